This is an optimization exercise on Yosys and OpenROAD, whose aim is small area, not a production implementation. Only simulation tests tie the RTL to the original design; equivalence was not proved. Order is by start time. A run may have started before the one above it ended, and the first run may already hold edits. Some runs may be left out. An edit can pass the tests and still lose a function that they never use. Power figures rest on the tool's default switching activity, not on a simulated workload.

==> flow/design.v <==
module pe_cmd_rom (
    input  wire [2:0]  cmd,
    input  wire [16:0] idx,
    output reg  [7:0]  data,
    output reg  [16:0] len
);
    always @* begin
        data = 8'h00;
        len  = 17'd1;
        case (cmd)
            3'd0: begin  
                len = 17'd5;
                case (idx)
                    17'd0: data = 8'h61; 17'd1: data = 8'h00; 17'd2: data = 8'h01;
                    17'd3: data = 8'h00; 17'd4: data = 8'h33;
                    default: data = 8'h00;
                endcase
            end
            3'd1: begin  
                len = 17'd5;
                case (idx)
                    17'd0: data = 8'h61; 17'd1: data = 8'h00; 17'd2: data = 8'h01;
                    17'd3: data = 8'h00; 17'd4: data = 8'h30;
                    default: data = 8'h00;
                endcase
            end
            3'd2: begin  
                len = 17'd5;
                case (idx)
                    17'd0: data = 8'h61; 17'd1: data = 8'h00; 17'd2: data = 8'h01;
                    17'd3: data = 8'h00; 17'd4: data = 8'h31;
                    default: data = 8'h00;
                endcase
            end
            3'd3: begin  
                len = 17'd17;
                case (idx)
                    17'd0:  data = 8'h61; 17'd1:  data = 8'h00; 17'd2:  data = 8'h0D;
                    17'd3:  data = 8'h00; 17'd4:  data = 8'h0A; 17'd5:  data = 8'h01;
                    17'd6:  data = 8'h30; 17'd7:  data = 8'h07; 17'd8:  data = 8'h63;
                    17'd9:  data = 8'h40; 17'd10: data = 8'h00; 17'd11: data = 8'h00;
                    17'd12: data = 8'h00; 17'd13: data = 8'h00; 17'd14: data = 8'h00;
                    17'd15: data = 8'h00; 17'd16: data = 8'h48;
                    default: data = 8'h00;
                endcase
            end
            3'd4: begin  
                len = 17'd7;
                case (idx)
                    17'd0: data = 8'h61; 17'd1: data = 8'h00; 17'd2: data = 8'h03;
                    17'd3: data = 8'h00; 17'd4: data = 8'h15; 17'd5: data = 8'h00;
                    17'd6: data = 8'h00;
                    default: data = 8'h00;
                endcase
            end
            3'd5: begin  
                len = 17'd15;
                case (idx)
                    17'd0:  data = 8'h61; 17'd1:  data = 8'h00; 17'd2:  data = 8'h0B;
                    17'd3:  data = 8'h01; 17'd4:  data = 8'h01; 17'd5:  data = 8'h48;
                    17'd6:  data = 8'h9E; 17'd7:  data = 8'h8D; 17'd8:  data = 8'h32;
                    17'd9:  data = 8'h88; 17'd10: data = 8'h26; 17'd11: data = 8'h1A;
                    17'd12: data = 8'h3F; 17'd13: data = 8'h61; 17'd14: data = 8'hE8;
                    default: data = 8'h00;
                endcase
            end
            default: begin
                data = 8'h00;
                len  = 17'd1;
            end
        endcase
    end
endmodule
module pe_tpl_rom (
    input  wire [1:0]  tpl,
    input  wire [16:0] idx,
    output reg  [7:0]  data,
    output reg  [16:0] len
);
    always @* begin
        data = 8'h00;
        len  = 17'd1;
        case (tpl)
            2'd0: begin  
                len = 17'd4;
                case (idx)
                    17'd0: data = 8'h00; 17'd1: data = 8'h01; 17'd2: data = 8'h00;
                    17'd3: data = 8'h39;
                    default: data = 8'h00;
                endcase
            end
            2'd1: begin  
                len = 17'd3;
                case (idx)
                    17'd0: data = 8'h00; 17'd1: data = 8'h0A; 17'd2: data = 8'h00;
                    default: data = 8'h00;
                endcase
            end
            2'd2: begin  
                len = 17'd3;
                case (idx)
                    17'd0: data = 8'h00; 17'd1: data = 8'h15; 17'd2: data = 8'h00;
                    default: data = 8'h00;
                endcase
            end
            default: begin  
                len = 17'd3;
                case (idx)
                    17'd0: data = 8'h02; 17'd1: data = 8'h00; 17'd2: data = 8'hA0;
                    default: data = 8'h00;
                endcase
            end
        endcase
    end
endmodule
module thumbdv_pe (
    input  wire        clk,
    input  wire        rst,           
    output wire        tx_valid,
    output wire [7:0]  tx_data,
    output wire [16:0] tx_count,
    input  wire        tx_ready,
    input  wire        tx_fault,
    output wire        rx_ready,
    input  wire        rx_valid,
    input  wire [7:0]  rx_data,
    input  wire        rx_short,
    input  wire        rx_fault,
    output reg  [16:0] rd_count,
    output reg  [16:0] rd_got,
    output wire [2:0]  sstate,
    output wire [2:0]  step,
    output wire        failed,
    output wire [2:0]  fail_step,
    output wire [2:0]  fail_cause,
    output reg         id_valid,
    output reg         id_sel,
    output reg  [7:0]  id_data,
    output reg         id_done,
    output reg         progress
);
    localparam [2:0] ST_UNINIT     = 3'd0;
    localparam [2:0] ST_RESET      = 3'd1;
    localparam [2:0] ST_CONFIGURED = 3'd2;
    localparam [2:0] ST_STREAMING  = 3'd3;
    localparam [2:0] ST_FAILED     = 3'd4;
    localparam [2:0] PH_TX        = 3'd0;
    localparam [2:0] PH_RX_MARK   = 3'd1;
    localparam [2:0] PH_RX_LEN_HI = 3'd2;
    localparam [2:0] PH_RX_LEN_LO = 3'd3;
    localparam [2:0] PH_RX_PAY    = 3'd4;
    localparam [2:0] PH_HALT      = 3'd5;
    localparam [2:0] C_NONE     = 3'd0;
    localparam [2:0] C_IO       = 3'd1;
    localparam [2:0] C_SHORT    = 3'd2;
    localparam [2:0] C_MARKER   = 3'd3;
    localparam [2:0] C_CONTENT  = 3'd4;
    localparam [2:0] C_LENGTH   = 3'd5;
    localparam [7:0]  MARKER     = 8'h61;
    localparam [15:0] STREAM_L   = 16'd322;    
    reg [2:0]  sstate_q;
    reg [2:0]  step_q;
    reg [2:0]  ph;
    reg [16:0] txi;
    reg [15:0] len;
    reg [16:0] pcnt;
    reg        mis;            
    reg [2:0]  fail_step_q;
    reg [2:0]  fail_cause_q;
    reg [2:0] cmd_sel;
    reg [1:0] tpl_sel;
    always @* begin
        case (step_q)
            3'd0: begin cmd_sel = 3'd0; tpl_sel = 2'd0; end
            3'd1: begin cmd_sel = 3'd1; tpl_sel = 2'd0; end
            3'd2: begin cmd_sel = 3'd2; tpl_sel = 2'd0; end
            3'd3: begin cmd_sel = 3'd3; tpl_sel = 2'd1; end
            3'd4: begin cmd_sel = 3'd4; tpl_sel = 2'd2; end
            default: begin cmd_sel = 3'd5; tpl_sel = 2'd3; end
        endcase
    end
    wire [7:0]  cmd_byte;
    wire [16:0] cmd_len;
    pe_cmd_rom u_cmd_rom (.cmd(cmd_sel), .idx(txi), .data(cmd_byte), .len(cmd_len));
    wire [7:0]  tpl_byte;
    wire [16:0] tpl_len;
    pe_tpl_rom u_tpl_rom (.tpl(tpl_sel), .idx(pcnt), .data(tpl_byte), .len(tpl_len));
    assign tx_valid   = (ph == PH_TX);
    assign tx_data    = cmd_byte;
    assign tx_count   = cmd_len;
    assign rx_ready   = (ph == PH_RX_MARK) || (ph == PH_RX_LEN_HI) ||
                        (ph == PH_RX_LEN_LO) || (ph == PH_RX_PAY);
    assign sstate     = sstate_q;
    assign step       = step_q;
    assign failed     = (sstate_q == ST_FAILED);
    assign fail_step  = fail_step_q;
    assign fail_cause = fail_cause_q;
    always @* begin
        case (ph)
            PH_RX_MARK:   begin rd_count = 17'd1; rd_got = 17'd0; end
            PH_RX_LEN_HI: begin rd_count = 17'd2; rd_got = 17'd0; end
            PH_RX_LEN_LO: begin rd_count = 17'd2; rd_got = 17'd1; end
            PH_RX_PAY:    begin rd_count = {1'b0, len} + 17'd1; rd_got = pcnt; end
            default:      begin rd_count = 17'd0; rd_got = 17'd0; end
        endcase
    end
    wire        tx_last   = (txi + 17'd1 == cmd_len);
    wire        pay_last  = (pcnt == {1'b0, len});
    wire        byte_mis  = (pcnt < tpl_len) && (rx_data != tpl_byte);
    wire        mis_all   = mis | byte_mis;
    wire        long_enough = ({1'b0, len} + 17'd1 >= tpl_len);
    wire        prefix_ok = !mis_all && long_enough;
    always @(posedge clk) begin
        if (rst) begin
            sstate_q     <= ST_UNINIT;
            step_q       <= 3'd0;
            ph           <= PH_TX;
            txi          <= 17'd0;
            len          <= 16'd0;
            pcnt         <= 17'd0;
            mis          <= 1'b0;
            fail_step_q  <= 3'd0;
            fail_cause_q <= C_NONE;
            id_valid     <= 1'b0;
            id_sel       <= 1'b0;
            id_data      <= 8'h00;
            id_done      <= 1'b0;
            progress     <= 1'b0;
        end else begin
            id_valid <= 1'b0;
            id_done  <= 1'b0;
            progress <= 1'b0;
            case (ph)
                PH_TX: begin
                    if (tx_fault) begin
                        fail_step_q  <= step_q;
                        fail_cause_q <= C_IO;
                        sstate_q     <= ST_FAILED;
                        ph           <= PH_HALT;
                    end else if (tx_ready) begin
                        txi <= txi + 17'd1;
                        if (tx_last) begin
                            ph <= PH_RX_MARK;
                            if (step_q == 3'd5) begin
                                sstate_q <= ST_STREAMING;
                                step_q   <= 3'd6;
                            end
                        end
                    end
                end
                PH_RX_MARK, PH_RX_LEN_HI, PH_RX_LEN_LO, PH_RX_PAY: begin
                    if (rx_fault) begin
                        fail_step_q  <= step_q;
                        fail_cause_q <= C_IO;
                        sstate_q     <= ST_FAILED;
                        ph           <= PH_HALT;
                    end else if (rx_short) begin
                        fail_step_q  <= step_q;
                        fail_cause_q <= C_SHORT;
                        sstate_q     <= ST_FAILED;
                        ph           <= PH_HALT;
                    end else if (rx_valid) begin
                        case (ph)
                            PH_RX_MARK: begin
                                if (rx_data == MARKER) begin
                                    ph <= PH_RX_LEN_HI;
                                end else begin
                                    fail_step_q  <= step_q;
                                    fail_cause_q <= C_MARKER;
                                    sstate_q     <= ST_FAILED;
                                    ph           <= PH_HALT;
                                end
                            end
                            PH_RX_LEN_HI: begin
                                len[15:8] <= rx_data;
                                ph        <= PH_RX_LEN_LO;
                            end
                            PH_RX_LEN_LO: begin
                                len[7:0] <= rx_data;
                                pcnt     <= 17'd0;
                                mis      <= 1'b0;
                                ph       <= PH_RX_PAY;
                            end
                            default: begin  
                                pcnt <= pcnt + 17'd1;
                                mis  <= mis_all;
                                if ((step_q == 3'd1 || step_q == 3'd2) && pcnt >= 17'd2) begin
                                    id_valid <= 1'b1;
                                    id_sel   <= (step_q == 3'd2);
                                    id_data  <= rx_data;
                                end
                                if (pay_last) begin
                                    case (step_q)
                                        3'd1, 3'd2: begin
                                            id_done <= 1'b1;
                                            id_sel  <= (step_q == 3'd2);
                                            step_q  <= step_q + 3'd1;
                                            ph      <= PH_TX;
                                            txi     <= 17'd0;
                                        end
                                        3'd6: begin
                                            if (len != STREAM_L) begin
                                                fail_step_q  <= step_q;
                                                fail_cause_q <= C_LENGTH;
                                                sstate_q     <= ST_FAILED;
                                                ph           <= PH_HALT;
                                            end else if (mis_all) begin
                                                fail_step_q  <= step_q;
                                                fail_cause_q <= C_CONTENT;
                                                sstate_q     <= ST_FAILED;
                                                ph           <= PH_HALT;
                                            end else begin
                                                progress <= 1'b1;
                                                ph       <= PH_TX;
                                                txi      <= 17'd0;
                                            end
                                        end
                                        default: begin  
                                            if (prefix_ok) begin
                                                if (step_q == 3'd0) sstate_q <= ST_RESET;
                                                if (step_q == 3'd3) sstate_q <= ST_CONFIGURED;
                                                step_q <= step_q + 3'd1;
                                                ph     <= PH_TX;
                                                txi    <= 17'd0;
                                            end else begin
                                                fail_step_q  <= step_q;
                                                fail_cause_q <= C_CONTENT;
                                                sstate_q     <= ST_FAILED;
                                                ph           <= PH_HALT;
                                            end
                                        end
                                    endcase
                                end
                            end
                        endcase
                    end
                end
                default: ;  
            endcase
        end
    end
endmodule
==> flow/run.sh <==
#!/bin/bash
# synth_recipe.tcl (not shown) runs the flow's synth.tcl, then flattens the netlist and writes it again
# the make line also repeats each setting of config.mk as NAME=value (left out here)
make -C /OpenROAD-flow-scripts/flow DESIGN_CONFIG=/design/flow/config.mk WORK_HOME=/design/flow/orfs CLKGATE_MAP_FILE= SYNTH_SCRIPT=/design/flow/synth_recipe.tcl finish
==> flow/config.mk <==
export PLATFORM = sky130hd
export DESIGN_NAME = thumbdv_pe
export DESIGN_NICKNAME = thumbdv_pe
export VERILOG_FILES = /design/flow/design.v
export SDC_FILE = /design/flow/constraint.sdc
export NUM_CORES = 4
export LEC_CHECK = 0
export CAP_MARGIN = 20
export CORE_MARGIN = 2
export CORE_UTILIZATION = 40
export SLEW_MARGIN = 20
==> flow/constraint.sdc <==
create_clock -name core_clock -period 6.0 [get_ports {clk}]
set_input_delay 1.2000 -clock core_clock [delete_from_list [all_inputs] [get_ports {clk}]]
set_output_delay 1.2000 -clock core_clock [all_outputs]
set_load 0.01 [all_outputs]
==> results_dict.tcl, run 1 <==
set metrics [dict create \
    layout.cells.non_filler 1161 \
    drc_errors 0 \
    core.rowCount 47 \
    place.gp.congestion 0.9154 \
    crit_type "register to register" \
    drv_cap 0 \
    multi_input_area_um2 4502 \
    numPortBuffers 87 \
    hp-start "mis$_SDFFE_PP0P_" \
    avgSynthCellArea_um2 7.609 \
    area.growth.synth_to_final_pct 18.04 \
    ys_ff_latch 93 \
    synth-edff-count 0 \
    power_density_nw_per_um2 231.2 \
    hold_end "mis$_SDFFE_PP0P_" \
    cts_resized 0 \
    worstPathArrival_ns 5.76 \
    hold_viol 0 \
    dp_slack_ns 0.5696 \
    hold_path.class "register to register" \
    grt_max_degree 39 \
    antenna_found_initial 0 \
    ctsHoldBuffers 0 \
    die-area_um2 18050 \
    syn-cell-area_um2 6795 \
    reg2reg_slack_ns 0.48 \
    drtPass1Iterations 5 \
    grt_pass1_wl_um 33020 \
    synth_cell_types 81 \
    worst_slew_margin_rel 0.2747 \
    fmax_mhz 181.2 \
    pwr-share-clk 0.312 \
    p_leak_nw 3.040 \
    setup_tns_ns 0 \
    cp-start-kind "register" \
    die_y_um 134.3 \
    rr_worst_depth 22 \
    grt_setup_unrepaired "false" \
    hold_depth 2 \
    power_switching_mw 0.6567 \
    fill_cells 1639 \
    stdcell_area_um2 8021 \
    cts_tree "done" \
    slowest_stage "or4_1" \
    cp_common_cell "inv_1" \
    final.min_clock_period_ns 5.520 \
    num_vias 6537 \
    crit_chain "inv_1 -> ha_1 -> or4_1 -> nand3_2 -> inv_1 -> ha_1 -> or4_1 -> a21oi_1 -> o21bai_1 -> a2bb2oi_2 -> nand3_2 -> a31oi_4 -> a22oi_1 -> nor2_1 -> inv_1 -> ha_1 -> inv_1 -> and3_1 -> nor3_1 -> a21oi_1 -> nand3_1 -> a311o_1" \
    path_clk_slew_ns 0.07 \
    drtIter0Drc 458 \
    drv_slew 0 \
    ys_seq_area_frac 0.2740 \
    postCtsSetupBuffers 0 \
    num_antenna_cells 0 \
    grtUsageTotal 0.2292 \
    critPathRequiredTime_ns 6.25 \
    crit_fanout 10 \
    grt_overflow 0 \
    drt.antenna.violating_nets 0 \
    path_delay_family "simple AND/OR/NAND/NOR gates" \
    dpl-instance-area_um2 7726 \
    placed_cells 1145 \
    final_core_util 0.4837 \
    drive_gt1_frac 0.06589 \
    first_global_vias 6157 \
    setup_viol 0 \
    routed_via_density 5.630 \
    cts_buffer_depth 2 \
    seq_area_um2 1862 \
    ys.flop_type "dfxtp_1" \
    clk_latency_ns 0.35 \
    combPwrFrac 0.309 \
    worst_slack_ns 0.4802 \
    synthArstFlopShare 0 \
    syn_inst 893 \
    p_seq_frac 0.379 \
    htree_levels 3 \
    cts_made_buffers 9 \
    peakVddDrop_v 0.0001757 \
    dp_hpwl_um 15120 \
    nNetsFinal 973 \
    initial_core_util 0.4098 \
    swShare 0.3541 \
    p_int_mw 1.198 \
    critPathBufInv 4 \
    endpoint_kind "register" \
    coreArea_um2 16580 \
    routedWlPerCell_um 17.72 \
    fin_crit_sh 0.9200 \
    critPathMaxStageDelay_ns 0.67 \
    synth_warnings 3 \
    tightest_slew_ns 1.087 \
    clock_skew_ns 0.007244 \
    status "finished clean" \
    cts_sinks 93 \
    drt_wl_total_um 20570 \
    ios 101 \
    die_w_um 134.3 \
    root_buffer "clkbuf_16" \
    rr_startpoint "step_q[0]$_SDFFE_PP0P_" \
]
## placed cells by master (no fill, tap or decap), types with 8 or more instances in the layout
master,netlist,layout
a211oi_1,8,8
a21oi_1,55,55
a311oi_1,9,9
and2_1,9,9
and3_1,35,35
buf_4,14,13
clkbuf_16,0,9
clkdlybuf4s50_1,0,86
conb_1,2,13
dfxtp_1,93,93
ha_1,22,22
inv_1,32,32
mux2i_1,31,31
nand2_1,59,59
nand2b_1,8,8
nand3_1,34,34
nand4_1,18,18
nor2_1,113,113
nor2b_1,13,13
nor3_1,41,41
nor4_1,9,9
o21ai_0,32,32
xnor2_1,37,37
xor2_1,21,21
## logic make-up after synthesis
kind of cell    share of synthesized area
simple gates                       0.2941
mux                               0.05395
xor+xnor                          0.07476
buf+inv                           0.07144
compound gates                     0.1885
other cells                      0.001105
fa+ha+maj                         0.04216
flops                              0.2740
## per-layer routing
metal,track usage,vias up,wire length (µm)
met3,0.04837,41,1138
li1,-,3261,-
met5,0,-,0
met2,0.3716,216,9551
met1,0.2926,3019,9189
met4,0.1035,0,692
## tightest hold or removal path: cells and delay by family (launching register included)
kind               cells  cell delay, ns
AOI/OAI and AO/OA      1            0.04
DFF                    1            0.34
and+or+nand+nor        1            0.07
## Yosys cell counts, types with 8 or more instances
master	count	share of area
ha_1	22	0.041
nand4_1	18	0.017
clkbuf_1	52	0.029
o21ai_0	32	0.024
buf_4	14	0.015
mux2i_1	31	0.046
a311oi_1	9	0.012
nor2b_1	13	0.012
buf_2	10	0.0074
and2_1	9	0.0083
and3_1	35	0.032
inv_1	32	0.018
nand2b_1	8	0.0074
nor4_1	9	0.0083
xor2_1	21	0.027
nand2_1	59	0.033
dfxtp_1	93	0.27
nor3_1	41	0.030
a211oi_1	8	0.0088
a21oi_1	55	0.041
nand3_1	34	0.025
xnor2_1	37	0.048
nor2_1	113	0.062
## area by class of cell
type	instances	area share
Multi-Input combinational cell	699	0.5612
Sequential cell	93	0.2321
Timing Repair Buffer	100	0.1201
Tap cell	220	0.03432
Clock buffer	11	0.03151
Inverter	33	0.01544
Clock inverter	5	0.005303
## worst max path at each step
stage                     cells past startpoint              startpoint        to
after floorplan                              24  step_q[0]$_SDFFE_PP0P_  register
after global placement                       22  step_q[0]$_SDFFE_PP0P_  register
after detailed placement                     22  step_q[0]$_SDFFE_PP0P_  register
after CTS                                    22  step_q[0]$_SDFFE_PP0P_  register
after global routing                         22  step_q[0]$_SDFFE_PP0P_  register
final                                        22  step_q[0]$_SDFFE_PP0P_  register
## per-stage QoR
stage / hold WS (ns) / total power [mW]
2_1_floorplan: 0.4367 / 1.085
3_3_place_gp: 0.4609 / 1.288
3_5_place_dp: 0.4653 / 1.282
4_1_cts: 0.4814 / 1.860
5_1_grt: 0.5093 / 1.951
6_report: 0.4817 / 1.854
## power groups by stage
stage	combinational, mW	sequential [mW]	clock, mW
after global routing	0.629	0.707	0.615
after floorplan	0.387	0.698	0
after global placement	0.571	0.717	0
after CTS	0.570	0.702	0.588
final	0.574	0.702	0.579
after detailed placement	0.566	0.717	0
==> run 2: changes to the inputs <==
==> flow/design.v (replaced) <==
module pe_cmd_rom (
    input  wire [2:0]  step,
    input  wire [4:0]  idx,
    output reg  [7:0]  data,
    output reg  [4:0]  len
);
    always @* begin
        data = 8'h00;
        len  = 5'd15;
        case (step)
            3'd0, 3'd1, 3'd2: begin  
                len = 5'd5;
                case (idx)
                    5'd0: data = 8'h61; 5'd2: data = 8'h01;
                    5'd4: data = (step == 3'd0) ? 8'h33 :
                                 (step == 3'd1) ? 8'h30 : 8'h31;
                    default: data = 8'h00;
                endcase
            end
            3'd3: begin  
                len = 5'd17;
                case (idx)
                    5'd0:  data = 8'h61; 5'd2:  data = 8'h0D; 5'd4:  data = 8'h0A;
                    5'd5:  data = 8'h01; 5'd6:  data = 8'h30; 5'd7:  data = 8'h07;
                    5'd8:  data = 8'h63; 5'd9:  data = 8'h40; 5'd16: data = 8'h48;
                    default: data = 8'h00;
                endcase
            end
            3'd4: begin  
                len = 5'd7;
                case (idx)
                    5'd0: data = 8'h61; 5'd2: data = 8'h03; 5'd4: data = 8'h15;
                    default: data = 8'h00;
                endcase
            end
            default: begin  
                len = 5'd15;
                case (idx)
                    5'd0:  data = 8'h61; 5'd2:  data = 8'h0B; 5'd3:  data = 8'h01;
                    5'd4:  data = 8'h01; 5'd5:  data = 8'h48; 5'd6:  data = 8'h9E;
                    5'd7:  data = 8'h8D; 5'd8:  data = 8'h32; 5'd9:  data = 8'h88;
                    5'd10: data = 8'h26; 5'd11: data = 8'h1A; 5'd12: data = 8'h3F;
                    5'd13: data = 8'h61; 5'd14: data = 8'hE8;
                    default: data = 8'h00;
                endcase
            end
        endcase
    end
endmodule
module pe_tpl_rom (
    input  wire [2:0]  step,
    input  wire        idx_lt4,    
    input  wire [1:0]  idx,      
    input  wire [7:0]  data,
    output reg         mis,
    output reg         long_enough
);
    reg [7:0] t;
    reg       in_tpl;
    always @* begin
        t = 8'h00;
        in_tpl = idx_lt4 && (idx != 2'd3);
        long_enough = !idx_lt4 || idx[1];
        case (step)
            3'd0: begin  
                in_tpl = idx_lt4;
                long_enough = !idx_lt4 || (idx == 2'd3);
                case (idx)
                    2'd1: t = 8'h01; 2'd3: t = 8'h39;
                    default: t = 8'h00;
                endcase
            end
            3'd3: t = (idx == 2'd1) ? 8'h0A : 8'h00;  
            3'd4: t = (idx == 2'd1) ? 8'h15 : 8'h00;  
            default:  
                case (idx)
                    2'd0: t = 8'h02; 2'd2: t = 8'hA0;
                    default: t = 8'h00;
                endcase
        endcase
        mis = in_tpl && (data != t);
    end
endmodule
module thumbdv_pe (
    input  wire        clk,
    input  wire        rst,           
    output wire        tx_valid,
    output wire [7:0]  tx_data,
    output wire [16:0] tx_count,
    input  wire        tx_ready,
    input  wire        tx_fault,
    output wire        rx_ready,
    input  wire        rx_valid,
    input  wire [7:0]  rx_data,
    input  wire        rx_short,
    input  wire        rx_fault,
    output wire [16:0] rd_count,
    output wire [16:0] rd_got,
    output wire [2:0]  sstate,
    output wire [2:0]  step,
    output wire        failed,
    output wire [2:0]  fail_step,
    output wire [2:0]  fail_cause,
    output reg         id_valid,
    output wire        id_sel,
    output reg  [7:0]  id_data,
    output wire        id_done,
    output wire        progress
);
    localparam [2:0] C_IO       = 3'd1;
    localparam [2:0] C_SHORT    = 3'd2;
    localparam [2:0] C_MARKER   = 3'd3;
    localparam [2:0] C_CONTENT  = 3'd4;
    localparam [2:0] C_LENGTH   = 3'd5;
    localparam [7:0]  MARKER    = 8'h61;
    localparam [16:0] STREAM_N  = 17'd323;    
    reg        rx_q;       
    reg        pay_q;      
    reg [2:0]  step_q;
    reg [2:0]  cause_q;    
    reg [15:0] got_q;      
    reg [16:0] cnt_q;      
    reg        mis_q;      
    reg        fin_q;      
    wire halted = |cause_q;
    wire ph_mark  = rx_q && !pay_q && cnt_q[0];
    wire ph_lenlo = rx_q && !pay_q && !cnt_q[0] && got_q[0];
    wire [7:0] cmd_byte;
    wire [4:0] cmd_len;
    pe_cmd_rom u_cmd_rom (.step(step_q), .idx(got_q[4:0]), .data(cmd_byte), .len(cmd_len));
    wire idx_lt4 = (got_q[15:2] == 14'd0);
    wire byte_mis, long_enough;
    pe_tpl_rom u_tpl_rom (.step(step_q), .idx_lt4(idx_lt4), .idx(got_q[1:0]), .data(rx_data),
                          .mis(byte_mis), .long_enough(long_enough));
    assign tx_valid   = !rx_q && !halted;
    assign tx_data    = cmd_byte;
    assign tx_count   = {12'd0, cmd_len};
    assign rx_ready   = rx_q;
    assign rd_count   = cnt_q;
    assign rd_got     = {1'b0, got_q};
    assign step       = step_q;
    assign failed     = halted;
    assign fail_cause = cause_q;
    assign fail_step  = halted ? step_q : 3'd0;
    assign sstate     = halted       ? 3'd4 :
                        step_q == 3'd0 ? 3'd0 :
                        step_q <  3'd4 ? 3'd1 :
                        step_q <  3'd6 ? 3'd2 : 3'd3;
    assign id_done    = fin_q && (step_q == 3'd2 || step_q == 3'd3);
    assign progress   = fin_q && (step_q == 3'd6);
    assign id_sel     = fin_q ? step_q[0] : step_q[1];
    wire [16:0] inc = (ph_lenlo ? {1'b0, id_data, rx_data} : {1'b0, got_q}) + 17'd1;
    wire tx_acc   = tx_valid && !tx_fault && tx_ready;
    wire tx_last  = (got_q[4:0] + 5'd1 == cmd_len);
    wire rx_acc   = rx_q && !rx_fault && !rx_short && rx_valid;
    wire pay_last = (inc == cnt_q);
    wire mis_all  = mis_q || byte_mis;
    wire id_step  = (step_q == 3'd1) || (step_q == 3'd2);
    wire pay_end  = rx_acc && pay_q && pay_last;
    reg       fr_ok;
    reg [2:0] fr_cause;
    always @* begin
        fr_ok = 1'b0;
        fr_cause = C_CONTENT;
        if (id_step) begin
            fr_ok = 1'b1;
        end else if (step_q == 3'd6) begin
            if (cnt_q != STREAM_N) fr_cause = C_LENGTH;
            else fr_ok = !mis_all;
        end else begin
            fr_ok = !mis_all && long_enough;
        end
    end
    reg [2:0] fail_now;
    always @* begin
        fail_now = 3'd0;
        if (tx_valid && tx_fault) fail_now = C_IO;
        else if (rx_q && rx_fault) fail_now = C_IO;
        else if (rx_q && rx_short) fail_now = C_SHORT;
        else if (rx_acc && ph_mark && rx_data != MARKER) fail_now = C_MARKER;
        else if (pay_end && !fr_ok) fail_now = fr_cause;
    end
    wire frame_ok = pay_end && fr_ok;
    always @(posedge clk) begin
        if (rst) begin
            rx_q     <= 1'b0;
            step_q   <= 3'd0;
            cause_q  <= 3'd0;
            got_q    <= 16'd0;
            fin_q    <= 1'b0;
            id_valid <= 1'b0;
        end else begin
            fin_q    <= frame_ok;
            id_valid <= rx_acc && pay_q && id_step && (!idx_lt4 || got_q[1]);
            if (fail_now != 3'd0) begin
                cause_q <= fail_now;
                rx_q    <= 1'b0;
            end else if (tx_acc && tx_last) begin
                rx_q <= 1'b1;
                if (step_q == 3'd5) step_q <= 3'd6;
            end else if (frame_ok) begin
                rx_q <= 1'b0;
                if (step_q != 3'd6) step_q <= step_q + 3'd1;
            end
            if ((!rx_q && tx_ready) || (rx_q && rx_valid)) begin
                if ((!rx_q && tx_last) || ph_mark || ph_lenlo || (rx_q && pay_q && pay_last))
                    got_q <= 16'd0;
                else
                    got_q <= inc[15:0];
            end
        end
        pay_q <= rx_q && (pay_q || (ph_lenlo && rx_valid));
        mis_q <= pay_q && (mis_q || (rx_valid && byte_mis));
        if (!rx_q)
            cnt_q <= 17'd1;
        else if (ph_mark && rx_valid)
            cnt_q <= 17'd2;
        else if (ph_lenlo && rx_valid)
            cnt_q <= inc;
        if (rx_valid)
            id_data <= rx_data;
    end
endmodule
==> run 2 against run 1 <==
Against the previous run:
- global-route usage increased by 4.6 points
- total power decreased by 37%
- largest cell class unchanged
- non-clock buffer count increased by 9
- worst setup slack got worse by 0.095 ns
- critical path type is now input port to register
==> results_dict.tcl, run 2 <==
set metrics [dict create \
    status "finished clean" \
    ios 101 \
    area.growth.synth_to_final_pct 26.57 \
    endpoint_kind "register" \
    clk_latency_ns 0.35 \
    dp_hpwl_um 13450 \
    cp-start-kind "input port" \
    worst_slack_ns 0.3854 \
    p_leak_nw 2.345 \
    path_clk_slew_ns 0.06 \
    drv_cap 0 \
    drt_wl_total_um 17880 \
    cts_made_buffers 9 \
    drive_gt1_frac 0.08511 \
    avgSynthCellArea_um2 7.983 \
    routedWlPerCell_um 20.48 \
    placed_cells 857 \
    synth_top_area_frac 0.2386 \
    crit_chain "clkdlybuf4s50_1 -> or4b_1 -> nand2_1 -> inv_1 -> ha_1 -> nand4_1 -> nor4_1 -> o22ai_1 -> a211o_1 -> a21oi_1 -> nand4_1 -> o21a_1 -> a22o_1 -> and2_1 -> inv_2 -> ha_1 -> or3_1 -> a211oi_1" \
    setup_tns_ns 0 \
    fin_hold_ws_ns 0.4758 \
    drv_slew 0 \
    syn_inst 620 \
    dp_slack_ns 0.1468 \
    synth_cell_types 80 \
    crit_type "input port to register" \
    core.rowCount 40 \
    num_vias 4986 \
    final_cell_mix "clkdlybuf4s50_1 (86), nand2_1 (70), nor2_1 (59), dfxtp_1 (59), nand3_1 (30)" \
    die_w_um 115.2 \
    grt_max_degree 33 \
    postCtsSetupBuffers 0 \
    drc_errors 0 \
    final_common_cell "clkdlybuf4s50_1" \
    initial_core_util 0.4104 \
    cts_buffer_depth 2 \
    cts_tree "done" \
    first_global_vias 4749 \
    clock_skew_ns 0.006303 \
    fin_crit_sh 0.9358 \
    dpl-instance-area_um2 5961 \
    grt_setup_unrepaired "false" \
    root_buffer "clkbuf_16" \
    cts_resized 0 \
    grt_pass1_wl_um 27720 \
    routed_via_density 5.711 \
    hold_path.class "register to register" \
    fill_cells 1159 \
    critPathRequiredTime_ns 6.26 \
    critPathBufInv 3 \
    power_density_nw_per_um2 186.7 \
    synth-edff-count 8 \
    rr_startpoint "cnt_q[0]$_SDFFE_PN1P_" \
    coreArea_um2 12060 \
    cts_sinks 67 \
    final_core_util 0.5194 \
    layout.cells.non_filler 873 \
    fmax_mhz 178.1 \
    crit_fanout 7 \
    num_antenna_cells 0 \
    ys_seq_area_frac 0.2872 \
    setup_viol 0 \
    hp-start "mis_q$_DFF_P_" \
    hold_end "mis_q$_DFF_P_" \
    yosys-top-cells-count "nand2_1 (70), dfxtp_1 (59), nor2_1 (59)" \
    drtIter0Drc 513 \
    htree_levels 3 \
    die_y_um 115.2 \
    path_delay_family "simple AND/OR/NAND/NOR gates" \
    ctsHoldBuffers 0 \
    hold_depth 1 \
    die-area_um2 13280 \
    syn-cell-area_um2 4950 \
    grtUsageTotal 0.2757 \
    numPortBuffers 86 \
    drt.antenna.violating_nets 0 \
    synth_top_area_cell "dfxtp_1" \
    finalPower_mw 1.170 \
    final.min_clock_period_ns 5.615 \
    antenna_found_initial 0 \
    ys_ff_latch 67 \
    grt_overflow 0 \
    nNetsFinal 732 \
    peakVddDrop_v 0.00009274 \
    synth_area_leaders "dfxtp_1 (24%), nand2_1 (5.3%), edfxtp_1 (4.9%)" \
    synthArstFlopShare 0 \
    synth_warnings 3 \
    rr_worst_depth 17 \
    worstPathArrival_ns 5.88 \
    hold_viol 0 \
    tightest_slew_ns 0.8575 \
    place.gp.congestion 0.9711 \
    yosysMostFrequentCell "nand2_1" \
    slowest_stage "nor4_1" \
    drtPass1Iterations 5 \
    stdcell_area_um2 6265 \
    worst_slew_margin_rel 0.4230 \
    reg2reg_slack_ns 0.88 \
    ys.flop_type "dfxtp_1" \
    critPathMaxStageDelay_ns 0.75 \
]
run 2: cell count changes after synthesis, sizes merged, moves of 24 or more:
cell / delta
and3: -24
a21oi: -28
nor3: -24
clkbuf: -30
nor2: -54
dfxtp: -34
run 2: area by class of cell:
type | count | area [µm²] | share of cell area
clock buffer | 10 | 239.0 | 0.03815
clock inverter | 6 | 65.06 | 0.01039
inverter | 23 | 86.33 | 0.01378
multi-input combinational | 490 | 3209 | 0.5123
sequential | 67 | 1421 | 0.2269
tap | 168 | 210.2 | 0.03355
timing repair buffer | 109 | 1033 | 0.1650
run 2: worst max-delay path by stage:
stage,startpoint,end,depth (start not counted)
finish,rx_data[0],register,18
global route,rx_data[0],register,18
CTS,rx_data[0],register,18
detailed placement,rx_data[0],register,18
global placement,rx_data[0],register,18
floorplan,got_q[0]$_SDFFE_PP0N_,register,23
run 2: logic make-up after synthesis:
family	count (synthesis)	share of synthesized area
flops	67	0.2872
xor+xnor	48	0.09353
other cells	2	0.001517
simple gates	259	0.2682
compound gates	134	0.1924
mux	18	0.03766
buf+inv	75	0.07659
fa+ha+maj	17	0.04297
run 2: layer usage:
metal  up-vias  GRT usage  part of all wire
met4         0    0.07229             0.015
met3        27    0.06220             0.075
met2       206     0.4086              0.44
met5         -          0                 0
met1      2396     0.4029              0.47
li1       2357          -                 -
run 2: power breakdown:
| group | leakage (nW) | switching, mW | internal, mW |
|---|---|---|---|
| combinational | 1.64 | 0.0846 | 0.0635 |
| clock | 0.148 | 0.212 | 0.333 |
| sequential | 0.556 | 0.00984 | 0.467 |
| total | 2.35 | 0.306 | 0.864 |
==> run 3: changes to the inputs <==
--- a/flow/design.v
+++ b/flow/design.v
@@ -3,47 +3,71 @@
     input  wire [4:0]  idx,
-    output reg  [7:0]  data,
-    output reg  [4:0]  len
+    output wire [7:0]  data,
+    output wire        last,
+    output wire [4:0]  len
 );
-    always @* begin
-        data = 8'h00;
-        len  = 5'd15;
-        case (step)
-            3'd0, 3'd1, 3'd2: begin  
-                len = 5'd5;
-                case (idx)
-                    5'd0: data = 8'h61; 5'd2: data = 8'h01;
-                    5'd4: data = (step == 3'd0) ? 8'h33 :
-                                 (step == 3'd1) ? 8'h30 : 8'h31;
-                    default: data = 8'h00;
-                endcase
-            end
-            3'd3: begin  
-                len = 5'd17;
-                case (idx)
-                    5'd0:  data = 8'h61; 5'd2:  data = 8'h0D; 5'd4:  data = 8'h0A;
-                    5'd5:  data = 8'h01; 5'd6:  data = 8'h30; 5'd7:  data = 8'h07;
-                    5'd8:  data = 8'h63; 5'd9:  data = 8'h40; 5'd16: data = 8'h48;
-                    default: data = 8'h00;
-                endcase
-            end
-            3'd4: begin  
-                len = 5'd7;
-                case (idx)
-                    5'd0: data = 8'h61; 5'd2: data = 8'h03; 5'd4: data = 8'h15;
-                    default: data = 8'h00;
-                endcase
-            end
-            default: begin  
-                len = 5'd15;
-                case (idx)
-                    5'd0:  data = 8'h61; 5'd2:  data = 8'h0B; 5'd3:  data = 8'h01;
-                    5'd4:  data = 8'h01; 5'd5:  data = 8'h48; 5'd6:  data = 8'h9E;
-                    5'd7:  data = 8'h8D; 5'd8:  data = 8'h32; 5'd9:  data = 8'h88;
-                    5'd10: data = 8'h26; 5'd11: data = 8'h1A; 5'd12: data = 8'h3F;
-                    5'd13: data = 8'h61; 5'd14: data = 8'hE8;
-                    default: data = 8'h00;
-                endcase
-            end
-        endcase
-    end
+    assign data[0] = (!idx[4] & !idx[3] & !idx[2] & !idx[0]) |
+        (!step[0] & idx[2] & !idx[1] & !idx[0]) |
+        (step[2] & idx[3] & idx[2] & !idx[1]) |
+        (!idx[3] & idx[2] & idx[1] & idx[0]) |
+        (!step[2] & !idx[3] & idx[2] & idx[0]) |
+        (step[2] & idx[2] & !idx[1] & !idx[0]) |
+        (step[2] & step[1] & !idx[3] & idx[1] & idx[0]) |
+        (step[2] & step[0] & !idx[3] & idx[1] & idx[0]) |
+        (!step[2] & idx[3] & !idx[2] & !idx[1] & !idx[0]);
+    assign data[1] = (step[2] & !idx[2] & idx[1] & !idx[0]) |
+        (!step[2] & !step[1] & !step[0] & idx[2]) |
+        (step[1] & step[0] & !idx[3] & idx[2] & !idx[1] & !idx[0]) |
+        (idx[3] & !idx[2] & !idx[1] & !idx[0]) |
+        (step[2] & idx[3] & !idx[2] & idx[1]) |
+        (step[2] & idx[3] & !idx[1] & !idx[0]) |
+        (step[2] & step[1] & !idx[3] & idx[1] & !idx[0]) |
+        (step[2] & step[0] & !idx[3] & idx[1] & !idx[0]) |
+        (!step[2] & !idx[3] & idx[2] & idx[1] & idx[0]);
+    assign data[2] = (step[1] & step[0] & !idx[3] & !idx[2] & idx[1] & !idx[0]) |
+        (step[2] & !step[1] & !step[0] & idx[2] & !idx[1] & !idx[0]) |
+        (!idx[3] & idx[2] & idx[1] & idx[0]) |
+        (step[2] & idx[3] & !idx[2] & idx[1] & !idx[0]) |
+        (step[2] & idx[3] & idx[2] & !idx[1] & !idx[0]) |
+        (step[1] & !step[0] & !idx[3] & idx[2] & idx[1]) |
+        (!step[1] & step[0] & !idx[3] & idx[2] & idx[1]);
+    assign data[3] = (step[2] & step[1] & !idx[3] & idx[1] & !idx[0]) |
+        (step[2] & step[0] & !idx[3] & idx[1] & !idx[0]) |
+        (step[1] & step[0] & !idx[3] & !idx[2] & idx[1] & !idx[0]) |
+        (step[1] & step[0] & !idx[3] & idx[2] & !idx[1] & !idx[0]) |
+        (idx[4]) |
+        (step[2] & idx[3] & !idx[2] & idx[0]) |
+        (step[2] & idx[3] & idx[2] & !idx[0]) |
+        (step[2] & idx[2] & idx[1] & idx[0]) |
+        (step[1] & !step[0] & !idx[3] & idx[2] & idx[0]) |
+        (!step[1] & step[0] & !idx[3] & idx[2] & idx[0]);
+    assign data[4] = (!step[1] & !step[0] & idx[2] & !idx[1] & !idx[0]) |
+        (!step[2] & !step[1] & idx[2]) |
+        (!step[2] & !step[0] & idx[2]) |
+        (step[0] & !idx[3] & idx[2] & idx[1] & !idx[0]) |
+        (step[1] & !idx[3] & idx[2] & idx[1] & !idx[0]) |
+        (step[2] & idx[3] & !idx[1] & !idx[0]) |
+        (step[2] & idx[3] & idx[1] & idx[0]);
+    assign data[5] = (!idx[4] & !idx[2] & !idx[1] & !idx[0]) |
+        (step[2] & idx[3] & !idx[0]) |
+        (!step[2] & !step[1] & idx[2]) |
+        (step[2] & idx[3] & idx[2]) |
+        (!step[2] & !step[0] & idx[2]) |
+        (!step[2] & !idx[3] & idx[2] & idx[1] & !idx[0]);
+    assign data[6] = (!idx[3] & !idx[2] & !idx[1] & !idx[0]) |
+        (!step[2] & idx[3] & !idx[2] & !idx[1]) |
+        (step[2] & idx[3] & idx[2] & idx[0]) |
+        (step[2] & idx[3] & idx[2] & idx[1]) |
+        (step[1] & !step[0] & idx[2] & !idx[1] & idx[0]) |
+        (!step[1] & step[0] & idx[2] & !idx[1] & idx[0]);
+    assign data[7] = (step[2] & step[1] & idx[2] & idx[1]) |
+        (step[2] & step[0] & idx[2] & idx[1]) |
+        (step[2] & idx[3] & !idx[2] & !idx[1] & idx[0]);
+    assign last = (idx[4]) |
+        (!step[2] & !step[1] & idx[2]) |
+        (!step[2] & !step[0] & idx[2]) |
+        (!step[1] & !step[0] & idx[2] & idx[1]) |
+        (step[2] & idx[3] & idx[2] & idx[1]);
+    assign len  = (step <  3'd3) ? 5'd5  :
+                  (step == 3'd3) ? 5'd17 :
+                  (step == 3'd4) ? 5'd7  : 5'd15;
 endmodule
@@ -52,32 +76,15 @@
     input  wire        idx_lt4,    
-    input  wire [1:0]  idx,      
+    input  wire [1:0]  idx,        
     input  wire [7:0]  data,
-    output reg         mis,
-    output reg         long_enough
+    output wire        mis,
+    output wire        long_enough
 );
-    reg [7:0] t;
-    reg       in_tpl;
-    always @* begin
-        t = 8'h00;
-        in_tpl = idx_lt4 && (idx != 2'd3);
-        long_enough = !idx_lt4 || idx[1];
-        case (step)
-            3'd0: begin  
-                in_tpl = idx_lt4;
-                long_enough = !idx_lt4 || (idx == 2'd3);
-                case (idx)
-                    2'd1: t = 8'h01; 2'd3: t = 8'h39;
-                    default: t = 8'h00;
-                endcase
-            end
-            3'd3: t = (idx == 2'd1) ? 8'h0A : 8'h00;  
-            3'd4: t = (idx == 2'd1) ? 8'h15 : 8'h00;  
-            default:  
-                case (idx)
-                    2'd0: t = 8'h02; 2'd2: t = 8'hA0;
-                    default: t = 8'h00;
-                endcase
-        endcase
-        mis = in_tpl && (data != t);
-    end
+    wire s0 = (step == 3'd0);
+    wire [7:0] t = s0             ? ((idx == 2'd1) ? 8'h01 : (idx == 2'd3) ? 8'h39 : 8'h00) :
+                   (step == 3'd3) ? ((idx == 2'd1) ? 8'h0A : 8'h00) :
+                   (step == 3'd4) ? ((idx == 2'd1) ? 8'h15 : 8'h00) :
+                                    ((idx == 2'd0) ? 8'h02 : (idx == 2'd2) ? 8'hA0 : 8'h00);
+    wire in_tpl = idx_lt4 && (s0 || idx != 2'd3);
+    assign mis = in_tpl && (data != t);
+    assign long_enough = !idx_lt4 || (s0 ? (idx == 2'd3) : idx[1]);
 endmodule
@@ -129,3 +136,4 @@
     wire [4:0] cmd_len;
-    pe_cmd_rom u_cmd_rom (.step(step_q), .idx(got_q[4:0]), .data(cmd_byte), .len(cmd_len));
+    wire       cmd_last;
+    pe_cmd_rom u_cmd_rom (.step(step_q), .idx(got_q[4:0]), .data(cmd_byte), .last(cmd_last), .len(cmd_len));
     wire idx_lt4 = (got_q[15:2] == 14'd0);
@@ -151,5 +159,6 @@
     assign id_sel     = fin_q ? step_q[0] : step_q[1];
-    wire [16:0] inc = (ph_lenlo ? {1'b0, id_data, rx_data} : {1'b0, got_q}) + 17'd1;
+    wire        step_en = rx_q ? rx_valid : tx_ready;
+    wire [16:0] inc = (ph_lenlo ? {1'b0, id_data, rx_data} : {1'b0, got_q}) + {16'd0, step_en};
     wire tx_acc   = tx_valid && !tx_fault && tx_ready;
-    wire tx_last  = (got_q[4:0] + 5'd1 == cmd_len);
+    wire tx_last  = cmd_last;
     wire rx_acc   = rx_q && !rx_fault && !rx_short && rx_valid;
@@ -204,8 +213,8 @@
             end
-            if ((!rx_q && tx_ready) || (rx_q && rx_valid)) begin
-                if ((!rx_q && tx_last) || ph_mark || ph_lenlo || (rx_q && pay_q && pay_last))
-                    got_q <= 16'd0;
-                else
-                    got_q <= inc[15:0];
-            end
+            if (ph_lenlo)
+                got_q <= {15'd0, !rx_valid};
+            else if (step_en && ((!rx_q && tx_last) || ph_mark || (rx_q && pay_q && pay_last)))
+                got_q <= 16'd0;
+            else
+                got_q <= inc[15:0];
         end
==> run 3 against run 2 <==
Against the previous run:
- combinational power shrank 11%
- clock skew grew 0.010 ns
- core utilization shrank 2.5 points
- sequential share of layout area shrank 1.8 points
- clock-buffer cell count shrank 5
- clock power shrank about 60%
- cell count shrank 11%
- via count shrank 4.8%
- register-to-register slack gained 0.66 ns
==> results_dict.tcl, run 3 <==
set metrics [dict create \
    synth_xor_area_frac 0.07638 \
    numPortBuffers 86 \
    syn_inst 585 \
    setup_viol 0 \
    nNetsFinal 661 \
    initial_core_util 0.4095 \
    placed_cells 772 \
    synth_compound_area_frac 0.2066 \
    status "finished clean" \
    synth_cell_types 80 \
    cts_tree "done" \
    hold_path.class "register to register" \
    drive_gt1_frac 0.05313 \
    postCtsSetupBuffers 0 \
    place.gp.congestion 0.9138 \
    worstPathArrival_ns 5.26 \
    fill_cells 1105 \
    yosysMostFrequentCell "nand2_1" \
    rr_startpoint "rx_q$_SDFFE_PP0N_" \
    synth_top_area_cell "dfxtp_1" \
    core.rowCount 38 \
    ios 101 \
    routed_via_density 6.083 \
    cp_common_cell "nand2_1" \
    synth_comb_area_leader "simple AND/OR/NAND/NOR gates" \
    hold_viol 0 \
    dpl-instance-area_um2 5273 \
    reg2reg_to "got_q[14]$_SDFF_PP0_" \
    critPathMaxStageDelay_ns 0.54 \
    crit_type "input port to register" \
    cp-start-kind "input port" \
    routedWlPerCell_um 20.94 \
    drtIter0Drc 361 \
    reg2reg_slack_ns 1.54 \
    grt_overflow 0 \
    htree_levels 2 \
    ys.flop_type "dfxtp_1" \
    clock_skew_ns 0.01631 \
    setup_tns_ns 0 \
    tightest_slew_ns 1.012 \
    coreArea_um2 10840 \
    crit_fanout 9 \
    cts_made_buffers 5 \
    fmax_mhz 196.8 \
    grt_setup_unrepaired "false" \
    stdcell_area_um2 5364 \
    grt_max_degree 37 \
    cts_buffer_depth 2 \
    synth_top_area_frac 0.1984 \
    final_common_cell "clkdlybuf4s50_1" \
    synthSimpleGateAreaFrac 0.3224 \
    first_global_vias 4181 \
    drt.antenna.violating_nets 0 \
    power_density_nw_per_um2 135.5 \
    num_vias 4745 \
    root_buffer "clkbuf_8" \
    syn-cell-area_um2 4439 \
    drv_slew 0 \
    num_antenna_cells 0 \
    antenna_found_initial 0 \
    synth-edff-count 8 \
    worstSetupEndpoint "got_q[14]$_SDFF_PP0_" \
    dp_hpwl_um 12440 \
    top_regs "cnt_q x17, got_q x16, id_data x8" \
    drtPass1Iterations 5 \
    path_clk_slew_ns 0.10 \
    drv_cap 0 \
    ys_ff_latch 52 \
    die_y_um 109.3 \
    synth_fa_ha_area_frac 0.01973 \
    final_cell_mix "clkdlybuf4s50_1 (86), nand2_1 (59), nor2_1 (55)" \
    layout.cells.non_filler 780 \
    ys_seq_area_frac 0.2525 \
    drt_wl_total_um 16340 \
    worst_slew_margin_rel 0.3244 \
    fin_crit_sh 0.8467 \
    crit_chain "clkdlybuf4s50_1 -> nand2_1 -> nand2_1 -> ha_1 -> ha_1 -> nand2_1 -> nor4_2 -> a21oi_1 -> or3b_1 -> a21o_1 -> a211oi_1 -> and4b_1 -> buf_4 -> nor4bb_1" \
    clk_latency_ns 0.32 \
    grtUsageTotal 0.2755 \
    synthMuxAreaShare 0.03974 \
    synthArstFlopShare 0 \
    slowest_stage "clkdlybuf4s50_1" \
    cts_sinks 52 \
    p_leak_nw 1.762 \
    critPathLaunch "rx_valid" \
    peakVddDrop_v 0.00009659 \
    grt_pass1_wl_um 24700 \
    avgSynthCellArea_um2 7.588 \
    endpoint_kind "register" \
    ctsHoldBuffers 0 \
    synth_warnings 1 \
    fin_hold_ws_ns 0.5069 \
    die-area_um2 11960 \
    final.min_clock_period_ns 5.080 \
    largest_register_ffs 17 \
    critPathRequiredTime_ns 6.18 \
    rr_worst_depth 13 \
    area.growth.synth_to_final_pct 20.83 \
    top_register "cnt_q" \
    drc_errors 0 \
    yosys-top-cells-count "nand2_1 (59), nor2_1 (56), dfxtp_1 (44)" \
    die_w_um 109.3 \
    final_core_util 0.4948 \
    cts_resized 0 \
    synth_area_leaders "dfxtp_1 (20%), edfxtp_1 (5.4%), nand2_1 (5.0%)" \
]
## run 3: cell types whose count changed after synthesis, sizes merged, moves of 11 or more
cell / before / now
a31oi: 3 / 14
dfxtp: 59 / 44
nand2: 70 / 59
nor3: 18 / 34
nor4: 12 / 23
## run 3: worst min path at each step
stage | startpoint | to | slack, ns | cells after the start
after floorplan | mis_q$_DFF_P_ | mis_q$_DFF_P_ | 0.46 | 2
after global placement | mis_q$_DFF_P_ | mis_q$_DFF_P_ | 0.48 | 2
after detailed placement | mis_q$_DFF_P_ | mis_q$_DFF_P_ | 0.49 | 2
after CTS | mis_q$_DFF_P_ | mis_q$_DFF_P_ | 0.51 | 2
after global routing | cause_q[1]$_SDFFE_PP0P_ | cause_q[1]$_SDFFE_PP0P_ | 0.53 | 2
final | cause_q[1]$_SDFFE_PP0P_ | cause_q[1]$_SDFFE_PP0P_ | 0.51 | 2
## run 3: per-stage QoR
step                power (mW)  setup slack (ns)
floorplan               0.4626             1.566
global route            0.7548            0.6258
CTS                     0.7304            0.9597
global placement        0.5160            0.7315
finish                  0.7266            0.9197
detailed placement      0.5160            0.6204
## run 3: report_power, final
part / total, mW / internal, mW / switching [mW]
registers: 0.379 / 0.361 / 0.0176
logic: 0.132 / 0.0597 / 0.0719
clock network: 0.216 / 0.0843 / 0.132
total: 0.727 / 0.505 / 0.222
## run 3: kinds of logic (layout without fill, tap and decap cells)
group / count (synthesis) / after routing
adder cells (fa/ha/maj): 7 / 7
AO/OA/AOI/OAI: 131 / 131
buffers and inverters: 71 / 114
XOR/XNOR: 37 / 37
other: 2 / 14
multiplexers: 17 / 17
AND/OR/NAND/NOR: 268 / 268
flip-flops: 52 / 52
## run 3: worst max-delay path: cells and delay by family
family | cells | cell delay (ns)
simple gates | 7 | 1.88
fa+ha+maj | 2 | 0.73
buf+inv | 2 | 0.78
compound gates | 3 | 0.66
## run 3: cell type report
type                    instances  area (µm²)  share of cell area
flip-flops and latches         52        1122              0.2092
repair buffers                 91       898.4              0.1675
clock buffers                   5       68.82             0.01283
inverters                      15       56.30             0.01050
multi-input cells             474        3022              0.5633
clock inverters                 3       21.27            0.003965
well taps                     140       175.2             0.03266
## run 3: layer usage
metal	wire length (µm)	share of wire	global-route usage
met1	7670	0.47	0.4229
met4	176	0.011	0.06148
met2	7176	0.44	0.4114
met5	0	0	0
met3	1313	0.080	0.03082
==> run 4: changes to the inputs <==
--- a/flow/config.mk
+++ b/flow/config.mk
@@ -9,3 +9,6 @@
 export CORE_MARGIN = 2
-export CORE_UTILIZATION = 40
+export CORE_UTILIZATION = 60
+export CTS_BUF_LIST = sky130_fd_sc_hd__clkbuf_4 sky130_fd_sc_hd__clkbuf_8
+export CTS_CLUSTER_DIAMETER = 60
+export CTS_CLUSTER_SIZE = 30
 export SLEW_MARGIN = 20
==> run 4 against run 3 <==
Against the previous run:
- sequential cell count unchanged
- still clean on timing, DRC and antenna
- critical path depth down 1
- register-to-register slack worse by 0.41 ns
- clock skew up 0.0042 ns
- combinational power up 6%
- core utilization up 25 points
- worst setup slack worse by 0.13 ns
- clock-buffer cell count unchanged
- global-route usage up 8.5 points
- die area down 32%
- synthesized area unchanged
- largest cell class unchanged
==> results_dict.tcl, run 4 <==
set metrics [dict create \
    grt_overflow 0 \
    fill_cells 593 \
    drt_wl_total_um 14840 \
    num_antenna_cells 0 \
    grt_max_degree 37 \
    clock_skew_ns 0.02049 \
    power_density_nw_per_um2 143.6 \
    stdcell_area_um2 5345 \
    clk_latency_ns 0.32 \
    ys_ff_latch 52 \
    final.min_clock_period_ns 5.206 \
    cts_tree "done" \
    cts_buffer_depth 2 \
    cp-start-kind "input port" \
    synth-edff-count 8 \
    avgSynthCellArea_um2 7.588 \
    tightest_slew_ns 1.095 \
    synth_top_area_frac 0.1984 \
    endpoint_kind "register" \
    peakVddDrop_v 0.0001118 \
    grt_setup_unrepaired "false" \
    top_register "cnt_q" \
    drv_slew 0 \
    setup_tns_ns 0 \
    dp_slack_ns 0.6441 \
    multi_input_area_um2 3019 \
    postCtsSetupBuffers 0 \
    drt.antenna.violating_nets 0 \
    cts_sinks 52 \
    synth_top_area_cell "dfxtp_1" \
    drc_errors 0 \
    dp_hpwl_um 11110 \
    core.rowCount 31 \
    dpl-instance-area_um2 5234 \
    setup_viol 0 \
    final_core_util 0.7409 \
    fin_crit_sh 0.8677 \
    worst_slew_margin_rel 0.2634 \
    synthArstFlopShare 0 \
    largest_register_ffs 17 \
    yosys-top-cells-count "nand2_1 (59), nor2_1 (56), dfxtp_1 (44)" \
    fmax_mhz 192.1 \
    grt_pass1_wl_um 23650 \
    die_y_um 90.02 \
    numPortBuffers 86 \
    status "finished clean" \
    hold_viol 0 \
    routed_via_density 6.623 \
    place.gp.congestion 1.007 \
    grtUsageTotal 0.3603 \
    coreArea_um2 7214 \
    area.growth.synth_to_final_pct 20.41 \
    syn-cell-area_um2 4439 \
    final_common_cell "clkdlybuf4s50_1" \
    synth_area_leaders "dfxtp_1 (20%), edfxtp_1 (5.4%), nand2_1 (5.0%)" \
    path_clk_slew_ns 0.10 \
    drtPass1Iterations 8 \
    worstPathArrival_ns 5.38 \
    num_vias 4908 \
    top_regs "cnt_q x17, got_q x16, id_data x8" \
    initial_core_util 0.6153 \
    drv_cap 0 \
    cts_resized 0 \
    yosysMostFrequentCell "nand2_1" \
    root_buffer "clkbuf_8" \
    synth_warnings 1 \
    synth_cell_types 80 \
    ys.flop_type "dfxtp_1" \
    htree_levels 2 \
    drtIter0Drc 707 \
    ys_seq_area_frac 0.2525 \
    crit_type "input port to register" \
    ios 101 \
    cts_made_buffers 5 \
    seq_area_um2 1121 \
    critPathRequiredTime_ns 6.17 \
    routedWlPerCell_um 20.03 \
    hold_path.class "register to register" \
    final_cell_mix "clkdlybuf4s50_1 (86), nand2_1 (59), nor2_1 (56)" \
    syn_inst 585 \
    worst_slack_ns 0.7938 \
    first_global_vias 4388 \
    crit_fanout 13 \
    die_w_um 90.02 \
    p_leak_nw 1.779 \
    drive_gt1_frac 0.05452 \
    antenna_found_initial 0 \
    ctsHoldBuffers 0 \
    finalPower_mw 0.7674 \
    die-area_um2 8103 \
    nNetsFinal 663 \
]
-- run 4: metrics by stage --
stage	hold slack [ns]	std cells
final	0.5102	741
after CTS	0.5135	741
after detailed placement	0.4854	733
after global placement	0.4743	733
after floorplan	0.4595	597
after global routing	0.5463	741
-- run 4: critical path, cell delays in order --
cell and delay, ns:
clkdlybuf4s50_1 0.54, o21a_1 0.15, ha_1 0.28, ha_1 0.46, nand2_1 0.24, nor4_2 0.53, a21boi_0 0.24, nand3b_1 0.24
a21o_1 0.23, a211oi_1 0.35, and4b_1 0.61, buf_4 0.23, nor3_1 0.06
-- run 4: cell type report --
type | count | share of cell area
Tap cell | 99 | 0.02317
Inverter | 15 | 0.01053
Clock buffer | 5 | 0.01287
Timing Repair Buffer | 93 | 0.1709
Multi-Input combinational cell | 474 | 0.5648
Clock inverter | 3 | 0.007959
Sequential cell | 52 | 0.2097
-- run 4: kinds of logic (layout without fill, tap and decap cells) --
logic type,count (synthesis),after routing,share of synthesized area
compound gates,131,131,0.2066
xor+xnor,37,37,0.07638
fa+ha+maj,7,7,0.01973
buf+inv,71,116,0.08089
flops,52,52,0.2525
mux,17,17,0.03974
other cells,2,14,0.001692
simple gates,268,268,0.3224
-- run 4: worst paths after layout --
check	startpoint	to	slack (ns)	cells past startpoint
worst max register to register	cnt_q[0]$_SDFFE_PN1P_	got_q[2]$_SDFF_PP0_	1.13	14
worst min register to register	mis_q$_DFF_P_	mis_q$_DFF_P_	0.51	2
worst min-delay path	mis_q$_DFF_P_	mis_q$_DFF_P_	0.51	2
worst max-delay path	rx_data[0]	got_q[2]$_SDFF_PP0_	0.79	13
-- run 4: routing by layer --
layer,up-vias,part of all wire,global-route usage,wire [µm]
li1,2246,-,-,-
met1,2272,0.43,0.5381,6311
met2,359,0.43,0.5351,6414
met3,31,0.12,0.06957,1852
met4,0,0.018,0.08590,262
met5,-,0,0,0
-- run 4: power breakdown --
part	internal [mW]	total (mW)	leakage [nW]	switching (mW)
registers	0.361	0.372	0.433	0.0108
logic	0.0608	0.140	1.29	0.0791
clock network	0.124	0.256	0.0541	0.132
==> run 5: changes to the inputs <==
==> flow/flow/run.sh (new file) <==
#!/bin/bash
# Own layout flow: the standard ORFS flow (standard.sh) with these changes:
#  - synthesis: ABC maps the logic with an area-oriented script (flow/area.abc), and adders are
#    left to ABC (no full/half-adder cells, no Kogge-Stone carry map); the registers are made by
#    the same Yosys passes as the standard synthesis, so their names and cells are unchanged;
#  - the input and output ports are buffered with sky130_fd_sc_hd__buf_1.
# The make output goes to flow.log here; ORFS's per-step logs are under orfs/logs/.
set -euo pipefail
W=$(pwd)
F=$W/flow
{ echo "source $F/abc_area.tcl"; cat "$W/synth_recipe.tcl"; } > "$W/area_synth.tcl"
sed "s#SYNTH_SCRIPT=[^ ]*#SYNTH_SCRIPT=$W/area_synth.tcl#" "$W/standard.sh" > "$W/area_standard.sh"
export MY_ABC_SCRIPT=$F/area.abc
bash "$W/area_standard.sh" ADDER_MAP_FILE= SYNTH_OPERATIONS_ARGS=-nofsm \
  "BUFFER_PORTS_ARGS=-buffer_cell sky130_fd_sc_hd__buf_1" finish > "$W/flow.log" 2>&1
==> flow/flow/abc_area.tcl (new file) <==
# Loaded before the standard flow's synthesis script: ORFS's technology-mapping call to ABC runs with the
# area-oriented script in $::env(MY_ABC_SCRIPT) instead of ORFS's delay-oriented one. Nothing
# else in synthesis changes (the registers come from the same Yosys passes as before).
proc abc {args} {
  set out {}
  for {set i 0} {$i < [llength $args]} {incr i} {
    set a [lindex $args $i]
    if {$a eq "-script"} { incr i; continue }
    lappend out $a
  }
  set out [linsert $out 0 -script $::env(MY_ABC_SCRIPT)]
  puts "abc (area script): $out"
  yosys abc {*}$out
}
==> flow/flow/area.abc (new file) <==
strash
dch -f
amap
==> flow/standard.sh (new file) <==
#!/bin/bash
# synth_recipe.tcl (not shown) runs the flow's synth.tcl, then flattens the netlist and writes it again
# the make line also repeats each setting of config.mk as NAME=value (left out here)
make -C /OpenROAD-flow-scripts/flow DESIGN_CONFIG=/design/flow/config.mk WORK_HOME=/design/flow/orfs CLKGATE_MAP_FILE= SYNTH_SCRIPT=/design/flow/synth_recipe.tcl "${@:-finish}"
--- a/flow/config.mk
+++ b/flow/config.mk
@@ -9,6 +9,3 @@
 export CORE_MARGIN = 2
-export CORE_UTILIZATION = 60
-export CTS_BUF_LIST = sky130_fd_sc_hd__clkbuf_4 sky130_fd_sc_hd__clkbuf_8
-export CTS_CLUSTER_DIAMETER = 60
-export CTS_CLUSTER_SIZE = 30
+export CORE_UTILIZATION = 40
 export SLEW_MARGIN = 20
removed: flow/run.sh
==> run 5 against run 4 <==
Against the previous run:
- cell area down 33%
- combinational power fell by 47%
- clock-buffer cell count grew 2
- clock power shrank 12%
- routed wire length fell by 33%
- worst setup slack got worse by 0.14 ns
- non-clock buffer count increased by 6
- worst hold slack lost 0.029 ns
- sequential share of layout area up 10 points
- synthesized area down 33%
- die area grew 0.36%
- via count fell by 30%
- critical path type unchanged
- largest cell class unchanged
==> results_dict.tcl, run 5 <==
set metrics [dict create \
    status "finished clean" \
    hold_path.class "register to register" \
    layout.cells.non_filler 610 \
    drive_gt1_frac 0.06262 \
    num_vias 3427 \
    fmax_mhz 186.9 \
    slowest_stage "a2111oi_1" \
    syn-cell-area_um2 2970 \
    endpoint_kind "register" \
    synth_top_area_frac 0.2965 \
    ios 101 \
    synth_top_area_cell "dfxtp_1" \
    rr_startpoint "rx_q$_SDFFE_PP0N_" \
    drtPass1Iterations 5 \
    ctsHoldBuffers 0 \
    ys_ff_latch 52 \
    cp-start-kind "input port" \
    dp_slack_ns 0.04785 \
    numPortBuffers 86 \
    clk_latency_ns 0.31 \
    final.min_clock_period_ns 5.350 \
    setup_viol 0 \
    drtIter0Drc 202 \
    die_w_um 90.18 \
    drt.antenna.violating_nets 0 \
    synth-edff-count 8 \
    routed_via_density 5.618 \
    final_cell_mix "nor2_1 (86), buf_1 (86), clkinv_1 (43), dfxtp_1 (43), a21oi_1 (36)" \
    setup_tns_ns 0 \
    worstPathArrival_ns 5.54 \
    routedWlPerCell_um 16.22 \
    hold_viol 0 \
    dp_hpwl_um 7731 \
    placed_cells 600 \
    avgSynthCellArea_um2 7.280 \
    reg2reg_slack_ns 0.87 \
    crit_type "input port to register" \
    grt_setup_unrepaired "false" \
    grt_max_degree 27 \
    p_leak_nw 1.195 \
    antenna_found_initial 0 \
    final_core_util 0.4993 \
    clock_skew_ns 0.01385 \
    synth_area_leaders "dfxtp_1 (30%), nor2_1 (11%), edfxtp_1 (8.1%)" \
    grt_overflow 0 \
    reg2reg_to "cause_q[2]$_SDFFE_PP0P_" \
    tightest_slew_ns 0.8478 \
    drv_cap 0 \
    place.gp.congestion 0.9079 \
    rr_worst_depth 32 \
    hold_depth 2 \
    critPathMaxStageDelay_ns 0.32 \
    peakVddDrop_v 0.00008543 \
    power_density_nw_per_um2 185.0 \
    drv_slew 0 \
    dpl-instance-area_um2 3443 \
    core.rowCount 31 \
    num_antenna_cells 0 \
    ys_seq_area_frac 0.3774 \
    fin_hold_ws_ns 0.4817 \
    area.growth.synth_to_final_pct 21.27 \
    syn_inst 408 \
    top_register "cnt_q" \
    critPathRequiredTime_ns 6.19 \
    fill_cells 756 \
    top_regs "cnt_q x17, got_q x16, id_data x8" \
    synthArstFlopShare 0 \
    nNetsFinal 525 \
    yosys-top-cells-count "nor2_1 (90), clkinv_1 (44), dfxtp_1 (44)" \
    path_clk_slew_ns 0.10 \
    cts_buffer_depth 2 \
    coreArea_um2 7214 \
    yosysMostFrequentCell "nor2_1" \
    worst_slew_margin_rel 0.4327 \
    root_buffer "clkbuf_8" \
    first_global_vias 3122 \
    drc_errors 0 \
    cp_common_cell "clkinv_1" \
    cts_sinks 52 \
    initial_core_util 0.4117 \
    grt_pass1_wl_um 15880 \
    ys.flop_type "dfxtp_1" \
    synth_warnings 1 \
    fin_crit_sh 0.8917 \
    crit_fanout 4 \
    worst_slack_ns 0.6499 \
    finalPower_mw 0.6663 \
    cts_made_buffers 5 \
    grtUsageTotal 0.2403 \
    htree_levels 2 \
    die_y_um 90.18 \
    synth_cell_types 39 \
    stdcell_area_um2 3602 \
    hp-start "cause_q[0]$_SDFFE_PP0P_" \
    drt_wl_total_um 9896 \
    die-area_um2 8132 \
    largest_register_ffs 17 \
    cts_tree "done" \
    hold_end "cause_q[0]$_SDFFE_PP0P_" \
]
[run 5: changes by cell type in the layout (fill, tap and decap cells not counted), moves of 14 or more]
cell | previous run | this run
buf_1 | 0 | 86
clkdlybuf4s50_1 | 86 | 0
clkinv_1 | 1 | 43
nand2_1 | 59 | 27
nand3_1 | 21 | 7
nor2_1 | 56 | 86
nor3_1 | 34 | 16
xnor2_1 | 20 | 0
xor2_1 | 16 | 0
[run 5: worst max path at each step]
stage	cells after the start	slack, ns	startpoint	end
final	33	0.65	rx_valid	cause_q[2]$_SDFFE_PP0P_
after global routing	33	0.002	rx_valid	cause_q[2]$_SDFFE_PP0P_
after CTS	33	0.38	rx_valid	cause_q[2]$_SDFFE_PP0P_
after detailed placement	33	0.05	rx_valid	cause_q[2]$_SDFFE_PP0P_
after global placement	33	0.18	rx_valid	cause_q[2]$_SDFFE_PP0P_
after floorplan	31	0.31	rx_q$_SDFFE_PP0N_	cause_q[2]$_SDFFE_PP0P_
[run 5: repair_timing]
item | 4_1_cts | 5_1_grt
setup buffers | 0 | 2
endpoints found under the setup margin | 0 | 14
gates resized for setup | 0 | 14
[run 5: power by group]
group / internal (mW) / leakage (nW) / switching (mW) / total (mW)
sequential: 0.360 / 0.434 / 0.00760 / 0.368
clock: 0.107 / 0.0534 / 0.117 / 0.224
combinational: 0.0227 / 0.708 / 0.0515 / 0.0742
[run 5: critical path: cells and delay by family]
kind	cells	cell delay, ns
and+or+nand+nor	18	2.30
AOI/OAI and AO/OA	7	1.12
buffers and inverters	8	0.93
[run 5: area by class of cell]
| cell class | count | area (µm²) | area share |
|---|---|---|---|
| clock buffers | 7 | 97.59 | 0.02709 |
| clock inverters | 1 | 5.005 | 0.001389 |
| inverters | 44 | 168.9 | 0.04689 |
| multi-input cells | 308 | 1664 | 0.4620 |
| flip-flops and latches | 52 | 1122 | 0.3116 |
| well taps | 99 | 123.9 | 0.03439 |
| repair buffers | 99 | 420.4 | 0.1167 |
[run 5: layer usage]
metal  vias up  global-route usage  part of all wire
met5         -                   0                 0
met4         0             0.09103             0.023
li1       1671                   -                 -
met3        16             0.03940             0.054
met2       134              0.3753              0.46
met1      1606              0.3333              0.46
[run 5: logic make-up (layout without fill, tap and decap cells)]
logic type | count (synthesis) | after routing | synth area share
other cells | 2 | 14 | 0.002528
simple gates | 167 | 167 | 0.2435
flops | 52 | 52 | 0.3774
compound gates | 127 | 127 | 0.2818
buf+inv | 60 | 151 | 0.09478
==> run 6: changes to the inputs <==
--- a/flow/design.v
+++ b/flow/design.v
@@ -128,3 +128,4 @@
     reg [15:0] got_q;      
-    reg [16:0] cnt_q;      
+    reg [15:0] len_q;      
+    reg        lenph_q;    
     reg        mis_q;      
@@ -132,4 +133,5 @@
     wire halted = |cause_q;
-    wire ph_mark  = rx_q && !pay_q && cnt_q[0];
-    wire ph_lenlo = rx_q && !pay_q && !cnt_q[0] && got_q[0];
+    wire ph_mark  = rx_q && !pay_q && !lenph_q;
+    wire ph_lenhi = rx_q && !pay_q && lenph_q && !got_q[0];
+    wire ph_lenlo = rx_q && !pay_q && lenph_q && got_q[0];
     wire [7:0] cmd_byte;
@@ -146,3 +148,4 @@
     assign rx_ready   = rx_q;
-    assign rd_count   = cnt_q;
+    wire [16:0] len_p1 = {1'b0, len_q} + 17'd1;
+    assign rd_count   = pay_q ? len_p1 : {15'd0, lenph_q, !lenph_q};
     assign rd_got     = {1'b0, got_q};
@@ -160,3 +163,3 @@
     wire        step_en = rx_q ? rx_valid : tx_ready;
-    wire [16:0] inc = (ph_lenlo ? {1'b0, id_data, rx_data} : {1'b0, got_q}) + {16'd0, step_en};
+    wire [16:0] inc = {1'b0, got_q} + {16'd0, step_en};
     wire tx_acc   = tx_valid && !tx_fault && tx_ready;
@@ -164,3 +167,3 @@
     wire rx_acc   = rx_q && !rx_fault && !rx_short && rx_valid;
-    wire pay_last = (inc == cnt_q);
+    wire pay_last = (got_q == len_q);
     wire mis_all  = mis_q || byte_mis;
@@ -176,3 +179,3 @@
         end else if (step_q == 3'd6) begin
-            if (cnt_q != STREAM_N) fr_cause = C_LENGTH;
+            if (len_q != STREAM_N[15:0] - 16'd1) fr_cause = C_LENGTH;
             else fr_ok = !mis_all;
@@ -222,10 +225,8 @@
         mis_q <= pay_q && (mis_q || (rx_valid && byte_mis));
-        if (!rx_q)
-            cnt_q <= 17'd1;
-        else if (ph_mark && rx_valid)
-            cnt_q <= 17'd2;
-        else if (ph_lenlo && rx_valid)
-            cnt_q <= inc;
-        if (rx_valid)
-            id_data <= rx_data;
+        lenph_q <= rx_q && !pay_q && (lenph_q || (ph_mark && rx_valid));
+        if (ph_lenhi && rx_valid)
+            len_q[15:8] <= rx_data;
+        if (ph_lenlo && rx_valid)
+            len_q[7:0] <= rx_data;
+        id_data <= rx_data;
     end
--- a/flow/flow/run.sh
+++ b/flow/flow/run.sh
@@ -5,2 +5,3 @@
 #    the same Yosys passes as the standard synthesis, so their names and cells are unchanged;
+#  - the buffers synthesis leaves on output ports are removed at floorplan (REMOVE_ABC_BUFFERS);
 #  - the input and output ports are buffered with sky130_fd_sc_hd__buf_1.
@@ -13,3 +14,3 @@
 export MY_ABC_SCRIPT=$F/area.abc
-bash "$W/area_standard.sh" ADDER_MAP_FILE= SYNTH_OPERATIONS_ARGS=-nofsm \
+bash "$W/area_standard.sh" ADDER_MAP_FILE= REMOVE_ABC_BUFFERS=1 SYNTH_OPERATIONS_ARGS=-nofsm \
   "BUFFER_PORTS_ARGS=-buffer_cell sky130_fd_sc_hd__buf_1" finish > "$W/flow.log" 2>&1
==> flow/flow/area.abc (replaced) <==
strash
dch -f
amap
strash
dch -f
amap
--- a/flow/config.mk
+++ b/flow/config.mk
@@ -10,2 +10,3 @@
 export CORE_UTILIZATION = 40
+export GPL_TIMING_DRIVEN = 0
 export SLEW_MARGIN = 20
==> run 6 against run 5 <==
Against the previous run:
- still clean on timing, DRC and antenna
- maximum frequency rose by 14%
- critical path depth fell by 14
- combinational power fell by 24%
- die area fell by 1.4%
- largest cell class unchanged
- largest power group unchanged
==> results_dict.tcl, run 6 <==
set metrics [dict create \
    avgSynthCellArea_um2 7.393 \
    synthArstFlopShare 0 \
    worst_slack_ns 1.289 \
    hold_end "mis_q$_DFF_P_" \
    drv_slew 0 \
    drc_errors 0 \
    root_buffer "clkbuf_8" \
    dp_hpwl_um 7053 \
    htree_levels 2 \
    syn_inst 396 \
    cts_tree "done" \
    path_clk_slew_ns 0.10 \
    grt_overflow 0 \
    synth_area_leaders "dfxtp_1 (25%), edfxtp_1 (16%), nor2_1 (11%)" \
    fin_crit_sh 0.7851 \
    clock_skew_ns 0.01348 \
    endpoint_kind "primary output" \
    rr_worst_depth 13 \
    yosysMostFrequentCell "nor2_1" \
    ys.flop_type "dfxtp_1" \
    core.rowCount 31 \
    hold_depth 2 \
    power_switching_mw 0.1723 \
    drive_gt1_frac 0.02259 \
    yosys-top-cells-count "nor2_1 (89), clkinv_1 (45), nand2_1 (44)" \
    postCtsSetupBuffers 0 \
    grtUsageTotal 0.2194 \
    synth_top_area_cell "dfxtp_1" \
    swShare 0.2697 \
    grt_max_degree 19 \
    ios 101 \
    reg2reg_to "step_q[1]$_SDFFE_PP0P_" \
    cts_buffer_depth 2 \
    routed_via_density 5.447 \
    worst_slew_margin_rel 0.5410 \
    fmax_mhz 212.3 \
    ys_seq_area_frac 0.4103 \
    die-area_um2 8020 \
    p_int_mw 0.4667 \
    die_y_um 89.56 \
    final_common_cell "nor2_1" \
    cts_made_buffers 5 \
    tightest_slew_ns 0.6847 \
    final.min_clock_period_ns 4.711 \
    setup_tns_ns 0 \
    num_vias 3192 \
    cts_sinks 52 \
    clk_latency_ns 0.32 \
    synth_cell_types 37 \
    critPathRequiredTime_ns 4.80 \
    p_seq_frac 0.582 \
    top_regs "got_q x16, len_q x16, id_data x8" \
    grt_pass1_wl_um 13550 \
    first_global_vias 2621 \
    drv_cap 0 \
    drtIter0Drc 203 \
    place.gp.congestion 0.9618 \
    reg2reg_slack_ns 2.18 \
    final_core_util 0.4760 \
    antenna_found_initial 0 \
    dp_slack_ns 1.707 \
    coreArea_um2 7176 \
    p_leak_nw 1.087 \
    hold_viol 0 \
    numPortBuffers 86 \
    ctsHoldBuffers 0 \
    cts_resized 0 \
    initial_core_util 0.4080 \
    peakVddDrop_v 0.0001275 \
    synth-edff-count 16 \
    routedWlPerCell_um 15.09 \
    synth_warnings 1 \
    pwr-share-clk 0.330 \
    syn-cell-area_um2 2928 \
    crit_fanout 5 \
    hold_path.class "register to register" \
    status "finished clean" \
    worstPathArrival_ns 3.51 \
    rr_startpoint "got_q[0]$_SDFF_PP0_" \
    die_w_um 89.56 \
    drtPass1Iterations 4 \
    num_antenna_cells 0 \
    drt.antenna.violating_nets 0 \
    power_density_nw_per_um2 187.1 \
    drt_wl_total_um 8842 \
    crit_type "register to primary output" \
    grt_setup_unrepaired "false" \
    ys_ff_latch 52 \
    cp-start-kind "register" \
    synth_top_area_frac 0.2462 \
    nNetsFinal 501 \
    setup_viol 0 \
    final_cell_mix "nor2_1 (89), buf_1 (86), clkinv_1 (45)" \
    hp-start "mis_q$_DFF_P_" \
    combPwrFrac 0.088 \
    area.growth.synth_to_final_pct 16.67 \
]
run 6: per-stage QoR:
| stage | hold WS, ns | std cells | area (µm²) | power, mW |
|---|---|---|---|---|
| floorplan | 0.4409 | 392 | 2856 | 0.4111 |
| CTS | 0.4850 | 586 | 3411 | 0.6417 |
| global route | 0.5324 | 586 | 3416 | 0.6620 |
| detailed placement | 0.4590 | 578 | 3316 | 0.4354 |
| global placement | 0.4570 | 577 | 3303 | 0.4347 |
| finish | 0.4859 | 586 | 3416 | 0.6390 |
run 6: power groups by stage:
stage / Sequential [mW] / Combinational (mW) / Clock [mW]
floorplan: 0.381 / 0.0304 / 0
global placement: 0.380 / 0.0550 / 0
detailed placement: 0.380 / 0.0556 / 0
CTS: 0.372 / 0.0560 / 0.214
global route: 0.373 / 0.0638 / 0.225
finish: 0.372 / 0.0561 / 0.211
run 6: cells by family after synthesis:
logic type / Yosys count / share of synthesized area
DFF: 52 / 0.4103
AOI/OAI and AO/OA: 104 / 0.2355
other: 2 / 0.002565
and+or+nand+nor: 177 / 0.2543
buffers and inverters: 61 / 0.09743
run 6: area by class of cell:
cell class                 count  area (µm²)
clock inverter                 3       26.28
timing repair buffer          87       330.3
fill                         757        3760
clock buffer                   5       68.82
multi-input combinational    295        1496
tap                           99       123.9
inverter                      45       168.9
sequential                    52        1201
run 6: metal layers:
| layer | global-route usage | share of wire |
|---|---|---|
| met1 | 0.3204 | 0.47 |
| met2 | 0.3389 | 0.47 |
| met3 | 0.03509 | 0.057 |
| met4 | 0.05292 | 0.0090 |
| met5 | 0 | 0 |
run 6: worst max-delay path: stages (launching register included):
cell and delay [ns]:
edfxtp_1 0.47, clkinv_1 0.11, nor2_1 0.16, nand2_1 0.10
nor2_1 0.21, nand2_1 0.11, nor2_1 0.21, nand2_1 0.10
nor2_1 0.15, clkinv_1 0.12, nor2_1 0.16, nand2_1 0.10
nor2_1 0.20, nand2_1 0.10, nor2_1 0.21, nand2_1 0.10
nor2_1 0.17, nor2_1 0.06, a211oi_1 0.16, buf_1 0.19
run 6: worst max-delay path by stage:
stage                                   from      endpoint  slack, ns  cells after the start
after CTS                 len_q[0]$_DFFE_PP_  rd_count[15]       1.34                     19
final                     len_q[0]$_DFFE_PP_  rd_count[15]       1.29                     19
after detailed placement  len_q[0]$_DFFE_PP_  rd_count[15]       1.71                     19
after global routing      len_q[1]$_DFFE_PP_  rd_count[15]       0.86                     19
after floorplan           len_q[0]$_DFFE_PP_  rd_count[15]       2.12                     18
after global placement    len_q[0]$_DFFE_PP_  rd_count[15]       1.80                     19
==> run 7: changes to the inputs <==
--- a/flow/config.mk
+++ b/flow/config.mk
@@ -10,2 +10,5 @@
 export CORE_UTILIZATION = 40
+export CTS_BUF_LIST = sky130_fd_sc_hd__clkbuf_4 sky130_fd_sc_hd__clkbuf_8
+export CTS_CLUSTER_DIAMETER = 200
+export CTS_CLUSTER_SIZE = 50
 export GPL_TIMING_DRIVEN = 0
==> run 7 against run 6 <==
Against the previous run:
- total power unchanged
- synthesized cell count stayed put
- cell count is the same
- non-clock buffer count stayed put
- global-route usage did not move
- critical path depth is the same
- worst setup slack did not move
- first-iteration DRC count unchanged
- worst hold slack did not move
- clock power about the same
- largest cell class unchanged
- largest power group unchanged
- highest routed layer unchanged
==> results_dict.tcl, run 7 <==
set metrics [dict create \
    die_y_um 89.56 \
    cts_made_buffers 5 \
    synth_top_area_frac 0.2462 \
    cts_buffer_depth 2 \
    clk_latency_ns 0.32 \
    drv_slew 0 \
    postCtsSetupBuffers 0 \
    crit_chain "clkinv_1 -> nor2_1 -> nand2_1 -> nor2_1 -> nand2_1 -> nor2_1 -> nand2_1 -> nor2_1 -> clkinv_1 -> nor2_1 -> nand2_1 -> nor2_1 -> nand2_1 -> nor2_1 -> nand2_1 -> nor2_1 -> nor2_1 -> a211oi_1 -> buf_1" \
    synth_area_leaders "dfxtp_1 (25%), edfxtp_1 (16%), nor2_1 (11%)" \
    combPwrFrac 0.088 \
    p_int_mw 0.4667 \
    grtUsageTotal 0.2194 \
    die-area_um2 8020 \
    cts_sinks 52 \
    drt.antenna.violating_nets 0 \
    htree_levels 2 \
    ys_ff_latch 52 \
    synth-edff-count 16 \
    cp-start-kind "register" \
    stdcell_area_um2 3416 \
    drc_errors 0 \
    final_cell_mix "nor2_1 (89), buf_1 (86), clkinv_1 (45)" \
    fin_crit_sh 0.7851 \
    syn_inst 396 \
    cp.depth 19 \
    avgSynthCellArea_um2 7.393 \
    root_buffer "clkbuf_8" \
    top_regs "got_q x16, len_q x16, id_data x8" \
    crit_fanout 5 \
    coreArea_um2 7176 \
    hold_path.class "register to register" \
    rr_worst_depth 13 \
    grt_max_degree 19 \
    ys_seq_area_frac 0.4103 \
    num_vias 3192 \
    power_switching_mw 0.1723 \
    clock_skew_ns 0.01348 \
    critPathBufInv 3 \
    setup_viol 0 \
    numPortBuffers 86 \
    dp_hpwl_um 7053 \
    cp_common_cell "nor2_1" \
    synth_warnings 1 \
    fmax_mhz 212.3 \
    grt_overflow 0 \
    fill_cells 757 \
    syn-cell-area_um2 2928 \
    antenna_found_initial 0 \
    power_density_nw_per_um2 187.1 \
    multi_input_area_um2 1496 \
    routed_via_density 5.447 \
    hold_viol 0 \
    reg2reg_slack_ns 2.18 \
    path_delay_family "simple AND/OR/NAND/NOR gates" \
    first_global_vias 2621 \
    initial_core_util 0.4080 \
    routedWlPerCell_um 15.09 \
    core.rowCount 31 \
    nNetsFinal 501 \
    drt_wl_total_um 8842 \
    drtIter0Drc 203 \
    p_leak_nw 1.087 \
    final.min_clock_period_ns 4.711 \
    synthArstFlopShare 0 \
    worst_slew_margin_rel 0.5410 \
    dpl-instance-area_um2 3316 \
    crit_type "register to primary output" \
    hold_depth 2 \
    grt_pass1_wl_um 13550 \
    place.gp.congestion 0.9618 \
    worstPathArrival_ns 3.51 \
    swShare 0.2697 \
    peakVddDrop_v 0.0001275 \
    p_seq_frac 0.582 \
    path_clk_slew_ns 0.10 \
    pwr-share-clk 0.330 \
    drtPass1Iterations 4 \
    endpoint_kind "primary output" \
    critPathMaxStageDelay_ns 0.47 \
    area.growth.synth_to_final_pct 16.67 \
    tightest_slew_ns 0.6847 \
    grt_setup_unrepaired "false" \
    cts_tree "done" \
    ctsHoldBuffers 0 \
    drive_gt1_frac 0.02259 \
    yosys-top-cells-count "nor2_1 (89), clkinv_1 (45), nand2_1 (44)" \
    seq_area_um2 1201 \
    status "finished clean" \
    setup_tns_ns 0 \
    ys.flop_type "dfxtp_1" \
    yosysMostFrequentCell "nor2_1" \
    critPathRequiredTime_ns 4.80 \
    synth_top_area_cell "dfxtp_1" \
    synth_cell_types 37 \
    cts_resized 0 \
    ios 101 \
    die_w_um 89.56 \
    num_antenna_cells 0 \
    final_common_cell "nor2_1" \
    drv_cap 0 \
    slowest_stage "edfxtp_1" \
]
[run 7: cell counts in the layout (fill, tap and decap cells not counted)]
No cell type changed its count.
[run 7: power groups by stage]
| stage | Sequential [mW] | Clock [mW] | Combinational [mW] |
|---|---|---|---|
| floorplan | 0.381 | 0 | 0.0304 |
| global placement | 0.380 | 0 | 0.0550 |
| detailed placement | 0.380 | 0 | 0.0556 |
| CTS | 0.372 | 0.214 | 0.0560 |
| global route | 0.373 | 0.225 | 0.0638 |
| finish | 0.372 | 0.211 | 0.0561 |
[run 7: area by class of cell]
class                   instances  share of cell area
multi-input cells             295              0.4381
inverters                      45             0.04945
well taps                      99             0.03626
flip-flops and latches         52              0.3516
clock inverters                 3            0.007692
clock buffers                   5             0.02015
repair buffers                 87             0.09670
[run 7: worst paths after layout]
check	start	endpoint
setup / recovery	len_q[0]$_DFFE_PP_	rd_count[15]
hold / removal	mis_q$_DFF_P_	mis_q$_DFF_P_
setup reg to reg	got_q[0]$_SDFF_PP0_	step_q[1]$_SDFFE_PP0P_
hold reg to reg	mis_q$_DFF_P_	mis_q$_DFF_P_
[run 7: worst register-to-register path, cell delays in order, from the launching register on]
cell	delay (ns)
dfxtp_1	0.59
clkinv_1	0.45
nor2_1	0.30
clkinv_1	0.20
nor2_1	0.28
nor2_1	0.10
a2111oi_0	0.43
o211ai_1	0.14
o21ai_0	0.29
a31oi_1	0.14
nor2_1	0.18
nor2_1	0.08
nor3_1	0.37
a221oi_1	0.15
[run 7: stage by stage]
stage | total power, mW | hold slack, ns | utilization | instances | setup slack (ns)
5_1_grt | 0.6620 | 0.5324 | 0.4760 | 586 | 0.8638
6_report | 0.6390 | 0.4859 | 0.4760 | 586 | 1.289
2_1_floorplan | 0.4111 | 0.4409 | - | 392 | 2.124
3_3_place_gp | 0.4347 | 0.4570 | 0.4603 | 577 | 1.799
3_5_place_dp | 0.4354 | 0.4590 | 0.4621 | 578 | 1.707
4_1_cts | 0.6417 | 0.4850 | 0.4753 | 586 | 1.344
[run 7: layer usage]
| metal | share of wire | vias up | wire length [µm] | GRT usage |
|---|---|---|---|---|
| li1 | - | 1587 | - | - |
| met1 | 0.47 | 1475 | 4139 | 0.3204 |
| met2 | 0.47 | 122 | 4117 | 0.3389 |
| met3 | 0.057 | 8 | 505 | 0.03509 |
| met4 | 0.0090 | 0 | 80 | 0.05292 |
| met5 | 0 | - | 0 | 0 |
[run 7: cells by family (layout without fill, tap and decap cells)]
| group | count (synthesis) | in the layout | synth area share |
|---|---|---|---|
| flip-flops | 52 | 52 | 0.4103 |
| AND/OR/NAND/NOR | 177 | 177 | 0.2543 |
| other | 2 | 14 | 0.002565 |
| buffers and inverters | 61 | 140 | 0.09743 |
| AO/OA/AOI/OAI | 104 | 104 | 0.2355 |
==> run 8: changes to the inputs <==
--- a/flow/flow/run.sh
+++ b/flow/flow/run.sh
@@ -6,3 +6,4 @@
 #  - the buffers synthesis leaves on output ports are removed at floorplan (REMOVE_ABC_BUFFERS);
-#  - the input and output ports are buffered with sky130_fd_sc_hd__buf_1.
+#  - the input and output ports are buffered with sky130_fd_sc_hd__buf_1;
+#  - clock tree synthesis inserts no dummy loads (CTS_ARGS below).
 # The make output goes to flow.log here; ORFS's per-step logs are under orfs/logs/.
@@ -15,2 +16,4 @@
 bash "$W/area_standard.sh" ADDER_MAP_FILE= REMOVE_ABC_BUFFERS=1 SYNTH_OPERATIONS_ARGS=-nofsm \
-  "BUFFER_PORTS_ARGS=-buffer_cell sky130_fd_sc_hd__buf_1" finish > "$W/flow.log" 2>&1
+  "BUFFER_PORTS_ARGS=-buffer_cell sky130_fd_sc_hd__buf_1" \
+  "CTS_ARGS=-sink_clustering_enable -repair_clock_nets -dont_use_dummy_load" \
+  finish > "$W/flow.log" 2>&1
--- a/flow/config.mk
+++ b/flow/config.mk
@@ -10,5 +10,2 @@
 export CORE_UTILIZATION = 40
-export CTS_BUF_LIST = sky130_fd_sc_hd__clkbuf_4 sky130_fd_sc_hd__clkbuf_8
-export CTS_CLUSTER_DIAMETER = 200
-export CTS_CLUSTER_SIZE = 50
 export GPL_TIMING_DRIVEN = 0
==> run 8 against run 7 <==
Against the previous run:
- worst hold slack worse by 0.0018 ns
- cell count down 0.51%
- synthesized cell count unchanged
- maximum frequency up 0.52%
- critical path depth unchanged
- sequential cell count unchanged
- total power down 4.6%
- combinational power about the same
- critical endpoint unchanged
- largest cell class unchanged
==> results_dict.tcl, run 8 <==
set metrics [dict create \
    placed_cells 578 \
    drt-met1-wl_um 4189 \
    drv_slew 0 \
    crit_fanout 5 \
    cts_made_buffers 5 \
    setup_tns_ns 0 \
    num_antenna_cells 0 \
    ys_ff_latch 52 \
    cts_resized 0 \
    final_common_cell "nor2_1" \
    endpoint_kind "primary output" \
    antenna_found_initial 0 \
    wl_met2_um 3995 \
    syn-cell-area_um2 2928 \
    routedWlPerCell_um 15.09 \
    synth_top_area_cell "dfxtp_1" \
    grtUsageTotal 0.2200 \
    worstPathArrival_ns 3.49 \
    power_density_nw_per_um2 179.9 \
    route.met3.wl_um 504 \
    multi_input_area_um2 1496 \
    grt_overflow 0 \
    num_vias 3166 \
    grt_setup_unrepaired "false" \
    drt.antenna.violating_nets 0 \
    syn_inst 396 \
    synthArstFlopShare 0 \
    cts_tree "done" \
    crit_type "register to primary output" \
    tightest_slew_ns 0.6889 \
    die_y_um 89.56 \
    path_clk_slew_ns 0.09 \
    hold_viol 0 \
    clk_latency_ns 0.31 \
    fmax_mhz 213.4 \
    cp-start-kind "register" \
    nNetsFinal 501 \
    htree_levels 2 \
    setup_viol 0 \
    peakVddDrop_v 0.0001278 \
    drtIter0Drc 218 \
    yosysMostFrequentCell "nor2_1" \
    hold_end "mis_q$_DFF_P_" \
    coreArea_um2 7176 \
    seq_area_um2 1201 \
    ctsHoldBuffers 0 \
    drv_cap 0 \
    synth_cell_types 37 \
    synth-edff-count 16 \
    hold_depth 2 \
    drt_wl_total_um 8795 \
    synth_top_area_frac 0.2462 \
    reg2reg_to "step_q[2]$_SDFFE_PP0P_" \
    core.rowCount 31 \
    ios 101 \
    area.growth.synth_to_final_pct 15.77 \
    avgSynthCellArea_um2 7.393 \
    rr_worst_depth 19 \
    rr_startpoint "step_q[0]$_SDFFE_PP0P_" \
    hp-start "mis_q$_DFF_P_" \
    critPathLaunch "len_q[0]$_DFFE_PP_" \
    hold_path.class "register to register" \
    fin_hold_ws_ns 0.4841 \
    first_global_vias 2629 \
    clock_skew_ns 0.02678 \
    ys.flop_type "dfxtp_1" \
    reg2reg_slack_ns 2.16 \
    synth_area_leaders "dfxtp_1 (25%), edfxtp_1 (16%), nor2_1 (11%)" \
    routed_via_density 5.431 \
    place.gp.congestion 0.9618 \
    drtPass1Iterations 5 \
    final_cell_mix "nor2_1 (89), buf_1 (86), clkinv_1 (45)" \
    p_leak_nw 1.081 \
    cts_buffer_depth 2 \
    die-area_um2 8020 \
    dp_hpwl_um 7053 \
    fill_cells 757 \
    status "finished clean" \
    fin_crit_sh 0.7810 \
    initial_core_util 0.4080 \
    ys_seq_area_frac 0.4103 \
    grt_max_degree 19 \
    grt_pass1_wl_um 13610 \
    worst_slew_margin_rel 0.5387 \
    die_w_um 89.56 \
    critPathRequiredTime_ns 4.80 \
    drc_errors 0 \
    synth_warnings 1 \
    layout.cells.non_filler 583 \
    top_layer "met4" \
    top_regs "got_q x16, len_q x16, id_data x8" \
    final.min_clock_period_ns 4.686 \
    root_buffer "clkbuf_8" \
    cts_sinks 52 \
    drive_gt1_frac 0.01653 \
    numPortBuffers 86 \
    postCtsSetupBuffers 0 \
    yosys-top-cells-count "nor2_1 (89), clkinv_1 (45), nand2_1 (44)" \
]
==> run 8: cell counts after synthesis <==
No cell type changed its count.
==> run 8: where the power goes <==
group | switching, mW | internal (mW) | total (mW)
clock | 0.106 | 0.0756 | 0.182
sequential | 0.00548 | 0.366 | 0.372
combinational | 0.0408 | 0.0154 | 0.0562
==> run 8: worst max path at each step <==
stage | slack [ns] | cells after the start | to
global placement | 1.80 | 19 | rd_count[15]
global route | 0.88 | 19 | rd_count[15]
detailed placement | 1.71 | 19 | rd_count[15]
floorplan | 2.12 | 18 | rd_count[15]
CTS | 1.36 | 19 | rd_count[15]
finish | 1.31 | 19 | rd_count[15]
==> run 8: area by class of cell <==
class,instances,area share
Multi-Input combinational cell,295,0.4415
Tap cell,99,0.03654
Inverter,45,0.04983
Timing Repair Buffer,87,0.09745
Clock buffer,5,0.02030
Sequential cell,52,0.3544
==> run 8: per-layer routing <==
| layer | vias to the layer above | track usage |
|---|---|---|
| li1 | 1580 | - |
| met1 | 1455 | 0.3216 |
| met2 | 118 | 0.3396 |
| met3 | 13 | 0.03509 |
| met4 | 0 | 0.05292 |
| met5 | - | 0 |
==> run 8: worst max-delay path, cell delays in order (launching register included) <==
cell and delay [ns]:
edfxtp_1 0.46, clkinv_1 0.11, nor2_1 0.16, nand2_1 0.10
nor2_1 0.20, nand2_1 0.10, nor2_1 0.21, nand2_1 0.11
nor2_1 0.15, clkinv_1 0.13, nor2_1 0.16, nand2_1 0.10
nor2_1 0.20, nand2_1 0.10, nor2_1 0.21, nand2_1 0.10
nor2_1 0.17, nor2_1 0.06, a211oi_1 0.16, buf_1 0.18
==> run 8: cell families after synthesis <==
kind of cell	after synthesis	share of synthesized area
simple gates	177	0.2543
other cells	2	0.002565
buf+inv	61	0.09743
flops	52	0.4103
compound gates	104	0.2355
==> run 8: per-stage QoR <==
stage | setup slack, ns | total power, mW | area, µm² | utilization
2_1_floorplan | 2.124 | 0.4111 | 2856 | -
3_3_place_gp | 1.799 | 0.4347 | 3303 | 0.4603
3_5_place_dp | 1.707 | 0.4354 | 3316 | 0.4621
4_1_cts | 1.363 | 0.6109 | 3385 | 0.4717
5_1_grt | 0.8806 | 0.6312 | 3390 | 0.4724
6_report | 1.314 | 0.6099 | 3390 | 0.4724
==> run 9: changes to the inputs <==
==> flow/flow/area.abc (replaced) <==
strash
&get -n
&deepsyn -T 30 -I 10
&put
dch -f
amap
==> run 9 against run 8 <==
Against the previous run:
- sequential share of layout area increased by 0.91 points
- clock power about the same
- die area decreased by 2.7%
- critical path depth decreased by 2
- sequential power about the same
- cell count decreased by 4.8%
- first-iteration DRC count increased by 2.3%
- synthesized area decreased by 2.8%
- core utilization increased by 1.1 points
- register-to-register slack got worse by 0.27 ns
- global-route usage decreased by 0.26 points
- clock-buffer cell count unchanged
- critical path type unchanged
- highest routed layer unchanged
==> results_dict.tcl, run 9 <==
set metrics [dict create \
    die-area_um2 7807 \
    grt_pass1_wl_um 13150 \
    final_cell_mix "buf_1 (86), nor2_1 (74), clkinv_1 (46)" \
    ios 101 \
    synth-edff-count 16 \
    fin_crit_sh 0.7547 \
    antenna_found_initial 0 \
    synth_warnings 1 \
    worstPathArrival_ns 3.33 \
    crit_type "register to primary output" \
    drt_wl_total_um 8379 \
    tightest_slew_ns 0.7606 \
    synth_top_area_cell "dfxtp_1" \
    area.growth.synth_to_final_pct 16.09 \
    hold_path.class "register to register" \
    seq_area_um2 1201 \
    fmax_mhz 220.9 \
    grt_max_degree 18 \
    routedWlPerCell_um 15.10 \
    die_w_um 88.36 \
    synth_area_leaders "dfxtp_1 (25%), edfxtp_1 (17%), nor2_1 (9.8%)" \
    synthArstFlopShare 0 \
    fin_hold_ws_ns 0.4783 \
    setup_tns_ns 0 \
    dpl-instance-area_um2 3236 \
    num_antenna_cells 0 \
    grtUsageTotal 0.2174 \
    synth_cell_types 40 \
    core.rowCount 30 \
    final_common_cell "buf_1" \
    avgSynthCellArea_um2 7.672 \
    worst_slew_margin_rel 0.4902 \
    ys_ff_latch 52 \
    synth_top_area_frac 0.2532 \
    cts_sinks 52 \
    drv_cap 0 \
    stdcell_area_um2 3304 \
    clk_latency_ns 0.31 \
    die_y_um 88.36 \
    routed_via_density 5.350 \
    grt_setup_unrepaired "false" \
    p_leak_nw 1.028 \
    htree_levels 2 \
    power_density_nw_per_um2 184.6 \
    cts_buffer_depth 2 \
    top_regs "got_q x16, len_q x16, id_data x8" \
    drtPass1Iterations 4 \
    ctsHoldBuffers 0 \
    drtIter0Drc 223 \
    drt.antenna.violating_nets 0 \
    fill_cells 742 \
    num_vias 2969 \
    cp-start-kind "register" \
    peakVddDrop_v 0.0001272 \
    drive_gt1_frac 0.01743 \
    yosys-top-cells-count "nor2_1 (74), clkinv_1 (46), dfxtp_1 (36)" \
    initial_core_util 0.4167 \
    multi_input_area_um2 1411 \
    nNetsFinal 476 \
    endpoint_kind "primary output" \
    critPathRequiredTime_ns 4.80 \
    finalPower_mw 0.6100 \
    cts_tree "done" \
    root_buffer "clkbuf_8" \
    reg2reg_slack_ns 1.89 \
    drc_errors 0 \
    ys.flop_type "dfxtp_1" \
    hold_viol 0 \
    ys_seq_area_frac 0.4220 \
    syn_inst 371 \
    numPortBuffers 86 \
    postCtsSetupBuffers 0 \
    grt_overflow 0 \
    cts_resized 0 \
    drv_slew 0 \
    syn-cell-area_um2 2846 \
    setup_viol 0 \
    final_core_util 0.4837 \
    cts_made_buffers 5 \
    place.gp.congestion 0.9443 \
    path_clk_slew_ns 0.10 \
    yosysMostFrequentCell "nor2_1" \
    crit_fanout 5 \
    status "finished clean" \
    first_global_vias 2610 \
    final.min_clock_period_ns 4.528 \
    dp_hpwl_um 6561 \
    coreArea_um2 6832 \
    clock_skew_ns 0.02734 \
]
[run 9: changes by cell type in the layout (fill, tap and decap cells not counted), moves of 4 or more]
cell,previous run,this run
a31oi_1,6,2
nand2_1,44,27
nor2_1,89,74
o22ai_1,10,6
o21a_1,0,6
[run 9: layout make-up]
cell class / instances / share of cell area
multi-input cells: 269 / 0.4271
flip-flops and latches: 52 / 0.3635
inverters: 46 / 0.05225
repair buffers: 87 / 0.09996
well taps: 96 / 0.03635
clock buffers: 5 / 0.02083
[run 9: power breakdown]
group	switching [mW]	total (mW)	internal, mW
combinational	0.0409	0.0583	0.0174
sequential	0.00583	0.372	0.366
clock	0.104	0.179	0.0755
total	0.151	0.610	0.459
[run 9: metrics by stage]
stage	cells	setup slack, ns
floorplan	367	2.342
global placement	549	1.913
detailed placement	550	1.790
finish	555	1.472
global route	555	1.101
CTS	555	1.515
[run 9: final timing paths]
| kind | startpoint | endpoint | cells past startpoint |
|---|---|---|---|
| worst min-delay path | mis_q$_DFF_P_ | mis_q$_DFF_P_ | 2 |
| worst max-delay path | len_q[0]$_DFFE_PP_ | rd_count[15] | 17 |
| worst max register to register | got_q[0]$_SDFF_PP0_ | got_q[15]$_SDFF_PP0_ | 19 |
| worst min register to register | mis_q$_DFF_P_ | mis_q$_DFF_P_ | 2 |
[run 9: critical path, cell delays in order (launching register included)]
cell and delay (ns):
edfxtp_1 0.47, nand2_1 0.13, nor2_1 0.24, nand2_1 0.11, nor2_1 0.20, nand2_1 0.10, nor2_1 0.20, nand2_1 0.10
nor2_1 0.20, nand2_1 0.11, nor2_1 0.21, nand2_1 0.10, nor2_1 0.20, nand2_1 0.10, nor2_1 0.18, o21ai_0 0.10
a21oi_1 0.13, buf_1 0.16
[run 9: kinds of logic (layout without fill, tap and decap cells)]
logic type	count (synthesis)	count (layout)	share of synthesized area
other cells	2	14	0.002638
compound gates	101	101	0.2339
buf+inv	62	138	0.1015
flops	52	52	0.4220
simple gates	154	154	0.2400
[run 9: layer usage]
layer | up-vias | GRT usage | wire (µm)
li1 | 1485 | - | -
met1 | 1378 | 0.3160 | 3907
met2 | 100 | 0.3329 | 3906
met3 | 6 | 0.03358 | 482
met4 | 0 | 0.06749 | 83
met5 | - | 0 | 0
==> run 10: changes to the inputs <==
--- a/flow/flow/run.sh
+++ b/flow/flow/run.sh
@@ -7,3 +7,4 @@
 #  - the input and output ports are buffered with sky130_fd_sc_hd__buf_1;
-#  - clock tree synthesis inserts no dummy loads (CTS_ARGS below).
+#  - clock tree synthesis inserts no dummy loads (CTS_ARGS below);
+#  - constant outputs share the tie cells synthesis made (SKIP_REPAIR_TIE_FANOUT).
 # The make output goes to flow.log here; ORFS's per-step logs are under orfs/logs/.
@@ -15,3 +16,3 @@
 export MY_ABC_SCRIPT=$F/area.abc
-bash "$W/area_standard.sh" ADDER_MAP_FILE= REMOVE_ABC_BUFFERS=1 SYNTH_OPERATIONS_ARGS=-nofsm \
+bash "$W/area_standard.sh" ADDER_MAP_FILE= REMOVE_ABC_BUFFERS=1 SKIP_REPAIR_TIE_FANOUT=1 SYNTH_OPERATIONS_ARGS=-nofsm \
   "BUFFER_PORTS_ARGS=-buffer_cell sky130_fd_sc_hd__buf_1" \
==> run 10 against run 9 <==
Against the previous run:
- clock power hardly changed
- cell count fell by 2.2%
- global-route usage shrank 0.56 points
- sequential cell count stayed put
- still clean on timing, DRC and antenna
- critical path depth stayed put
- synthesized cell count unchanged
==> results_dict.tcl, run 10 <==
set metrics [dict create \
    nNetsFinal 464 \
    drive_gt1_frac 0.01790 \
    syn_inst 371 \
    drv_cap 0 \
    ys_ff_latch 52 \
    synth_top_area_cell "dfxtp_1" \
    htree_levels 2 \
    setup_viol 0 \
    status "finished clean" \
    crit_chain "nand2_1 -> nor2_1 -> nand2_1 -> nor2_1 -> nand2_1 -> nor2_1 -> nand2_1 -> nor2_1 -> nand2_1 -> nor2_1 -> nand2_1 -> nor2_1 -> nand2_1 -> nor2_1 -> o21ai_0 -> a21oi_1 -> buf_1" \
    cts_sinks 52 \
    synth_top_area_frac 0.2532 \
    area.growth.synth_to_final_pct 14.51 \
    setup_tns_ns 0 \
    fin_hold_ws_ns 0.4878 \
    synth_area_leaders "dfxtp_1 (25%), edfxtp_1 (17%), nor2_1 (9.8%)" \
    synthArstFlopShare 0 \
    cts_tree "done" \
    reg2reg_slack_ns 1.93 \
    drv_slew 0 \
    drt.antenna.violating_nets 0 \
    hold_end "cause_q[1]$_SDFFE_PP0P_" \
    slowest_stage "edfxtp_1" \
    ios 101 \
    fmax_mhz 219.5 \
    worst_slew_margin_rel 0.4923 \
    numPortBuffers 86 \
    die-area_um2 7807 \
    hp-start "cause_q[1]$_SDFFE_PP0P_" \
    p_leak_nw 0.9892 \
    worstPathArrival_ns 3.36 \
    cts_buffer_depth 2 \
    rr_worst_depth 19 \
    synth_cell_types 40 \
    postCtsSetupBuffers 0 \
    ys_seq_area_frac 0.4220 \
    fin_crit_sh 0.7594 \
    finalPower_mw 0.6088 \
    first_global_vias 2591 \
    dp_hpwl_um 6423 \
    grt_max_degree 20 \
    power_density_nw_per_um2 186.8 \
    cp-start-kind "register" \
    root_buffer "clkbuf_8" \
    layout.cells.non_filler 543 \
    drc_errors 0 \
    rr_startpoint "got_q[0]$_SDFF_PP0_" \
    yosysMostFrequentCell "nor2_1" \
    drtPass1Iterations 4 \
    critPathRequiredTime_ns 4.80 \
    critPathMaxStageDelay_ns 0.50 \
    die_w_um 88.36 \
    reg2reg_to "got_q[15]$_SDFF_PP0_" \
    synth-edff-count 16 \
    crit_fanout 5 \
    endpoint_kind "primary output" \
    cts_resized 0 \
    num_antenna_cells 0 \
    grt_pass1_wl_um 12930 \
    clock_skew_ns 0.03023 \
    routedWlPerCell_um 15.12 \
    initial_core_util 0.4167 \
    top_regs "got_q x16, len_q x16, id_data x8" \
    dpl-instance-area_um2 3191 \
    antenna_found_initial 0 \
    stdcell_area_um2 3259 \
    peakVddDrop_v 0.00009221 \
    placed_cells 538 \
    crit_type "register to primary output" \
    final.min_clock_period_ns 4.556 \
    drtIter0Drc 219 \
    clk_latency_ns 0.31 \
    path_clk_slew_ns 0.11 \
    coreArea_um2 6832 \
    place.gp.congestion 0.9437 \
    grt_overflow 0 \
    core.rowCount 30 \
    ys.flop_type "dfxtp_1" \
    tightest_slew_ns 0.7575 \
    die_y_um 88.36 \
    routed_via_density 5.427 \
    cts_made_buffers 5 \
    grt_setup_unrepaired "false" \
    drt_wl_total_um 8212 \
    final_common_cell "buf_1" \
    grtUsageTotal 0.2117 \
    hold_path.class "register to register" \
    syn-cell-area_um2 2846 \
    num_vias 2947 \
    ctsHoldBuffers 0 \
    avgSynthCellArea_um2 7.672 \
    hold_viol 0 \
    hold_depth 2 \
    synth_warnings 1 \
    final_cell_mix "buf_1 (86), nor2_1 (74), clkinv_1 (46)" \
    yosys-top-cells-count "nor2_1 (74), clkinv_1 (46), dfxtp_1 (36)" \
]
[run 10: cell types whose count changed in the layout (fill, tap and decap cells not counted), sizes merged]
cell	delta
conb	-12
[run 10: worst max path at each step]
stage / startpoint / endpoint / cells past startpoint / slack, ns
finish: len_q[0]$_DFFE_PP_ / rd_count[15] / 17 / 1.44
global route: len_q[0]$_DFFE_PP_ / rd_count[15] / 17 / 0.96
CTS: len_q[0]$_DFFE_PP_ / rd_count[15] / 17 / 1.50
detailed placement: rx_valid / got_q[15]$_SDFF_PP0_ / 20 / 1.86
global placement: rx_valid / got_q[15]$_SDFF_PP0_ / 20 / 1.92
floorplan: len_q[0]$_DFFE_PP_ / rd_count[15] / 16 / 2.34
[run 10: cell families after synthesis]
group,synth area share
buffers and inverters,0.1015
AO/OA/AOI/OAI,0.2339
flip-flops,0.4220
other,0.002638
AND/OR/NAND/NOR,0.2400
[run 10: power breakdown]
part	switching [mW]	internal, mW
clock network	0.103	0.0755
registers	0.00560	0.366
logic	0.0413	0.0174
total	0.150	0.459
[run 10: final cells by class]
| class | instances | area [µm²] |
|---|---|---|
| well taps | 96 | 120.1 |
| clock buffers | 5 | 68.82 |
| repair buffers | 87 | 330.3 |
| flip-flops and latches | 52 | 1201 |
| fillers | 751 | 3572 |
| inverters | 46 | 172.7 |
| multi-input cells | 257 | 1366 |
[run 10: metal layers]
| layer | vias to the layer above | part of all wire | GRT usage |
|---|---|---|---|
| li1 | 1472 | - | - |
| met1 | 1351 | 0.47 | 0.3119 |
| met2 | 115 | 0.45 | 0.3260 |
| met3 | 9 | 0.068 | 0.03172 |
| met4 | 0 | 0.012 | 0.05372 |
| met5 | - | 0 | 0 |
[run 10: critical path, delay by kind of cell (launching register included)]
| kind | cells | cell delay, ns |
|---|---|---|
| compound gates | 2 | 0.24 |
| buf+inv | 1 | 0.16 |
| flops | 1 | 0.50 |
| simple gates | 14 | 2.15 |
[run 10: stage by stage]
step                      utilization  setup WS (ns)
after global placement         0.4645          1.916
final                          0.4771          1.444
after floorplan                     -          2.342
after CTS                      0.4771          1.503
after global routing           0.4771         0.9643
after detailed placement       0.4670          1.856
==> run 11: changes to the inputs <==
--- a/flow/design.v
+++ b/flow/design.v
@@ -129,3 +129,2 @@
     reg [15:0] len_q;      
-    reg        lenph_q;    
     reg        mis_q;      
@@ -133,5 +132,5 @@
     wire halted = |cause_q;
-    wire ph_mark  = rx_q && !pay_q && !lenph_q;
-    wire ph_lenhi = rx_q && !pay_q && lenph_q && !got_q[0];
-    wire ph_lenlo = rx_q && !pay_q && lenph_q && got_q[0];
+    wire ph_mark  = rx_q && !pay_q && len_q[0];
+    wire ph_lenhi = rx_q && !pay_q && !len_q[0] && !got_q[0];
+    wire ph_lenlo = rx_q && !pay_q && !len_q[0] && got_q[0];
     wire [7:0] cmd_byte;
@@ -149,3 +148,3 @@
     wire [16:0] len_p1 = {1'b0, len_q} + 17'd1;
-    assign rd_count   = pay_q ? len_p1 : {15'd0, lenph_q, !lenph_q};
+    assign rd_count   = pay_q ? len_p1 : {15'd0, !len_q[0], len_q[0]};
     assign rd_got     = {1'b0, got_q};
@@ -225,5 +224,8 @@
         mis_q <= pay_q && (mis_q || (rx_valid && byte_mis));
-        lenph_q <= rx_q && !pay_q && (lenph_q || (ph_mark && rx_valid));
         if (ph_lenhi && rx_valid)
             len_q[15:8] <= rx_data;
+        if (!rx_q)
+            len_q[0] <= 1'b1;
+        else if (ph_mark && rx_valid)
+            len_q[0] <= 1'b0;
         if (ph_lenlo && rx_valid)
--- a/flow/flow/run.sh
+++ b/flow/flow/run.sh
@@ -18,3 +18,3 @@
   "BUFFER_PORTS_ARGS=-buffer_cell sky130_fd_sc_hd__buf_1" \
-  "CTS_ARGS=-sink_clustering_enable -repair_clock_nets -dont_use_dummy_load" \
+  "CTS_ARGS=-sink_clustering_enable -repair_clock_nets -dont_use_dummy_load -sink_clustering_size 60 -sink_clustering_max_diameter 1000 -buf_list sky130_fd_sc_hd__clkbuf_16 -root_buf sky130_fd_sc_hd__clkbuf_16" \
   finish > "$W/flow.log" 2>&1
==> run 11 against run 10 <==
Against the previous run:
- still clean on timing, DRC and antenna
- via count shrank 1.0%
- total power grew 12%
- critical path depth down 1
- combinational power is 11% lower
- global-route usage rose by 0.24 points
- critical path type unchanged
- critical endpoint unchanged
- largest power group unchanged
==> results_dict.tcl, run 11 <==
set metrics [dict create \
    synth_area_leaders "dfxtp_1 (25%), edfxtp_1 (17%), nor2_1 (9.9%)" \
    avgSynthCellArea_um2 7.568 \
    slowest_stage "edfxtp_1" \
    path_delay_family "simple AND/OR/NAND/NOR gates" \
    synth_xor_area_frac 0 \
    drt.antenna.violating_nets 0 \
    grt_setup_unrepaired "false" \
    reg2reg_to "rx_q$_SDFFE_PP0N_" \
    status "finished clean" \
    dpl-instance-area_um2 3134 \
    p_seq_frac 0.537 \
    ctsHoldBuffers 0 \
    crit_chain "and3_1 -> nand2_1 -> nor2_1 -> nand2_1 -> nor2_1 -> nand2_1 -> nor2_1 -> nand2_1 -> nor2_1 -> nand2_1 -> nor2_1 -> nand2_1 -> nor2_1 -> o21ai_0 -> a21oi_1 -> buf_1" \
    synth_compound_area_frac 0.2326 \
    cts_made_buffers 5 \
    die_y_um 87.78 \
    peakVddDrop_v 0.0001466 \
    top_regs "got_q x16, len_q x16, id_data x8" \
    rr_worst_depth 15 \
    synth_cell_types 37 \
    reg2reg_slack_ns 2.45 \
    power_density_nw_per_um2 209.0 \
    die-area_um2 7705 \
    cp-start-kind "register" \
    die_w_um 87.78 \
    yosys-top-cells-count "nor2_1 (74), clkinv_1 (49), dfxtp_1 (35)" \
    clock_skew_ns 0.01808 \
    grtUsageTotal 0.2141 \
    cts_tree "done" \
    power_switching_mw 0.1588 \
    synthArstFlopShare 0 \
    nNetsFinal 463 \
    cts_sinks 51 \
    critPathMaxStageDelay_ns 0.45 \
    final_cell_mix "buf_1 (86), nor2_1 (74), clkinv_1 (49)" \
    fin_crit_sh 0.7209 \
    synthSimpleGateAreaFrac 0.2371 \
    final_common_cell "buf_1" \
    htree_levels 2 \
    drtIter0Drc 145 \
    core.rowCount 30 \
    synth_warnings 1 \
    p_int_mw 0.5224 \
    p_leak_nw 1.027 \
    ys.flop_type "dfxtp_1" \
    dp_hpwl_um 6428 \
    drive_gt1_frac 0.01121 \
    endpoint_kind "primary output" \
    setup_viol 0 \
    swShare 0.2332 \
    grt_pass1_wl_um 12650 \
    postCtsSetupBuffers 0 \
    first_global_vias 2544 \
    stdcell_area_um2 3259 \
    hold_path.class "register to register" \
    pwr-share-clk 0.387 \
    hold_end "cause_q[1]$_SDFFE_PP0P_" \
    crit_fanout 7 \
    drv_slew 0 \
    ys_seq_area_frac 0.4207 \
    drc_errors 0 \
    tightest_slew_ns 0.8489 \
    worst_slew_margin_rel 0.4341 \
    routedWlPerCell_um 15.04 \
    critPathRequiredTime_ns 4.80 \
    area.growth.synth_to_final_pct 16.09 \
    drt_wl_total_um 8154 \
    synth_top_area_frac 0.2496 \
    syn_inst 371 \
    root_buffer "clkbuf_16" \
    path_clk_slew_ns 0.06 \
    synth_top_area_cell "dfxtp_1" \
    hp-start "cause_q[1]$_SDFFE_PP0P_" \
    coreArea_um2 6794 \
    ios 101 \
    place.gp.congestion 0.8665 \
    fmax_mhz 231.2 \
    crit_type "register to primary output" \
    synth_comb_area_leader "simple AND/OR/NAND/NOR gates" \
    cts_resized 0 \
    synth-edff-count 16 \
    drv_cap 0 \
    drtPass1Iterations 4 \
    ys_ff_latch 51 \
    worstPathArrival_ns 3.13 \
    combPwrFrac 0.077 \
    numPortBuffers 86 \
    hold_viol 0 \
    synthMuxAreaShare 0 \
    clk_latency_ns 0.29 \
    initial_core_util 0.4133 \
    synth_fa_ha_area_frac 0 \
    num_vias 2917 \
    setup_tns_ns 0 \
    routed_via_density 5.382 \
    hold_depth 2 \
    antenna_found_initial 0 \
    grt_overflow 0 \
    fill_cells 722 \
    final.min_clock_period_ns 4.325 \
    yosysMostFrequentCell "nor2_1" \
    cts_buffer_depth 2 \
    grt_max_degree 20 \
    critPathBufInv 1 \
    num_antenna_cells 0 \
    rr_startpoint "step_q[0]$_SDFFE_PP0P_" \
    syn-cell-area_um2 2808 \
]
[run 11: layout make-up]
| type | count | area (µm²) | share of cell area |
|---|---|---|---|
| multi-input combinational | 255 | 1326 | 0.4069 |
| sequential | 51 | 1181 | 0.3624 |
| timing repair buffer | 86 | 322.8 | 0.09904 |
| inverter | 49 | 183.9 | 0.05643 |
| clock buffer | 5 | 125.1 | 0.03839 |
| tap | 96 | 120.1 | 0.03685 |
[run 11: through the flow]
stage	power (mW)	cells	setup slack [ns]	hold WS, ns	utilization
2_1_floorplan	0.4027	355	2.367	0.4288	-
5_1_grt	0.7055	542	1.255	0.5221	0.4797
4_1_cts	0.6846	542	1.707	0.4819	0.4797
3_5_place_dp	0.4254	537	1.928	0.4734	0.4613
6_report	0.6812	542	1.675	0.4804	0.4797
3_3_place_gp	0.4248	537	2.046	0.4605	0.4613
[run 11: power by group through the flow]
stage | clock, mW | sequential, mW | combinational (mW)
CTS | 0.267 | 0.365 | 0.0524
global route | 0.280 | 0.366 | 0.0590
floorplan | 0 | 0.374 | 0.0287
finish | 0.263 | 0.366 | 0.0522
detailed placement | 0 | 0.373 | 0.0522
global placement | 0 | 0.373 | 0.0518
[run 11: worst register-to-register path, delay by kind of cell, from the launching register on]
kind,cells,cell delay (ns)
AOI/OAI and AO/OA,5,0.95
buffers and inverters,3,0.58
and+or+nand+nor,7,1.51
DFF,1,0.45
[run 11: logic make-up after synthesis]
| group | after synthesis |
|---|---|
| AOI/OAI and AO/OA | 103 |
| buffers and inverters | 65 |
| DFF | 51 |
| other | 2 |
| and+or+nand+nor | 150 |
[run 11: worst max-delay path by stage]
stage	startpoint	end	slack, ns	cells past startpoint
after floorplan	len_q[0]$_DFFE_PP_	rd_count[15]	2.37	15
after global placement	rx_valid	got_q[15]$_SDFF_PP0_	2.05	18
after detailed placement	rx_valid	got_q[15]$_SDFF_PP0_	1.93	18
after CTS	len_q[0]$_DFFE_PP_	rd_count[15]	1.71	16
after global routing	len_q[0]$_DFFE_PP_	rd_count[15]	1.25	16
final	len_q[0]$_DFFE_PP_	rd_count[15]	1.67	16
[run 11: metal layers]
| layer | part of all wire | up-vias | global-route usage |
|---|---|---|---|
| met2 | 0.46 | 101 | 0.3402 |
| met4 | 0.014 | 0 | 0.06294 |
| met5 | 0 | - | 0 |
| met1 | 0.46 | 1335 | 0.2978 |
| met3 | 0.062 | 9 | 0.03959 |
| li1 | - | 1472 | - |
==> run 12: changes to the inputs <==
--- a/flow/flow/run.sh
+++ b/flow/flow/run.sh
@@ -18,3 +18,3 @@
   "BUFFER_PORTS_ARGS=-buffer_cell sky130_fd_sc_hd__buf_1" \
-  "CTS_ARGS=-sink_clustering_enable -repair_clock_nets -dont_use_dummy_load -sink_clustering_size 60 -sink_clustering_max_diameter 1000 -buf_list sky130_fd_sc_hd__clkbuf_16 -root_buf sky130_fd_sc_hd__clkbuf_16" \
+  "CTS_ARGS=-sink_clustering_enable -repair_clock_nets -dont_use_dummy_load" \
   finish > "$W/flow.log" 2>&1
==> run 12 against run 11 <==
Against the previous run:
- global-route usage shrank 0.29 points
- total power decreased by 12%
- critical path depth is the same
- cell area shrank 1.7%
- sequential share of layout area rose by 0.64 points
- sequential power about the same
- die area is the same
- critical path type unchanged
- critical endpoint unchanged
- largest cell class unchanged
==> results_dict.tcl, run 12 <==
set metrics [dict create \
    num_vias 2933 \
    cts_sinks 51 \
    avgSynthCellArea_um2 7.568 \
    p_leak_nw 1.002 \
    place.gp.congestion 0.8665 \
    drc_errors 0 \
    drive_gt1_frac 0.01121 \
    placed_cells 537 \
    initial_core_util 0.4133 \
    numPortBuffers 86 \
    peakVddDrop_v 0.0001151 \
    fmax_mhz 229.9 \
    synth_area_leaders "dfxtp_1 (25%), edfxtp_1 (17%), nor2_1 (9.9%)" \
    slowest_stage "edfxtp_1" \
    die_w_um 87.78 \
    synth_top_area_frac 0.2496 \
    final_common_cell "buf_1" \
    drtPass1Iterations 4 \
    ys.flop_type "dfxtp_1" \
    tightest_slew_ns 0.8224 \
    pwr-share-clk 0.302 \
    drv_cap 0 \
    grtUsageTotal 0.2112 \
    syn-cell-area_um2 2808 \
    setup_tns_ns 0 \
    hold_path.class "register to register" \
    crit_type "register to primary output" \
    swShare 0.2477 \
    cts_resized 0 \
    final_core_util 0.4715 \
    first_global_vias 2533 \
    finalPower_mw 0.5981 \
    setup_viol 0 \
    drt.antenna.violating_nets 0 \
    dpl-instance-area_um2 3134 \
    synthArstFlopShare 0 \
    ys_seq_area_frac 0.4207 \
    cts_tree "done" \
    die_y_um 87.78 \
    grt_pass1_wl_um 12590 \
    die-area_um2 7705 \
    yosys-top-cells-count "nor2_1 (74), clkinv_1 (49), dfxtp_1 (35)" \
    worstPathArrival_ns 3.15 \
    grt_max_degree 20 \
    combPwrFrac 0.087 \
    p_int_mw 0.4499 \
    cts_made_buffers 5 \
    top_regs "got_q x16, len_q x16, id_data x8" \
    layout.cells.non_filler 542 \
    dp_hpwl_um 6428 \
    ios 101 \
    root_buffer "clkbuf_8" \
    routedWlPerCell_um 15.06 \
    routed_via_density 5.411 \
    coreArea_um2 6794 \
    fin_crit_sh 0.7250 \
    path_clk_slew_ns 0.08 \
    ys_ff_latch 51 \
    power_density_nw_per_um2 186.7 \
    core.rowCount 30 \
    hold_viol 0 \
    clock_skew_ns 0.02467 \
    yosysMostFrequentCell "nor2_1" \
    cts_buffer_depth 2 \
    crit_fanout 7 \
    synth_cell_types 37 \
    ctsHoldBuffers 0 \
    final.min_clock_period_ns 4.350 \
    grt_overflow 0 \
    drtIter0Drc 148 \
    p_seq_frac 0.611 \
    fill_cells 731 \
    drv_slew 0 \
    postCtsSetupBuffers 0 \
    power_switching_mw 0.1481 \
    synth_top_area_cell "dfxtp_1" \
    clk_latency_ns 0.31 \
    critPathMaxStageDelay_ns 0.46 \
    drt_wl_total_um 8161 \
    synth-edff-count 16 \
    htree_levels 2 \
    cp-start-kind "register" \
    num_antenna_cells 0 \
    critPathRequiredTime_ns 4.80 \
    synth_warnings 1 \
    grt_setup_unrepaired "false" \
    worst_slew_margin_rel 0.4517 \
    antenna_found_initial 0 \
    nNetsFinal 463 \
    endpoint_kind "primary output" \
    syn_inst 371 \
    crit_chain "and3_1 -> nand2_1 -> nor2_1 -> nand2_1 -> nor2_1 -> nand2_1 -> nor2_1 -> nand2_1 -> nor2_1 -> nand2_1 -> nor2_1 -> nand2_1 -> nor2_1 -> o21ai_0 -> a21oi_1 -> buf_1" \
    final_cell_mix "buf_1 (86), nor2_1 (74), clkinv_1 (49)" \
    stdcell_area_um2 3203 \
    status "finished clean" \
    area.growth.synth_to_final_pct 14.08 \
]
run 12: cell types whose count changed in the layout (fill, tap and decap cells not counted):
| cell | before | now |
|---|---|---|
| clkbuf_8 | 0 | 5 |
| clkbuf_16 | 5 | 0 |
run 12: area by class of cell:
cell class              instances  area, µm²  share of cell area
multi-input cells             255       1326              0.4141
repair buffers                 86      322.8              0.1008
clock buffers                   5      68.82             0.02148
flip-flops and latches         51       1181              0.3687
well taps                      96      120.1             0.03750
inverters                      49      183.9             0.05742
run 12: logic make-up (layout without fill, tap and decap cells):
logic type      Yosys count  after routing  synth area share
compound gates          103            103            0.2326
buf+inv                  65            140            0.1070
flops                    51             51            0.4207
other cells               2              2          0.002675
simple gates            150            150            0.2371
run 12: power groups by stage:
stage | clock, mW | combinational [mW] | sequential (mW)
final | 0.181 | 0.0521 | 0.365
after global routing | 0.199 | 0.0589 | 0.366
after CTS | 0.186 | 0.0524 | 0.365
after detailed placement | 0 | 0.0522 | 0.373
after global placement | 0 | 0.0518 | 0.373
after floorplan | 0 | 0.0287 | 0.374
run 12: worst paths after layout:
path         slack [ns]  depth (start not counted)                       to               startpoint
min reg2reg        0.48                          2  cause_q[1]$_SDFFE_PP0P_  cause_q[1]$_SDFFE_PP0P_
max reg2reg        2.44                         15        rx_q$_SDFFE_PP0N_   step_q[0]$_SDFFE_PP0P_
min                0.48                          2  cause_q[1]$_SDFFE_PP0P_  cause_q[1]$_SDFFE_PP0P_
max                1.65                         16             rd_count[15]       len_q[0]$_DFFE_PP_
run 12: layer usage:
layer / wire (µm) / track usage / vias up / share of wire
li1: - / - / 1470 / -
met1: 3781 / 0.2996 / 1355 / 0.46
met2: 3837 / 0.3382 / 106 / 0.47
met3: 528 / 0.04053 / 2 / 0.065
met4: 14 / 0.04056 / 0 / 0.0017
met5: 0 / 0 / - / 0
run 12: metrics by stage:
stage | setup WS [ns] | hold WS [ns]
4_1_cts | 1.681 | 0.4854
2_1_floorplan | 2.367 | 0.4288
6_report | 1.650 | 0.4836
3_3_place_gp | 2.046 | 0.4605
5_1_grt | 1.224 | 0.5261
3_5_place_dp | 1.928 | 0.4734
run 12: worst max-delay path: cells and delay by family, from the launching register on:
| family | cells | cell delay [ns] |
|---|---|---|
| AOI/OAI and AO/OA | 2 | 0.23 |
| buffers and inverters | 1 | 0.16 |
| DFF | 1 | 0.46 |
| and+or+nand+nor | 13 | 2.00 |
==> run 13: changes to the inputs <==
--- a/flow/flow/run.sh
+++ b/flow/flow/run.sh
@@ -18,3 +18,3 @@
   "BUFFER_PORTS_ARGS=-buffer_cell sky130_fd_sc_hd__buf_1" \
-  "CTS_ARGS=-sink_clustering_enable -repair_clock_nets -dont_use_dummy_load" \
+  "CTS_ARGS=-repair_clock_nets -dont_use_dummy_load -wire_unit 500 -buf_list sky130_fd_sc_hd__clkbuf_16 -root_buf sky130_fd_sc_hd__clkbuf_16" \
   finish > "$W/flow.log" 2>&1
==> flow/flow/area.abc (replaced) <==
strash
dch -f
amap
strash
dch -f
amap
==> run 13 against run 12 <==
Against the previous run:
- cell count increased by 2.8%
- combinational power increased by about 10%
- critical path depth increased by 3
- via count increased by 4.0%
- first-iteration DRC count increased by 52%
- register-to-register slack got worse by 0.16 ns
- critical path type unchanged
==> results_dict.tcl, run 13 <==
set metrics [dict create \
    power_density_nw_per_um2 204.3 \
    clock_skew_ns 0.01988 \
    cts_tree "done" \
    cts_buffer_depth 2 \
    root_buffer "clkbuf_16" \
    core.rowCount 30 \
    die_y_um 88.84 \
    drive_gt1_frac 0.01302 \
    crit_type "register to primary output" \
    worstPathArrival_ns 3.43 \
    drt_wl_total_um 8476 \
    die-area_um2 7893 \
    syn_inst 385 \
    drv_cap 0 \
    final_common_cell "buf_1" \
    top_regs "got_q x16, len_q x16, id_data x8" \
    place.gp.congestion 0.8659 \
    cts_resized 0 \
    clk_latency_ns 0.29 \
    fmax_mhz 216.1 \
    syn-cell-area_um2 2879 \
    path_clk_slew_ns 0.06 \
    status "finished clean" \
    ios 101 \
    postCtsSetupBuffers 0 \
    grtUsageTotal 0.2163 \
    cts_sinks 51 \
    ys_ff_latch 51 \
    fin_hold_ws_ns 0.4711 \
    avgSynthCellArea_um2 7.478 \
    coreArea_um2 6869 \
    synth_cell_types 34 \
    hold_path.class "register to register" \
    synth_top_area_cell "dfxtp_1" \
    worst_slew_margin_rel 0.4917 \
    initial_core_util 0.4191 \
    ys_seq_area_frac 0.4103 \
    final.min_clock_period_ns 4.627 \
    yosysMostFrequentCell "nor2_1" \
    yosys-top-cells-count "nor2_1 (80), clkinv_1 (43), dfxtp_1 (35)" \
    final_cell_mix "buf_1 (86), nor2_1 (80), clkinv_1 (43)" \
    tightest_slew_ns 0.7566 \
    synthArstFlopShare 0 \
    grt_overflow 0 \
    ys.flop_type "dfxtp_1" \
    grt_max_degree 20 \
    first_global_vias 2590 \
    num_antenna_cells 0 \
    num_vias 3051 \
    grt_setup_unrepaired "false" \
    routed_via_density 5.478 \
    drc_errors 0 \
    worst_slack_ns 1.373 \
    drv_slew 0 \
    setup_tns_ns 0 \
    area.growth.synth_to_final_pct 15.86 \
    synth_warnings 1 \
    numPortBuffers 86 \
    drtPass1Iterations 5 \
    endpoint_kind "primary output" \
    hold_viol 0 \
    drt.antenna.violating_nets 0 \
    synth-edff-count 16 \
    die_w_um 88.84 \
    dp_slack_ns 1.590 \
    grt_pass1_wl_um 13050 \
    fin_crit_sh 0.7711 \
    dp_hpwl_um 6632 \
    nNetsFinal 478 \
    drtIter0Drc 225 \
    antenna_found_initial 0 \
    htree_levels 2 \
    synth_area_leaders "dfxtp_1 (24%), edfxtp_1 (17%), nor2_1 (10%)" \
    cts_made_buffers 5 \
    peakVddDrop_v 0.0001254 \
    ctsHoldBuffers 0 \
    critPathRequiredTime_ns 4.80 \
    crit_fanout 5 \
    routedWlPerCell_um 15.22 \
    synth_top_area_frac 0.2434 \
    cp-start-kind "register" \
    p_leak_nw 1.044 \
    setup_viol 0 \
]
==> run 13: cell count changes after synthesis, sizes merged, moves of 4 or more <==
cell | before | now
a211oi | 16 | 20
clkinv | 49 | 43
nand2 | 24 | 32
nand3 | 6 | 10
nor2 | 74 | 80
nor3 | 23 | 15
nor4 | 6 | 15
o21ai | 28 | 22
o22ai | 8 | 15
==> run 13: power by group <==
group	switching, mW	internal [mW]	total [mW]
clock	0.111	0.147	0.259
sequential	0.00539	0.360	0.365
combinational	0.0417	0.0155	0.0573
total	0.159	0.523	0.681
==> run 13: worst paths after layout <==
kind	end	slack, ns	start	cells past startpoint
setup reg to reg	got_q[15]$_SDFF_PP0_	2.28	rx_q$_SDFFE_PP0N_	18
hold / removal	cause_q[1]$_SDFFE_PP0P_	0.47	cause_q[1]$_SDFFE_PP0P_	2
setup / recovery	rd_count[15]	1.37	len_q[0]$_DFFE_PP_	19
hold reg to reg	cause_q[1]$_SDFFE_PP0P_	0.47	cause_q[1]$_SDFFE_PP0P_	2
==> run 13: critical path, cell delays in order, from the launching register on <==
cell      delay (ns)
edfxtp_1        0.40
clkinv_1        0.16
nor2_1          0.19
clkinv_1        0.10
nor2_1          0.15
nand2_1         0.11
nor2_1          0.18
nand2_1         0.11
nor2_1          0.16
nand2_1         0.12
nor2_1          0.17
nand2_1         0.10
nor2_1          0.20
nand2_1         0.10
nor2_1          0.21
nand2_1         0.11
nor2_1          0.16
o21ai_0         0.09
a21oi_1         0.13
buf_1           0.17
==> run 13: final cells by class <==
class,instances,area (µm²)
well taps,96,120.1
multi-input cells,275,1420
inverters,43,161.4
clock buffers,5,125.1
fillers,721,3533
flip-flops and latches,51,1181
repair buffers,87,327.8
==> run 13: logic make-up after synthesis <==
family,after synthesis,share of synthesized area
AND/OR/NAND/NOR,165,0.2521
AO/OA/AOI/OAI,108,0.2386
buffers and inverters,59,0.09648
flip-flops,51,0.4103
other,2,0.002609
==> run 13: through the flow <==
step	power, mW	utilization	std cells	cell area [µm²]
2_1_floorplan	0.4055	-	369	2763
3_3_place_gp	0.4292	0.4667	551	3206
3_5_place_dp	0.4297	0.4674	552	3211
4_1_cts	0.6872	0.4856	557	3336
5_1_grt	0.7066	0.4856	557	3336
6_report	0.6814	0.4856	557	3336
==> run 13: metal layers <==
metal / routed length (µm) / track usage / vias up
li1: - / - / 1547
met1: 4092 / 0.3243 / 1388
met2: 3780 / 0.3250 / 106
met3: 488 / 0.03358 / 10
met4: 114 / 0.05372 / 0
met5: 0 / 0 / -
==> run 14: changes to the inputs <==
--- a/flow/flow/run.sh
+++ b/flow/flow/run.sh
@@ -2,3 +2,4 @@
 # Own layout flow: the standard ORFS flow (standard.sh) with these changes:
-#  - synthesis: ABC maps the logic with an area-oriented script (flow/area.abc), and adders are
+#  - synthesis: ABC maps the logic with an area-oriented script (flow/area.abc: &deepsyn
+#    restructuring, then dch and amap area mapping), and adders are
 #    left to ABC (no full/half-adder cells, no Kogge-Stone carry map); the registers are made by
@@ -18,3 +19,3 @@
   "BUFFER_PORTS_ARGS=-buffer_cell sky130_fd_sc_hd__buf_1" \
-  "CTS_ARGS=-repair_clock_nets -dont_use_dummy_load -wire_unit 500 -buf_list sky130_fd_sc_hd__clkbuf_16 -root_buf sky130_fd_sc_hd__clkbuf_16" \
+  "CTS_ARGS=-sink_clustering_enable -repair_clock_nets -dont_use_dummy_load" \
   finish > "$W/flow.log" 2>&1
==> flow/flow/area.abc (replaced) <==
strash
&get -n
&deepsyn -T 30 -I 10
&put
dch -f
amap
==> run 14 against run 13 <==
Against the previous run:
- routed wire length shrank 3.7%
- via count shrank 3.9%
- synthesized cell count down 3.6%
- largest cell class unchanged
- largest power group unchanged
==> results_dict.tcl, run 14 <==
set metrics [dict create \
    clk_latency_ns 0.31 \
    num_vias 2933 \
    drt_wl_total_um 8161 \
    top_regs "got_q x16, len_q x16, id_data x8" \
    dpl-instance-area_um2 3134 \
    cts_resized 0 \
    stdcell_area_um2 3203 \
    layout.cells.non_filler 542 \
    path_delay_family "simple AND/OR/NAND/NOR gates" \
    placed_cells 537 \
    tightest_slew_ns 0.8224 \
    setup_viol 0 \
    yosysMostFrequentCell "nor2_1" \
    routed_via_density 5.411 \
    die_y_um 87.78 \
    cts_buffer_depth 2 \
    core.rowCount 30 \
    htree_levels 2 \
    root_buffer "clkbuf_8" \
    dp_hpwl_um 6428 \
    critPathMaxStageDelay_ns 0.46 \
    synthArstFlopShare 0 \
    dp_slack_ns 1.928 \
    die_w_um 87.78 \
    hold_viol 0 \
    ys.flop_type "dfxtp_1" \
    coreArea_um2 6794 \
    final_cell_mix "buf_1 (86), nor2_1 (74), clkinv_1 (49)" \
    drtPass1Iterations 4 \
    final_core_util 0.4715 \
    syn-cell-area_um2 2808 \
    syn_inst 371 \
    endpoint_kind "primary output" \
    ys_seq_area_frac 0.4207 \
    grt_max_degree 20 \
    worst_slack_ns 1.650 \
    final.min_clock_period_ns 4.350 \
    cp-start-kind "register" \
    hold_path.class "register to register" \
    drv_cap 0 \
    ios 101 \
    critPathRequiredTime_ns 4.80 \
    area.growth.synth_to_final_pct 14.08 \
    synth_top_area_frac 0.2496 \
    synth_area_leaders "dfxtp_1 (25%), edfxtp_1 (17%), nor2_1 (9.9%)" \
    finalPower_mw 0.5981 \
    critPathBufInv 1 \
    crit_type "register to primary output" \
    numPortBuffers 86 \
    crit_chain "and3_1 -> nand2_1 -> nor2_1 -> nand2_1 -> nor2_1 -> nand2_1 -> nor2_1 -> nand2_1 -> nor2_1 -> nand2_1 -> nor2_1 -> nand2_1 -> nor2_1 -> o21ai_0 -> a21oi_1 -> buf_1" \
    drv_slew 0 \
    nNetsFinal 463 \
    power_density_nw_per_um2 186.7 \
    grt_setup_unrepaired "false" \
    antenna_found_initial 0 \
    grt_overflow 0 \
    routedWlPerCell_um 15.06 \
    clock_skew_ns 0.02467 \
    peakVddDrop_v 0.0001151 \
    cts_made_buffers 5 \
    num_antenna_cells 0 \
    postCtsSetupBuffers 0 \
    drive_gt1_frac 0.01121 \
    synth_top_area_cell "dfxtp_1" \
    die-area_um2 7705 \
    yosys-top-cells-count "nor2_1 (74), clkinv_1 (49), dfxtp_1 (35)" \
    cts_tree "done" \
    first_global_vias 2533 \
    synth-edff-count 16 \
    final_common_cell "buf_1" \
    fmax_mhz 229.9 \
    place.gp.congestion 0.8665 \
    p_leak_nw 1.002 \
    avgSynthCellArea_um2 7.568 \
    initial_core_util 0.4133 \
    synth_cell_types 37 \
    worst_slew_margin_rel 0.4517 \
    slowest_stage "edfxtp_1" \
    status "finished clean" \
    drc_errors 0 \
    fin_crit_sh 0.7250 \
    ys_ff_latch 51 \
    grt_pass1_wl_um 12590 \
    worstPathArrival_ns 3.15 \
    grtUsageTotal 0.2112 \
    setup_tns_ns 0 \
    path_clk_slew_ns 0.08 \
    fin_hold_ws_ns 0.4836 \
    cts_sinks 51 \
    synth_warnings 1 \
    drtIter0Drc 148 \
    crit_fanout 7 \
    drt.antenna.violating_nets 0 \
    ctsHoldBuffers 0 \
]
## run 14: changes by cell type after synthesis, moves of 3 or more
cell and change:
clkinv_1 +6, nand2_1 -8, nor2_1 -6, a221o_1 +3
o22ai_1 -7, a31oi_1 -3, nand3_1 -4, o21ai_0 +6
nor4_1 -9, a211oi_1 -4, nor3_1 +8
## run 14: worst min-delay path, delay by kind of cell, from the launching register on
family,cells,cell delay [ns]
flops,1,0.33
compound gates,1,0.07
buf+inv,1,0.04
## run 14: kinds of logic after synthesis
family,share of synthesized area
and+or+nand+nor,0.2371
AOI/OAI and AO/OA,0.2326
buffers and inverters,0.1070
DFF,0.4207
other,0.002675
## run 14: layout make-up
class	instances	area, µm²
Sequential cell	51	1181
Tap cell	96	120.1
Fill cell	731	3591
Inverter	49	183.9
Multi-Input combinational cell	255	1326
Clock buffer	5	68.82
Timing Repair Buffer	86	322.8
## run 14: where the power goes
group | leakage, nW | internal (mW) | total [mW] | switching (mW)
sequential | 0.428 | 0.360 | 0.365 | 0.00578
clock | 0.0359 | 0.0755 | 0.181 | 0.105
combinational | 0.537 | 0.0148 | 0.0521 | 0.0372
## run 14: path summary, 6_finish.rpt
path | slack, ns | endpoint | cells after the start | start
worst min register to register | 0.48 | cause_q[1]$_SDFFE_PP0P_ | 2 | cause_q[1]$_SDFFE_PP0P_
worst max-delay path | 1.65 | rd_count[15] | 16 | len_q[0]$_DFFE_PP_
worst max register to register | 2.44 | rx_q$_SDFFE_PP0N_ | 15 | step_q[0]$_SDFFE_PP0P_
worst min-delay path | 0.48 | cause_q[1]$_SDFFE_PP0P_ | 2 | cause_q[1]$_SDFFE_PP0P_
## run 14: metal layers
layer	wire length (µm)	track usage	vias to the layer above
met3	528	0.04053	2
li1	-	-	1470
met1	3781	0.2996	1355
met5	0	0	-
met2	3837	0.3382	106
met4	14	0.04056	0

## what the ideal ports hide
How much do the figures lean on ideal ports? The routed layouts below were timed once more, with nothing changed but the port constraints.
Step 1 (the two cells are an assumption about what drives the block):
set clk [get_ports {clk}]
set_driving_cell -lib_cell sky130_fd_sc_hd__clkbuf_16 $clk
set_driving_cell -lib_cell sky130_fd_sc_hd__buf_2 [delete_from_list [all_inputs] $clk]
Step 2 adds t to the input delays and takes it off the output delays; t is the mean of the earliest and latest rising clock arrival at the registers after step 1. Input paths then give back, and output paths get back, about the clock's delay inside the block.
Three values: no drivers, after step 1, after step 2; two values: the first two.
| run | shift t [ns] | slack for setup (ns) | worst register clock-pin slew, ns |
|---|---|---|---|
| run 1 | 0.389 | 0.480 / 0.480 / 0.480 | 0.07 / 0.07 |
| run 2 | 0.385 | 0.385 / 0.391 / 0.006 | 0.06 / 0.06 |
| run 3 | 0.348 | 0.920 / 0.929 / 0.581 | 0.11 / 0.11 |
| run 4 | 0.347 | 0.794 / 0.799 / 0.452 | 0.12 / 0.12 |
| run 5 | 0.338 | 0.650 / 0.660 / 0.322 | 0.10 / 0.10 |
| run 6 | 0.340 | 1.289 / 1.259 / 1.599 | 0.11 / 0.11 |
| run 7 | 0.340 | 1.289 / 1.259 / 1.599 | 0.11 / 0.11 |
| run 8 | 0.324 | 1.314 / 1.284 / 1.608 | 0.10 / 0.10 |
| run 9 | 0.328 | 1.472 / 1.441 / 1.768 | 0.10 / 0.10 |
| run 10 | 0.326 | 1.444 / 1.414 / 1.740 | 0.11 / 0.11 |
| run 11 | 0.320 | 1.675 / 1.640 / 1.862 | 0.07 / 0.07 |
| run 12 | 0.326 | 1.650 / 1.623 / 1.880 | 0.10 / 0.10 |
| run 13 | 0.319 | 1.373 / 1.339 / 1.529 | 0.07 / 0.07 |
| run 14 | 0.326 | 1.650 / 1.623 / 1.880 | 0.10 / 0.10 |
After both steps every run listed still meets setup and hold. For run 2, which loses most, drivers alone change the setup slack by +0.006 ns; drivers and shift together by -0.379 ns.
